This is an optimization exercise on Yosys and OpenROAD, whose aim is small area, a short achievable clock period and few clock cycles, not a production implementation.
Only simulation tests tie the RTL to the original design; equivalence was not proved.
Runs are listed by start time; runs that overlapped did not see each other's results, and the first one shown may already differ from the original design.
Some runs may be left out. An edit can pass the tests and still lose a function that they never use.
No activity file was given, so power comes from the tool's default toggle rates.

==> design.v <==
module rledec (
    input  wire        clk,
    input  wire        rst,           
    input  wire        reg_we,
    input  wire [7:0]  reg_addr,      
    input  wire [31:0] reg_wdata,
    output reg  [31:0] reg_rdata,
    output wire        irq,
    output wire        src_req,
    output wire [11:0] src_addr,
    input  wire        src_ack,
    input  wire [7:0]  src_rdata,
    output wire        fb_req,
    output wire [11:0] fb_addr,
    output wire [7:0]  fb_wdata,
    input  wire        fb_ack
);
    localparam [31:0] SRC_BYTES = 32'd4096;
    localparam [31:0] FB_BYTES  = 32'd4096;
    localparam [3:0] OP_NOP = 4'h0, OP_RLE4 = 4'h1, OP_RLE5 = 4'h2, OP_NIBBLE = 4'h3,
                     OP_RAW = 4'h4, OP_CLEAR = 4'h5, OP_ABORT = 4'h6;
    localparam [3:0] M_NONE = 4'd0, M_RLE4 = 4'd1, M_RLE5 = 4'd2, M_NIBBLE = 4'd3,
                     M_RAW = 4'd4, M_CLEAR = 4'd5;
    localparam [3:0] C_NONE = 4'd0, C_MAXPIX = 4'd1, C_DATALEN = 4'd2, C_INPUT_END = 4'd3,
                     C_ABORTED = 4'd4, C_DST_RANGE = 4'd5, C_CLEARED = 4'd6;
    localparam [3:0] E_BAD_CMD = 4'd1, E_BUSY_CMD = 4'd2, E_BAD_CFG = 4'd3, E_DST_RANGE = 4'd4;
    localparam [2:0] R_REPEAT = 3'd0, R_REP_COLOR = 3'd1, R_MULTI = 3'd2, R_RUN = 3'd3,
                     R_RUN_DATA = 3'd4;
    localparam [2:0] S_IDLE = 3'd0, S_STEP = 3'd1, S_FETCH = 3'd2, S_SYM = 3'd3,
                     S_PIX = 3'd4, S_CLEAR = 3'd5;
    reg        irq_en;
    reg        busy, done, err;
    reg [3:0]  cause, errcode;
    reg [31:0] src_ptr, src_limit, datalen, maxpix, pixcount;
    reg [31:0] dst_base, frame_stride, frame_index, padding, line_width;
    reg [31:0] dst_ptr, linecount, count, repcount;
    reg [2:0]  stage, record, avail;
    reg [7:0]  acc;
    reg [3:0]  mode;
    reg [7:0]  auxpal [0:31];
    reg [2:0]  seq;
    reg [4:0]  sym;         
    reg [7:0]  pix_val;     
    reg [31:0] pix_left;    
    reg [3:0]  low_nib;     
    reg        nib_first;   
    reg [11:0] clr_addr;
    wire [2:0] bits = (mode == M_RLE5) ? 3'd5 : 3'd4;
    assign irq      = irq_en & (done | err);
    assign src_req  = (seq == S_FETCH);
    assign src_addr = src_ptr[11:0];
    assign fb_req   = (seq == S_CLEAR) | ((seq == S_PIX) && (dst_ptr < FB_BYTES));
    assign fb_addr  = (seq == S_CLEAR) ? clr_addr : dst_ptr[11:0];
    assign fb_wdata = (seq == S_CLEAR) ? 8'h00 : pix_val;
    always @(*) begin
        reg_rdata = 32'd0;
        if (reg_addr[7]) begin
            reg_rdata = {24'd0, auxpal[reg_addr[6:2]]};
        end else begin
            case (reg_addr[6:2])
                5'h01: reg_rdata = {31'd0, irq_en};
                5'h02: reg_rdata = {20'd0, errcode, cause, 1'b0, err, done, busy};
                5'h03: reg_rdata = src_ptr;
                5'h04: reg_rdata = src_limit;
                5'h05: reg_rdata = datalen;
                5'h06: reg_rdata = maxpix;
                5'h07: reg_rdata = pixcount;
                5'h08: reg_rdata = dst_base;
                5'h09: reg_rdata = frame_stride;
                5'h0A: reg_rdata = frame_index;
                5'h0B: reg_rdata = padding;
                5'h0C: reg_rdata = line_width;
                5'h0D: reg_rdata = dst_ptr;
                5'h0E: reg_rdata = linecount;
                5'h0F: reg_rdata = {4'd0, mode, acc, 5'd0, avail, 1'b0, record, 1'b0, stage};
                5'h10: reg_rdata = count;
                5'h11: reg_rdata = repcount;
                default: reg_rdata = 32'd0;
            endcase
        end
    end
    wire [4:0] acc_sym  = (bits == 3'd5) ? acc[7:3] : {1'b0, acc[7:4]};
    wire [2:0] need     = bits - avail;
    wire [4:0]  top_hi  = (avail == 3'd0) ? 5'd0 : (acc >> (8 - avail));
    wire [4:0] byte_sym = (top_hi << need) | (src_rdata >> (8 - need));
    wire [31:0] lc_inc   = linecount + 32'd1;
    wire        line_end = (padding != 32'd0) && (lc_inc >= line_width);
    reg [31:0] cs_count;
    reg [2:0]  cs_stage;
    always @(*) begin
        cs_count = count;
        cs_stage = stage;
        case (stage)
            3'd0: if (sym == 5'd0) cs_stage = 3'd1;
                  else begin cs_count = {27'd0, sym}; cs_stage = 3'd6; end
            3'd1: begin cs_count = {27'd0, sym}; cs_stage = 3'd2; end
            3'd2: begin
                cs_count = (count << 4) | {27'd0, sym};
                cs_stage = (cs_count == 32'd0) ? 3'd3 : 3'd6;
            end
            3'd3: begin cs_count = (count << 4) | {27'd0, sym}; cs_stage = 3'd4; end
            3'd4: begin cs_count = (count << 4) | {27'd0, sym}; cs_stage = 3'd5; end
            3'd5: begin cs_count = (count << 4) | {27'd0, sym}; cs_stage = 3'd6; end
            default: ;
        endcase
    end
    integer i;
    always @(posedge clk) begin
        if (rst) begin
            irq_en <= 1'b0;
            busy <= 1'b0; done <= 1'b0; err <= 1'b0;
            cause <= C_NONE; errcode <= 4'd0;
            src_ptr <= 32'd0; src_limit <= 32'd0; datalen <= 32'd0; maxpix <= 32'd0;
            pixcount <= 32'd0; dst_base <= 32'd0; frame_stride <= 32'd0; frame_index <= 32'd0;
            padding <= 32'd0; line_width <= 32'd0; dst_ptr <= 32'd0; linecount <= 32'd0;
            count <= 32'd0; repcount <= 32'd0;
            stage <= 3'd0; record <= R_REPEAT; avail <= 3'd0; acc <= 8'd0; mode <= M_NONE;
            seq <= S_IDLE;
            sym <= 5'd0; pix_val <= 8'd0; pix_left <= 32'd0; low_nib <= 4'd0;
            nib_first <= 1'b0; clr_addr <= 12'd0;
        end else begin
            case (seq)
                S_STEP: begin
                    if (pixcount >= maxpix) begin
                        busy <= 1'b0; done <= 1'b1; cause <= C_MAXPIX; seq <= S_IDLE;
                    end else if ((mode != M_NIBBLE) && (datalen == 32'd0)) begin
                        busy <= 1'b0; done <= 1'b1; cause <= C_DATALEN; seq <= S_IDLE;
                    end else if ((mode == M_RLE4 || mode == M_RLE5) && (avail >= bits)) begin
                        sym   <= acc_sym;
                        acc   <= acc << bits;
                        avail <= avail - bits;
                        seq   <= S_SYM;
                    end else if (src_ptr >= src_limit) begin
                        busy <= 1'b0; done <= 1'b1; cause <= C_INPUT_END; seq <= S_IDLE;
                    end else begin
                        seq <= S_FETCH;
                    end
                end
                S_FETCH: if (src_ack) begin
                    src_ptr <= src_ptr + 32'd1;
                    case (mode)
                        M_NIBBLE: begin
                            pix_val   <= auxpal[{1'b0, src_rdata[7:4]}];
                            low_nib   <= src_rdata[3:0];
                            nib_first <= 1'b1;
                            seq       <= S_PIX;
                        end
                        M_RAW: begin
                            datalen <= datalen - 32'd1;
                            pix_val <= src_rdata;
                            seq     <= S_PIX;
                        end
                        default: begin
                            sym   <= byte_sym;
                            acc   <= src_rdata << need;
                            avail <= 3'd0 - need;    
                            seq   <= S_SYM;
                        end
                    endcase
                end
                S_SYM: begin
                    datalen <= datalen - 32'd1;
                    seq     <= S_STEP;
                    if (stage != 3'd6) begin
                        count <= cs_count;
                        stage <= cs_stage;
                        if (cs_stage == 3'd6) begin
                            case (record)
                                R_REPEAT: begin
                                    if (cs_count == 32'd1) begin
                                        record <= R_RUN; stage <= 3'd0;
                                    end else if (cs_count == 32'd2) begin
                                        record <= R_MULTI; stage <= 3'd0;
                                    end else begin
                                        record <= R_REP_COLOR;
                                    end
                                end
                                R_MULTI: begin
                                    stage <= 3'd0;
                                    if (cs_count == 32'd0) begin
                                        repcount <= 32'd0; record <= R_RUN;
                                    end else begin
                                        repcount <= cs_count - 32'd1; record <= R_REPEAT;
                                    end
                                end
                                R_RUN: begin
                                    if (cs_count == 32'd0) begin
                                        record <= R_REPEAT; stage <= 3'd0;
                                    end else begin
                                        record <= R_RUN_DATA;
                                    end
                                end
                                default: ;
                            endcase
                        end
                    end else if (record == R_REP_COLOR) begin
                        pix_val  <= auxpal[sym];
                        pix_left <= count;
                        if (count == 32'd0) begin
                            stage <= 3'd0;
                            if (repcount == 32'd0) record <= R_RUN;
                            else begin repcount <= repcount - 32'd1; record <= R_REPEAT; end
                        end else begin
                            seq <= S_PIX;
                        end
                    end else begin  
                        pix_val <= auxpal[sym];
                        seq     <= S_PIX;
                    end
                end
                S_PIX: begin
                    if (dst_ptr >= FB_BYTES) begin
                        busy <= 1'b0; done <= 1'b1; cause <= C_DST_RANGE;
                        err <= 1'b1; errcode <= E_DST_RANGE;
                        seq <= S_IDLE;
                    end else if (fb_ack) begin
                        pixcount <= pixcount + 32'd1;
                        if (line_end) begin
                            linecount <= 32'd0;
                            dst_ptr   <= dst_ptr + 32'd1 + padding;
                        end else begin
                            if (padding != 32'd0) linecount <= lc_inc;
                            dst_ptr <= dst_ptr + 32'd1;
                        end
                        case (mode)
                            M_NIBBLE: begin
                                nib_first <= 1'b0;
                                if (nib_first && (pixcount + 32'd1 < maxpix))
                                    pix_val <= auxpal[{1'b0, low_nib}];
                                else
                                    seq <= S_STEP;
                            end
                            M_RAW: seq <= S_STEP;
                            default: begin
                                if (record == R_REP_COLOR) begin
                                    pix_left <= pix_left - 32'd1;
                                    if ((pix_left == 32'd1) || (pixcount + 32'd1 >= maxpix)) begin
                                        stage <= 3'd0;
                                        if (repcount == 32'd0) record <= R_RUN;
                                        else begin
                                            repcount <= repcount - 32'd1;
                                            record   <= R_REPEAT;
                                        end
                                        seq <= S_STEP;
                                    end
                                end else begin  
                                    count <= count - 32'd1;
                                    if (count == 32'd1) begin
                                        record <= R_REPEAT; stage <= 3'd0;
                                    end
                                    seq <= S_STEP;
                                end
                            end
                        endcase
                    end
                end
                S_CLEAR: if (fb_ack) begin
                    clr_addr <= clr_addr + 12'd1;
                    if (clr_addr == 12'hFFF) begin
                        busy <= 1'b0; done <= 1'b1; cause <= C_CLEARED; seq <= S_IDLE;
                    end
                end
                default: ;
            endcase
            if (reg_we && reg_addr[7]) begin
                if (!busy) auxpal[reg_addr[6:2]] <= reg_wdata[7:0];
            end else if (reg_we && !reg_addr[7]) begin
                case (reg_addr[6:2])
                    5'h00: begin  
                        if (reg_wdata[3:0] >= 4'h7) begin
                            err <= 1'b1; errcode <= E_BAD_CMD;
                        end else if (reg_wdata[3:0] == OP_ABORT) begin
                            if (busy) begin
                                busy <= 1'b0; done <= 1'b1; cause <= C_ABORTED; seq <= S_IDLE;
                            end
                        end else if (reg_wdata[3:0] != OP_NOP) begin
                            if (busy) begin
                                err <= 1'b1; errcode <= E_BUSY_CMD;
                            end else if (reg_wdata[3:0] == OP_CLEAR) begin
                                mode <= M_CLEAR; done <= 1'b0; cause <= C_NONE; busy <= 1'b1;
                                clr_addr <= 12'd0;
                                seq <= S_CLEAR;
                            end else if (src_limit > SRC_BYTES) begin
                                err <= 1'b1; errcode <= E_BAD_CFG;
                            end else begin
                                case (reg_wdata[3:0])
                                    OP_RLE4: mode <= M_RLE4;
                                    OP_RLE5: mode <= M_RLE5;
                                    OP_NIBBLE: mode <= M_NIBBLE;
                                    default: mode <= M_RAW;
                                endcase
                                stage <= 3'd0; record <= R_REPEAT;
                                count <= 32'd0; repcount <= 32'd0;
                                avail <= 3'd0; acc <= 8'd0;
                                dst_ptr <= dst_base + frame_index * frame_stride;
                                linecount <= 32'd0; pixcount <= 32'd0;
                                done <= 1'b0; cause <= C_NONE; busy <= 1'b1;
                                seq <= S_STEP;
                            end
                        end
                    end
                    5'h01: irq_en <= reg_wdata[0];
                    5'h02: begin  
                        if (reg_wdata[1]) done <= 1'b0;
                        if (reg_wdata[2]) begin err <= 1'b0; errcode <= 4'd0; end
                    end
                    5'h03: if (!busy) src_ptr <= reg_wdata;
                    5'h04: if (!busy) src_limit <= reg_wdata;
                    5'h05: if (!busy) datalen <= reg_wdata;
                    5'h06: if (!busy) maxpix <= reg_wdata;
                    5'h08: if (!busy) dst_base <= reg_wdata;
                    5'h09: if (!busy) frame_stride <= reg_wdata;
                    5'h0A: if (!busy) frame_index <= reg_wdata;
                    5'h0B: if (!busy) padding <= reg_wdata;
                    5'h0C: if (!busy) line_width <= reg_wdata;
                    default: ;
                endcase
            end
        end
    end
endmodule
==> run.sh <==
#!/bin/bash
# synth_recipe.tcl (not shown) runs the flow's synth.tcl, then flattens the netlist and writes it again
# the make line also repeats each setting of config.mk as NAME=value (left out here)
make -C /OpenROAD-flow-scripts/flow DESIGN_CONFIG=/design/flow/config.mk WORK_HOME=/design/flow/orfs CLKGATE_MAP_FILE= SYNTH_SCRIPT=/design/flow/synth_recipe.tcl finish
==> config.mk <==
export PLATFORM = sky130hd
export DESIGN_NAME = rledec
export DESIGN_NICKNAME = rledec
export VERILOG_FILES = /design/flow/design.v
export SDC_FILE = /design/flow/constraint.sdc
export NUM_CORES = 4
export LEC_CHECK = 0
export CAP_MARGIN = 20
export CORE_MARGIN = 2
export CORE_UTILIZATION = 40
export SLEW_MARGIN = 20
==> constraint.sdc <==
create_clock -name core_clock -period 12.0 [get_ports {clk}]
set_input_delay 2.4000 -clock core_clock [delete_from_list [all_inputs] [get_ports {clk}]]
set_output_delay 2.4000 -clock core_clock [all_outputs]
set_load 0.01 [all_outputs]
==> impl_metrics.tcl, run 1 <==
set metrics [dict create \
    synth.area.top_cells "dfxtp_1 (16%), fa_1 (13%), edfxtp_1 (11%)" \
    setup_viol 0 \
    outcome "timing/DRC/antenna clean" \
    reg2reg_depth 22 \
    p_per_area_mw_per_mm2 117 \
    cts.htree.levels 3 \
    worst_pin_slew_ns 1.27 \
    portBuffers 117 \
    num_vias 60436 \
    use_met2_pct 46.6 \
    cp-start-kind "primary input" \
    grt_pass1_vias 58530 \
    cts-buffers-inserted 92 \
    drive_above_1_share_pct 8.79 \
    drv_slew 0 \
    hold_viol 0 \
    use_met1_pct 41.3 \
    ys_types 101 \
    synth-seq-area-share_pct 27.5 \
    rsz0062_at_grt "no" \
    report.power.total_uw 8750 \
    row_count 151 \
    min_period_over_period_pct 77.9 \
    crit_chain "clkdlybuf4s50_1 > or3b_2 > nor2_4 > a221oi_1 > and3_1 > a31oi_1 > clkdlybuf4s50_1" \
    drc 0 \
    worstSetupPathType "primary input to primary output" \
    synth_enable_flop_cells 256 \
    antenna_left 0 \
    timing.fmax_mhz 107 \
    die_w_um 417 \
    synth_compound_area_share_pct 15.4 \
    path_clk_slew_ns 0.06 \
    clk_latency_ns 0.76 \
    antenna_found_initial 21 \
    synthMuxAreaShare_pct 8.77 \
    initialDrtViolationCount 7640 \
    async_reset_ff_share_pct 0 \
    yosysTopAreaCell "dfxtp_1" \
    nFillCells 16355 \
    finalClockSkew_ns 0.0661 \
    cts_root_buffer "clkbuf_16" \
    die_area_mm2 0.174 \
    pin_count 120 \
    synth_comb_area_leader "simple AND/OR/NAND/NOR gates" \
    synth.net_count 8487 \
    slew_headroom_pct 15.1 \
    grt_pass1_wl_um 393000 \
    cp_common_cell "clkdlybuf4s50_1" \
    met3_usage_pct 5.13 \
    hold_buffers 0 \
    setup_tns_ns 0 \
    cts_setup_buffers 0 \
    ir_drop_mv 0.135 \
    synth_cells 7686 \
    cts_sinks 810 \
    leakage_uw 0.0282 \
    yosys.area_share.adder_pct 18.6 \
    first_pass_iters 7 \
    gp_congestion 0.981 \
    syn_to_final_growth_pct 9.24 \
    grt_util_all_layers_pct 30.2 \
    ys.flop_type "dfxtp_1" \
    drt_wl_total_um 267000 \
    finalCriticalPeriod_ns 9.34 \
    start_util_pct 40.3 \
    cts_resized 0 \
    end_kind "primary output" \
    critPathSlowestCell "nor2_4" \
    min_path_type "flop to flop" \
    grt_busiest_layer "met2" \
    cts_buffer_depth 3 \
    holdPathStages 2 \
    place_inst 9583 \
    cts_tree "built" \
    ys_ff_latch 810 \
    cap_viol_max_count 0 \
    syn_area_mm2 0.0682 \
    grt_max_degree 193 \
    synth_top_area_share_pct 16.3 \
    vias_per_cell 6.19 \
    synth_warnings 1 \
    core-area_mm2 0.169 \
    grt_overflow_total 0 \
    synthXorXnorAreaFrac_pct 4.19 \
    wl_per_cell_um 27.4 \
    fin_nets 8260 \
    critPathArrivalTime_ns 6.94 \
    synth-simple-area-share_pct 18.6 \
    hpwl_um 195000 \
    cp_slowest_stage_delay_ns 1.02 \
    cp_max_fo 33 \
    fin_cells 9761 \
    crit_required_ns 9.60 \
    syn_area_per_cell_um2 8.88 \
    whs_ns 0.457 \
    die_h_um 417 \
]
-- final timing paths --
path / start / to / slack [ns]
setup / recovery: reg_addr[6] / reg_rdata[10] / 2.66
setup reg to reg: frame_index[14] / dst_ptr[30] / 3.95
hold reg to reg: low_nib[0] / flop / 0.46
hold / removal: low_nib[0] / flop / 0.46
-- logic make-up after synthesis --
family                     Yosys count
buffers and inverters             1231
muxes                              305
and+or+nand+nor                   2659
AOI/OAI and AO/OA                 1607
adders and majority gates          748
xor gates and xnor gates           326
DFF                                810
-- Yosys cell counts, types with 51 or more instances --
master    count
nand3_1     161
a31oi_1      75
a22o_1       69
a21oi_1     512
mux2i_1      53
edfxtp_1    256
or3_1        51
dfxtp_1     554
mux4_2      232
and3_1       79
a211oi_1    117
ha_1        309
xnor2_1     200
inv_1       647
nor4_1       75
xor2_1      126
nor3_1      128
a221oi_1    100
clkbuf_1    498
nand4_1      95
o21ai_0     246
nor2_1      472
nand2_1    1053
fa_1        439
a22oi_1     154
and2_1      347
a21o_1       70
-- cell type report --
class / instances / area, um^2 / share of cell area (%)
diodes: 11 / 27.5 / 0.0369
clock buffers: 113 / 2470 / 3.32
clock inverters: 54 / 850 / 1.14
inverters: 647 / 2430 / 3.26
multi-input cells: 5645 / 44900 / 60.3
flip-flops and latches: 810 / 18800 / 25.2
well taps: 2218 / 2780 / 3.72
repair buffers: 263 / 2250 / 3.02
-- metal layers --
layer / share of wire, % / vias up
met1: 41 / 30096
met3: 9.7 / 570
met4: 5.3 / 22
li1: - / 26468
met2: 44 / 3280
met5: 0.058 / -
-- state kept, by name (all words and copies together) (netlist names), 5 cells and up, named ones only --
name          flops
line_width       32
frame_stride     32
acc               8
count            32
dst_base         32
pix_left         32
auxpal          256
repcount         32
dst_ptr          32
padding          32
frame_index      32
linecount        32
sym               5
src_limit        32
pix_val           8
datalen          32
maxpix           32
pixcount         32
src_ptr          32
clr_addr         12
-- critical path, delay by kind of cell --
kind / cells / cell delay [ns]
and+or+nand+nor: 3 / 2.10
buffers and inverters: 2 / 1.42
AOI/OAI and AO/OA: 2 / 0.96
-- cell usage in the layout, fill, tap and decap left out, types with 100 or more instances in the layout --
cell type,instances
nand2_1,1050
inv_1,647
dfxtp_1,546
a21oi_1,511
nor2_1,450
fa_1,439
and2_1,347
ha_1,309
edfxtp_1,256
o21ai_0,245
mux4_2,232
xnor2_1,200
nand3_1,161
a22oi_1,154
buf_4,146
nor3_1,127
xor2_1,126
a211oi_1,117
clkdlybuf4s50_1,105
a221oi_1,100
-- power breakdown --
group	total, uW	switching (uW)	internal (uW)
clock network	3180	1330	1850
logic	2440	1620	820
registers	3130	240	2890
-- per-stage QoR --
step           utilization (%)  cell area (um^2)  setup slack [ns]
6_report                  44.0             74500              2.66
5_1_grt                   44.0             74500              2.81
4_1_cts                   43.9             74500              2.85
3_5_place_dp              42.0             71100              2.88
3_3_place_gp              42.0             71100              2.92
2_1_floorplan                -             68200              4.79
Testbench counts, summed over its fixed seeds: cycles 237,830.
==> run 2: changes to the inputs <==
==> design.v (replaced) <==
module rledec (
    input  wire        clk,
    input  wire        rst,           
    input  wire        reg_we,
    input  wire [7:0]  reg_addr,      
    input  wire [31:0] reg_wdata,
    output reg  [31:0] reg_rdata,
    output wire        irq,
    output wire        src_req,
    output wire [11:0] src_addr,
    input  wire        src_ack,
    input  wire [7:0]  src_rdata,
    output wire        fb_req,
    output wire [11:0] fb_addr,
    output wire [7:0]  fb_wdata,
    input  wire        fb_ack
);
    localparam [3:0] OP_NOP = 4'h0, OP_RLE4 = 4'h1, OP_RLE5 = 4'h2, OP_NIBBLE = 4'h3,
                     OP_RAW = 4'h4, OP_CLEAR = 4'h5, OP_ABORT = 4'h6;
    localparam [2:0] M_NONE = 3'd0, M_RLE4 = 3'd1, M_RLE5 = 3'd2, M_NIBBLE = 3'd3,
                     M_RAW = 3'd4, M_CLEAR = 3'd5;
    localparam [2:0] C_NONE = 3'd0, C_MAXPIX = 3'd1, C_DATALEN = 3'd2, C_INPUT_END = 3'd3,
                     C_ABORTED = 3'd4, C_DST_RANGE = 3'd5, C_CLEARED = 3'd6;
    localparam [2:0] E_BAD_CMD = 3'd1, E_BUSY_CMD = 3'd2, E_BAD_CFG = 3'd3, E_DST_RANGE = 3'd4;
    localparam [2:0] R_REPEAT = 3'd0, R_REP_COLOR = 3'd1, R_MULTI = 3'd2, R_RUN = 3'd3,
                     R_RUN_DATA = 3'd4;
    localparam [1:0] J_REP = 2'd0, J_RUN = 2'd1, J_NIB = 2'd2, J_RAW = 2'd3;
    reg        irq_en;
    reg        busy, done, err;
    reg [2:0]  cause, errcode;
    reg [31:0] src_ptr, src_limit, datalen, maxpix, pixcount;
    reg [31:0] dst_base, frame_stride, frame_index, padding, line_width;
    reg [31:0] dst_ptr, linecount;
    reg [12:0] count, repcount;    
    reg [2:0]  stage, record, avail;
    reg [7:0]  acc;
    reg [2:0]  mode;
    reg [7:0]  auxpal [0:31];
    reg        at_max;      
    reg        wact;        
    reg [1:0]  wkind;
    reg [7:0]  wbyte;       
    reg [12:0] wleft;       
    reg [1:0]  mst;         
    reg [4:0]  mpos;        
    wire is_rle4  = (mode == M_RLE4);
    wire is_rle5  = (mode == M_RLE5);
    wire is_rle   = is_rle4 | is_rle5;
    wire is_nib   = (mode == M_NIBBLE);
    wire is_raw   = (mode == M_RAW);
    wire is_clear = (mode == M_CLEAR);
    wire [2:0] bits = is_rle5 ? 3'd5 : 3'd4;
    wire        dst_oob = |dst_ptr[31:12];
    wire        wgo     = wact & (mst == 2'd0);
    wire [31:0] pc1     = pixcount + 32'd1;
    wire        pc1_eq  = (pc1 == maxpix);
    wire        wlast   = (wleft == 13'd1) | pc1_eq;
    wire [12:0] wleft_m1 = wleft - 13'd1;
    wire [4:0]  pidx = (wkind == J_NIB) ? {1'b0, wleft[1] ? wbyte[7:4] : wbyte[3:0]} : wbyte[4:0];
    wire [7:0]  pval = auxpal[pidx];
    assign fb_req   = wgo & (is_clear | ~dst_oob);
    assign fb_addr  = is_clear ? wleft[11:0] : dst_ptr[11:0];
    assign fb_wdata = (wkind == J_RAW) ? wbyte : pval;
    wire wpix  = wgo & ~is_clear & ~dst_oob & fb_ack;     
    wire wdone = wpix & wlast;                            
    wire        pad_nz   = |padding;
    wire [31:0] lc_inc   = linecount + 32'd1;
    wire        line_end = pad_nz & ((lc_inc == line_width) | ~|line_width);
    wire        m_shift = (mst == 2'd1);
    wire        m_base  = (mst == 2'd2);
    wire [31:0] dp_a = m_shift ? {dst_ptr[30:0], 1'b0} : dst_ptr;
    wire [31:0] dp_b = m_shift ? (frame_index[mpos] ? frame_stride : 32'd0)
                     : m_base  ? dst_base
                     : (line_end ? padding : 32'd0);
    wire [31:0] dp_sum = dp_a + dp_b + {31'd0, ~(m_shift | m_base)};
    wire        j_rep = wact & (wkind == J_REP);
    wire        j_run = wact & (wkind == J_RUN);
    wire        rep_z = (repcount == 13'd0);
    wire        cnt_1 = (count == 13'd1);
    wire [12:0] count_m1 = count - 13'd1;
    wire [12:0] rep_m1   = repcount - 13'd1;
    reg  [2:0]  stg_e, rec_e;
    reg  [12:0] cnt_e, rep_e;
    always @(*) begin
        stg_e = stage; rec_e = record; cnt_e = count; rep_e = repcount;
        if (j_rep) begin
            stg_e = 3'd0;
            if (rep_z) rec_e = R_RUN;
            else begin rep_e = rep_m1; rec_e = R_REPEAT; end
        end else if (j_run) begin
            cnt_e = count_m1;
            if (cnt_1) begin rec_e = R_REPEAT; stg_e = 3'd0; end
        end
    end
    wire at_e = wact ? pc1_eq : at_max;
    wire fe_mode  = busy & (is_rle | is_nib | is_raw);
    wire dl_z     = ~|datalen;
    wire src_ok   = ~|src_ptr[31:13] & (src_ptr[12:0] < src_limit[12:0]);
    wire have_acc = is_rle & (avail >= bits);
    wire need_byte = ~have_acc;
    wire dl_stop  = dl_z & ~is_nib;
    wire proceed  = ~at_e & ~dl_stop & (have_acc | src_ok);
    wire fe_free  = ~wact | wdone;
    assign src_req  = fe_mode & proceed & need_byte;
    assign src_addr = src_ptr[11:0];
    wire fe_fire = fe_mode & fe_free & proceed & (have_acc | src_ack);
    wire fe_halt = fe_mode & fe_free & ~proceed & (mst == 2'd0);
    wire [2:0] fe_cause = at_e ? C_MAXPIX : dl_stop ? C_DATALEN : C_INPUT_END;
    wire [4:0] acc_sym  = is_rle5 ? acc[7:3] : {1'b0, acc[7:4]};
    wire [2:0] need     = bits - avail;
    wire [4:0] top_hi   = (avail == 3'd0) ? 5'd0 : (acc >> (4'd8 - avail));
    wire [4:0] byte_sym = (top_hi << need) | (src_rdata >> (4'd8 - need));
    wire [4:0] sym      = have_acc ? acc_sym : byte_sym;
    wire [7:0] acc_n    = have_acc ? (acc << bits) : (src_rdata << need);
    reg [12:0] cs_count;
    reg [2:0]  cs_stage;
    always @(*) begin
        cs_count = cnt_e;
        cs_stage = stg_e;
        case (stg_e)
            3'd0: if (sym == 5'd0) cs_stage = 3'd1;
                  else begin cs_count = {8'd0, sym}; cs_stage = 3'd6; end
            3'd1: begin cs_count = {8'd0, sym}; cs_stage = 3'd2; end
            3'd2: begin
                cs_count = {count[8:0], 4'd0} | {8'd0, sym};
                cs_stage = (cs_count == 13'd0) ? 3'd3 : 3'd6;
            end
            3'd3, 3'd4: begin cs_count = {count[8:0], 4'd0} | {8'd0, sym}; cs_stage = stg_e + 3'd1; end
            3'd5: begin cs_count = {count[8:0], 4'd0} | {8'd0, sym}; cs_stage = 3'd6; end
            default: ;
        endcase
    end
    reg [4:0] lead;
    integer i;
    always @(*) begin
        lead = 5'd0;
        for (i = 1; i < 32; i = i + 1)
            if (frame_index[i]) lead = i - 1;
    end
    wire idx_hi = |frame_index[31:1];
    always @(*) begin
        reg_rdata = 32'd0;
        if (reg_addr[7]) begin
            reg_rdata = {24'd0, auxpal[reg_addr[6:2]]};
        end else begin
            case (reg_addr[6:2])
                5'h01: reg_rdata = {31'd0, irq_en};
                5'h02: reg_rdata = {20'd0, 1'b0, errcode, 1'b0, cause, 1'b0, err, done, busy};
                5'h03: reg_rdata = src_ptr;
                5'h04: reg_rdata = src_limit;
                5'h05: reg_rdata = datalen;
                5'h06: reg_rdata = maxpix;
                5'h07: reg_rdata = pixcount;
                5'h08: reg_rdata = dst_base;
                5'h09: reg_rdata = frame_stride;
                5'h0A: reg_rdata = frame_index;
                5'h0B: reg_rdata = padding;
                5'h0C: reg_rdata = line_width;
                5'h0D: reg_rdata = dst_ptr;
                5'h0E: reg_rdata = linecount;
                5'h0F: reg_rdata = {5'd0, mode, acc, 5'd0, avail, 1'b0, record, 1'b0, stage};
                5'h10: reg_rdata = {19'd0, count};
                5'h11: reg_rdata = {19'd0, repcount};
                default: reg_rdata = 32'd0;
            endcase
        end
    end
    assign irq = irq_en & (done | err);
    always @(posedge clk) begin
        if (rst) begin
            irq_en <= 1'b0;
            busy <= 1'b0; done <= 1'b0; err <= 1'b0;
            cause <= C_NONE; errcode <= 3'd0;
            src_ptr <= 32'd0; src_limit <= 32'd0; datalen <= 32'd0; maxpix <= 32'd0;
            pixcount <= 32'd0; dst_base <= 32'd0; frame_stride <= 32'd0; frame_index <= 32'd0;
            padding <= 32'd0; line_width <= 32'd0; dst_ptr <= 32'd0; linecount <= 32'd0;
            count <= 13'd0; repcount <= 13'd0;
            stage <= 3'd0; record <= R_REPEAT; avail <= 3'd0; acc <= 8'd0; mode <= M_NONE;
            at_max <= 1'b0; wact <= 1'b0; wkind <= J_REP; wbyte <= 8'd0; wleft <= 13'd0;
            mst <= 2'd0; mpos <= 5'd0;
        end else begin
            if (m_shift) begin
                dst_ptr <= dp_sum;
                mpos <= mpos - 5'd1;
                if (mpos == 5'd0) mst <= 2'd2;
            end else if (m_base) begin
                dst_ptr <= dp_sum;
                mst <= 2'd0;
            end
            if (wgo && is_clear) begin
                if (fb_ack) begin
                    wleft <= wleft_m1;
                    if (wleft[11:0] == 12'd0) begin
                        busy <= 1'b0; done <= 1'b1; cause <= C_CLEARED; wact <= 1'b0;
                    end
                end
            end else if (wgo) begin
                if (dst_oob) begin
                    busy <= 1'b0; done <= 1'b1; cause <= C_DST_RANGE;
                    err <= 1'b1; errcode <= E_DST_RANGE;
                    wact <= 1'b0;
                end else if (fb_ack) begin
                    pixcount <= pc1;
                    at_max   <= pc1_eq;
                    dst_ptr  <= dp_sum;
                    if (line_end) linecount <= 32'd0;
                    else if (pad_nz) linecount <= lc_inc;
                    wleft <= wleft_m1;
                    if (wlast) begin
                        wact <= 1'b0;
                        stage <= stg_e; record <= rec_e; count <= cnt_e; repcount <= rep_e;
                    end
                end
            end
            if (fe_halt) begin
                busy <= 1'b0; done <= 1'b1; cause <= fe_cause;
            end
            if (fe_fire) begin
                if (need_byte) src_ptr <= src_ptr + 32'd1;
                if (is_nib) begin
                    wact <= 1'b1; wkind <= J_NIB; wbyte <= src_rdata; wleft <= 13'd2;
                end else if (is_raw) begin
                    datalen <= datalen - 32'd1;
                    wact <= 1'b1; wkind <= J_RAW; wbyte <= src_rdata; wleft <= 13'd1;
                end else begin
                    datalen <= datalen - 32'd1;
                    acc   <= acc_n;
                    avail <= avail - bits;
                    if (stg_e != 3'd6) begin
                        count <= cs_count;
                        stage <= cs_stage;
                        record <= rec_e;
                        repcount <= rep_e;
                        if (cs_stage == 3'd6) begin
                            case (rec_e)
                                R_REPEAT: begin
                                    if (cs_count == 13'd1) begin
                                        record <= R_RUN; stage <= 3'd0;
                                    end else if (cs_count == 13'd2) begin
                                        record <= R_MULTI; stage <= 3'd0;
                                    end else begin
                                        record <= R_REP_COLOR;
                                    end
                                end
                                R_MULTI: begin
                                    stage <= 3'd0;
                                    if (cs_count == 13'd0) begin
                                        repcount <= 13'd0; record <= R_RUN;
                                    end else begin
                                        repcount <= cs_count - 13'd1; record <= R_REPEAT;
                                    end
                                end
                                R_RUN: begin
                                    if (cs_count == 13'd0) begin
                                        record <= R_REPEAT; stage <= 3'd0;
                                    end else begin
                                        record <= R_RUN_DATA;
                                    end
                                end
                                default: ;
                            endcase
                        end
                    end else if (rec_e == R_REP_COLOR) begin
                        if (count == 13'd0) begin
                            stage <= 3'd0;
                            if (rep_z) record <= R_RUN;
                            else begin repcount <= rep_m1; record <= R_REPEAT; end
                        end else begin
                            wact <= 1'b1; wkind <= J_REP; wbyte <= {3'd0, sym}; wleft <= count;
                        end
                    end else begin  
                        stage <= stg_e; record <= rec_e; count <= cnt_e; repcount <= rep_e;
                        wact <= 1'b1; wkind <= J_RUN; wbyte <= {3'd0, sym}; wleft <= 13'd1;
                    end
                end
            end
            if (reg_we && reg_addr[7]) begin
                if (!busy) auxpal[reg_addr[6:2]] <= reg_wdata[7:0];
            end else if (reg_we && !reg_addr[7]) begin
                case (reg_addr[6:2])
                    5'h00: begin  
                        if (reg_wdata[3:0] >= 4'h7) begin
                            err <= 1'b1; errcode <= E_BAD_CMD;
                        end else if (reg_wdata[3:0] == OP_ABORT) begin
                            if (busy) begin
                                busy <= 1'b0; done <= 1'b1; cause <= C_ABORTED;
                                wact <= 1'b0; mst <= 2'd0;
                            end
                        end else if (reg_wdata[3:0] != OP_NOP) begin
                            if (busy) begin
                                err <= 1'b1; errcode <= E_BUSY_CMD;
                            end else if (reg_wdata[3:0] == OP_CLEAR) begin
                                mode <= M_CLEAR; done <= 1'b0; cause <= C_NONE; busy <= 1'b1;
                                wact <= 1'b1; wkind <= J_RAW; wbyte <= 8'd0; wleft <= 13'h0FFF;
                            end else if (|src_limit[31:13] || (src_limit[12] && |src_limit[11:0])) begin
                                err <= 1'b1; errcode <= E_BAD_CFG;
                            end else begin
                                mode <= reg_wdata[2:0];
                                stage <= 3'd0; record <= R_REPEAT;
                                count <= 13'd0; repcount <= 13'd0;
                                avail <= 3'd0; acc <= 8'd0;
                                linecount <= 32'd0; pixcount <= 32'd0;
                                at_max <= ~|maxpix;
                                done <= 1'b0; cause <= C_NONE; busy <= 1'b1;
                                wact <= 1'b0;
                                if (idx_hi) begin
                                    dst_ptr <= frame_stride; mst <= 2'd1; mpos <= lead;
                                end else if (frame_index[0]) begin
                                    dst_ptr <= frame_stride; mst <= 2'd2;
                                end else begin
                                    dst_ptr <= dst_base; mst <= 2'd0;
                                end
                            end
                        end
                    end
                    5'h01: irq_en <= reg_wdata[0];
                    5'h02: begin  
                        if (reg_wdata[1]) done <= 1'b0;
                        if (reg_wdata[2]) begin err <= 1'b0; errcode <= 3'd0; end
                    end
                    5'h03: if (!busy) src_ptr <= reg_wdata;
                    5'h04: if (!busy) src_limit <= reg_wdata;
                    5'h05: if (!busy) datalen <= reg_wdata;
                    5'h06: if (!busy) maxpix <= reg_wdata;
                    5'h08: if (!busy) dst_base <= reg_wdata;
                    5'h09: if (!busy) frame_stride <= reg_wdata;
                    5'h0A: if (!busy) frame_index <= reg_wdata;
                    5'h0B: if (!busy) padding <= reg_wdata;
                    5'h0C: if (!busy) line_width <= reg_wdata;
                    default: ;
                endcase
            end
        end
    end
endmodule
==> run 2 against run 1 <==
Compared with the run above: clock-buffer cell count is 2 lower; still clean on timing, DRC and antenna; design area is 33% lower; first-iteration DRC count is 16% lower; critical path depth is 1 higher; largest cell class unchanged.
==> impl_metrics.tcl, run 2 <==
set metrics [dict create \
    min_path_type "flop to flop" \
    finalWorstSetupSlack_ns 2.74 \
    wl_per_cell_um 28.2 \
    synth_comb_area_leader "compound AO/OA/AOI/OAI gates" \
    die_h_um 339 \
    cts_sinks 728 \
    cp-start-kind "primary input" \
    path_clk_slew_ns 0.06 \
    synth_warnings 1 \
    num_vias 43374 \
    cts_root_buffer "clkbuf_16" \
    reg2reg_depth 24 \
    cts_resized 0 \
    hold_viol 0 \
    synthMuxAreaShare_pct 6.91 \
    antenna_found_initial 2 \
    r2r_setup_slack_ns 2.79 \
    clk_latency_ns 0.71 \
    ys_top_cells_by_count "nand2_1 (875), dfxtp_1 (472), a21oi_1 (471)" \
    async_reset_ff_share_pct 0 \
    synth_enable_flop_cells 256 \
    drive_above_1_share_pct 8.86 \
    grt_max_degree 171 \
    end_kind "primary output" \
    cap_viol_max_count 0 \
    setup_tns_ns 0 \
    hold_buffers 0 \
    drt_wl_total_um 188000 \
    initialDrtViolationCount 6396 \
    ys.flop_type "dfxtp_1" \
    cp-endpoint "reg_rdata[18]" \
    timing.fmax_mhz 108 \
    synth-simple-area-share_pct 21.7 \
    leakage_uw 0.0169 \
    drc 0 \
    core-area_mm2 0.111 \
    synth-seq-area-share_pct 38.1 \
    fin_cells 6670 \
    worst_r2r_endpoint "dst_ptr[31]" \
    hpwl_um 133000 \
    syn_area_mm2 0.0449 \
    p_per_area_mw_per_mm2 113 \
    cts.htree.levels 3 \
    grt_util_all_layers_pct 31.3 \
    synth.most_common_cell "nand2_1" \
    syn_to_final_growth_pct 11.1 \
    row_count 122 \
    start_util_pct 40.5 \
    synth_compound_area_share_pct 22.4 \
    gp_congestion 0.987 \
    whs_ns 0.475 \
    rsz0062_at_grt "no" \
    grt_pass1_vias 39297 \
    antenna_left 0 \
    yosysTopAreaCell "dfxtp_1" \
    fin_nets 5235 \
    crit_required_ns 9.60 \
    ys_types 97 \
    portBuffers 117 \
    seq_area_mm2 0.0171 \
    final_util_pct 45.0 \
    ys_ff_latch 728 \
    die_area_mm2 0.115 \
    cts-buffers-inserted 85 \
    critPathArrivalTime_ns 6.86 \
    pre_cts_ws_ns 2.91 \
    startpoint "reg_addr[6]" \
    first_pass_iters 9 \
    nFillCells 10736 \
    layout_commonest_cell "nand2_1" \
    vias_per_cell 6.50 \
    cts_setup_buffers 0 \
    yosys.area_share.adder_pct 2.04 \
    synth_cells 5288 \
    worstSetupPathType "primary input to primary output" \
    drv_slew 0 \
    syn_area_per_cell_um2 8.50 \
    place_inst 6511 \
    multi_input_area_mm2 0.0259 \
    worst_pin_slew_ns 1.16 \
    setup_viol 0 \
    finalClockSkew_ns 0.0438 \
    cts_tree "built" \
    ir_drop_mv 0.131 \
    synth_top_area_share_pct 21.0 \
    grt_overflow_total 0 \
    cp_max_fo 17 \
    synthXorXnorAreaFrac_pct 4.01 \
    min_period_over_period_pct 77.2 \
    cts_buffer_depth 3 \
    synth.net_count 5413 \
    largest_reg_flops 256 \
    slew_headroom_pct 22.6 \
    synth.area.top_cells "dfxtp_1 (21%), edfxtp_1 (17%), nand2_1 (7.3%)" \
    finalCriticalPeriod_ns 9.26 \
    pin_count 120 \
    grt_pass1_wl_um 271000 \
    die_w_um 339 \
    most-common-layout-cells "nand2_1 (870), dfxtp_1 (472), a21oi_1 (471)" \
    reg2reg_from "linecount[0]" \
    outcome "timing/DRC/antenna clean" \
]
run 2: cell count changes after synthesis, sizes merged, moves of 91 or more:
cell	delta
and2	-263
clkbuf	-91
fa	-437
ha	-239
inv	-571
mux4	-148
nand2	-179
nor2	-106
o21ai	-100
run 2: layer usage:
layer,vias up,wire [um],share of wire (%),track usage (%)
met5,-,104,0.055,0.490
met4,6,8170,4.4,12.5
met3,396,23100,12,8.06
met2,2608,78200,42,45.1
met1,21051,78300,42,44.3
li1,19313,-,-,-
run 2: where the power goes:
part	switching, uW	leakage, uW	total (uW)	internal [uW]
clock network	1170	0.00142	2740	1570
registers	10.3	0.00610	2570	2560
logic	227	0.00936	316	89.0
total	1410	0.0169	5620	4210
run 2: worst max-delay path, cell delays in order:
cell	delay, ns
clkdlybuf4s50_1	0.76
or3b_2	0.78
nor2_2	0.95
buf_4	0.43
a22o_1	0.27
a221oi_1	0.07
a31oi_1	0.52
clkdlybuf4s50_1	0.65
run 2: cells by family (layout without fill, tap and decap cells):
group	count (synthesis)	in the layout
other	0	2
xor gates and xnor gates	204	204
adders and majority gates	72	72
muxes	199	199
buffers and inverters	546	438
AOI/OAI and AO/OA	1496	1496
DFF	728	728
and+or+nand+nor	2043	2043
run 2: through the flow:
step	power, uW	instance area [um^2]
final	5620	49900
after global routing	5740	49900
after CTS	5630	49900
after detailed placement	2930	47000
after global placement	2930	46900
after floorplan	2780	44900
run 2: worst min path at each step:
stage                        from             to  slack, ns  cells after the start
detailed placement  src_limit[28]  src_limit[28]       0.47                      2
global placement      src_ptr[25]    src_ptr[25]       0.45                      2
global route        src_limit[20]  src_limit[20]       0.50                      2
finish                src_ptr[20]    src_ptr[20]       0.47                      2
floorplan                stage[1]       stage[1]       0.45                      2
CTS                   src_ptr[20]    src_ptr[20]       0.47                      2
run 2: cell type report:
type	count	area share [%]
Antenna cell	2	0.0100
Clock buffer	111	4.68
Sequential cell	728	34.3
Timing Repair Buffer	204	3.69
Clock inverter	46	1.22
Tap cell	1488	3.73
Inverter	77	0.579
Multi-Input combinational cell	4014	51.8
Testbench counts for the RTL of run 2, summed over its fixed seeds: cycles 119,605.
==> run 3: changes to the inputs <==
--- a/design.v
+++ b/design.v
@@ -43,6 +43,7 @@
     reg [12:0] wleft;       
     reg [1:0]  mst;         
     reg [4:0]  mpos;        
+    reg        mbit;        
     wire is_rle4  = (mode == M_RLE4);
     wire is_rle5  = (mode == M_RLE5);
     wire is_rle   = is_rle4 | is_rle5;
@@ -69,10 +70,11 @@
     wire        m_shift = (mst == 2'd1);
     wire        m_base  = (mst == 2'd2);
     wire [31:0] dp_a = m_shift ? {dst_ptr[30:0], 1'b0} : dst_ptr;
-    wire [31:0] dp_b = m_shift ? (frame_index[mpos] ? frame_stride : 32'd0)
-                     : m_base  ? dst_base
-                     : (line_end ? padding : 32'd0);
-    wire [31:0] dp_sum = dp_a + dp_b + {31'd0, ~(m_shift | m_base)};
+    wire [31:0] dp_b = m_shift ? (mbit ? frame_stride : 32'd0)
+                     : m_base  ? dst_base : padding;
+    wire [31:0] dp_add = dp_a + dp_b + {31'd0, ~(m_shift | m_base)};
+    wire [31:0] dp_inc = dst_ptr + 32'd1;
+    wire [31:0] dp_sum = (line_end | m_shift | m_base) ? dp_add : dp_inc;
     wire        j_rep = wact & (wkind == J_REP);
     wire        j_run = wact & (wkind == J_RUN);
     wire        rep_z = (repcount == 13'd0);
@@ -101,17 +103,26 @@
     wire dl_stop  = dl_z & ~is_nib;
     wire proceed  = ~at_e & ~dl_stop & (have_acc | src_ok);
     wire fe_free  = ~wact | wdone;
-    assign src_req  = fe_mode & proceed & need_byte;
+    assign src_req  = fe_mode & need_byte;
     assign src_addr = src_ptr[11:0];
     wire fe_fire = fe_mode & fe_free & proceed & (have_acc | src_ack);
     wire fe_halt = fe_mode & fe_free & ~proceed & (mst == 2'd0);
     wire [2:0] fe_cause = at_e ? C_MAXPIX : dl_stop ? C_DATALEN : C_INPUT_END;
-    wire [4:0] acc_sym  = is_rle5 ? acc[7:3] : {1'b0, acc[7:4]};
-    wire [2:0] need     = bits - avail;
-    wire [4:0] top_hi   = (avail == 3'd0) ? 5'd0 : (acc >> (4'd8 - avail));
-    wire [4:0] byte_sym = (top_hi << need) | (src_rdata >> (4'd8 - need));
-    wire [4:0] sym      = have_acc ? acc_sym : byte_sym;
-    wire [7:0] acc_n    = have_acc ? (acc << bits) : (src_rdata << need);
+    wire [7:0] rsh      = have_acc ? 8'd0 : (src_rdata >> avail);
+    wire [4:0] sym      = is_rle5 ? (acc[7:3] | rsh[7:3]) : {1'b0, acc[7:4] | rsh[7:4]};
+    reg  [7:0] acc_n;
+    always @(*) begin
+        if (have_acc) acc_n = is_rle5 ? {acc[2:0], 5'd0} : {acc[3:0], 4'd0};
+        else if (is_rle5)
+            case (avail)
+                3'd0: acc_n = {src_rdata[2:0], 5'd0};
+                3'd1: acc_n = {src_rdata[3:0], 4'd0};
+                3'd2: acc_n = {src_rdata[4:0], 3'd0};
+                3'd3: acc_n = {src_rdata[5:0], 2'd0};
+                default: acc_n = {src_rdata[6:0], 1'd0};
+            endcase
+        else acc_n = {src_rdata[3:0], 4'd0};
+    end
     reg [12:0] cs_count;
     reg [2:0]  cs_stage;
     always @(*) begin
@@ -177,11 +188,12 @@
             count <= 13'd0; repcount <= 13'd0;
             stage <= 3'd0; record <= R_REPEAT; avail <= 3'd0; acc <= 8'd0; mode <= M_NONE;
             at_max <= 1'b0; wact <= 1'b0; wkind <= J_REP; wbyte <= 8'd0; wleft <= 13'd0;
-            mst <= 2'd0; mpos <= 5'd0;
+            mst <= 2'd0; mpos <= 5'd0; mbit <= 1'b0;
         end else begin
             if (m_shift) begin
                 dst_ptr <= dp_sum;
                 mpos <= mpos - 5'd1;
+                mbit <= frame_index[mpos - 5'd1];
                 if (mpos == 5'd0) mst <= 2'd2;
             end else if (m_base) begin
                 dst_ptr <= dp_sum;
@@ -305,6 +317,7 @@
                                 wact <= 1'b0;
                                 if (idx_hi) begin
                                     dst_ptr <= frame_stride; mst <= 2'd1; mpos <= lead;
+                                    mbit <= frame_index[lead];
                                 end else if (frame_index[0]) begin
                                     dst_ptr <= frame_stride; mst <= 2'd2;
                                 end else begin
--- a/config.mk
+++ b/config.mk
@@ -8,4 +8,5 @@
 export CAP_MARGIN = 20
 export CORE_MARGIN = 2
 export CORE_UTILIZATION = 40
+export SETUP_SLACK_MARGIN = 3
 export SLEW_MARGIN = 20
==> run 3 against run 2 <==
Compared with the run above: core utilization down 0.44 points; first-iteration DRC count grew 6.6%; setup slack better by 0.23 ns; critical path type unchanged; still clean; clock power decreased by 2%; non-clock buffer count is 2 higher; synthesized cell count up 1.0%.
==> impl_metrics.tcl, run 3 <==
set metrics [dict create \
    drive_above_1_share_pct 8.39 \
    wl_per_cell_um 29.7 \
    synth-seq-area-share_pct 38.1 \
    hp-start "src_ptr[14]" \
    num_vias 44535 \
    synth_top_area_share_pct 21.0 \
    startpoint "reg_addr[6]" \
    gp_congestion 1.03 \
    cts_sinks 729 \
    cp-start-kind "primary input" \
    drc 0 \
    cts_tree "built" \
    drt_wl_total_um 200000 \
    hold_buffers 0 \
    pin_count 120 \
    grt_pass1_vias 40135 \
    synthMuxAreaShare_pct 6.69 \
    initialDrtViolationCount 6819 \
    setup_viol 0 \
    cp_common_cell "clkdlybuf4s50_1" \
    synthXorXnorAreaFrac_pct 4.36 \
    die_area_mm2 0.115 \
    min_period_over_period_pct 75.3 \
    cts_buffer_depth 3 \
    synth.most_common_cell "nand2_1" \
    critPathArrivalTime_ns 6.64 \
    die_h_um 339 \
    grt_overflow_total 0 \
    final_cell_area_mm2 0.0499 \
    cts-buffers-inserted 88 \
    timing.fmax_mhz 111 \
    rsz0062_at_grt "no" \
    grt_pass1_wl_um 286000 \
    setup_tns_ns 0 \
    synth_compound_area_share_pct 22.3 \
    portBuffers 117 \
    syn_area_mm2 0.0450 \
    worst_pin_slew_ns 1.27 \
    ys_top_cells_by_count "nand2_1 (910), dfxtp_1 (473), a21oi_1 (452)" \
    crit_required_ns 9.60 \
    synth_warnings 1 \
    synth.area.top_cells "dfxtp_1 (21%), edfxtp_1 (17%), nand2_1 (7.6%)" \
    ys_types 104 \
    leakage_uw 0.0166 \
    slew_headroom_pct 15.6 \
    cap_viol_max_count 0 \
    hpwl_um 138000 \
    clk_latency_ns 0.70 \
    largest_reg_flops 256 \
    grt_util_all_layers_pct 33.3 \
    dpl_cell_area_mm2 0.0470 \
    worstSetupPathType "primary input to primary output" \
    r2r_setup_slack_ns 6.03 \
    syn_area_per_cell_um2 8.43 \
    yosys.area_share.adder_pct 1.95 \
    start_util_pct 40.2 \
    ys.flop_type "dfxtp_1" \
    syn_to_final_growth_pct 10.9 \
    critPathSlowestCell "or3b_2" \
    cp_max_fo 32 \
    nFillCells 11027 \
    first_pass_iters 10 \
    finalCriticalPeriod_ns 9.04 \
    cp_slowest_stage_delay_ns 0.93 \
    layout_commonest_cell "nand2_1" \
    drv_slew 0 \
    synth_cells 5341 \
    cts_root_buffer "clkbuf_16" \
    cts.htree.levels 3 \
    reg2reg_from "wkind[1]" \
    path_clk_slew_ns 0.06 \
    synth-simple-area-share_pct 21.6 \
    die_w_um 339 \
    core-area_mm2 0.112 \
    vias_per_cell 6.61 \
    most-common-layout-cells "nand2_1 (902), dfxtp_1 (473), a21oi_1 (452)" \
    finalClockSkew_ns 0.0473 \
    antenna_found_initial 10 \
    yosysTopAreaCell "dfxtp_1" \
    fin_nets 5288 \
    synth_enable_flop_cells 256 \
    async_reset_ff_share_pct 0 \
    synth_comb_area_leader "compound AO/OA/AOI/OAI gates" \
    grt_max_degree 178 \
    p_per_area_mw_per_mm2 112 \
    antenna_left 0 \
    synth.net_count 5462 \
    row_count 123 \
    hold_viol 0 \
    ys_ff_latch 729 \
    ir_drop_mv 0.115 \
    crit_chain "clkdlybuf4s50_1 > or3b_2 > nor2_2 > buf_4 > a22o_1 > a221oi_1 > and3_1 > a31oi_1 > clkdlybuf4s50_1" \
    min_path_type "flop to flop" \
    end_kind "primary output" \
    outcome "timing/DRC/antenna clean" \
]
[run 3: worst max-delay path: cells and delay by family]
family	cells	cell delay, ns
buf+inv	3	1.94
simple gates	3	1.36
compound gates	3	0.90
[run 3: layout make-up]
| class | count | area, um^2 | share of cell area (%) |
|---|---|---|---|
| multi-input combinational | 4056 | 25900 | 51.9 |
| sequential | 729 | 17200 | 34.4 |
| clock buffer | 120 | 2450 | 4.91 |
| tap | 1500 | 1880 | 3.76 |
| timing repair buffer | 206 | 1820 | 3.65 |
| clock inverter | 37 | 383 | 0.767 |
| inverter | 86 | 323 | 0.647 |
| antenna | 1 | 2.50 | 0.00501 |
[run 3: cells by family after synthesis]
kind of cell	count (synthesis)
simple gates	2056
compound gates	1504
flops	729
buf+inv	558
xor+xnor	224
mux	201
fa+ha+maj	69
[run 3: final timing paths]
check | end | depth (start not counted)
hold / removal | src_ptr[14] | 2
setup reg to reg | repcount[12] | 17
setup / recovery | reg_rdata[9] | 9
hold reg to reg | src_ptr[14] | 2
[run 3: report_power, final]
group / internal, uW / switching (uW) / total, uW
registers: 2560 / 14.2 / 2580
logic: 95.1 / 244 / 339
clock network: 1520 / 1170 / 2690
total: 4180 / 1420 / 5610
[run 3: through the flow]
step / hold slack (ns) / std cells / total power [uW] / util (%) / setup slack, ns
after CTS: 0.476 / 6729 / 5600 / 44.5 / 2.98
after global routing: 0.495 / 6734 / 5710 / 44.6 / 3.01
after floorplan: 0.444 / 5341 / 2800 / - / 5.07
after detailed placement: 0.466 / 6567 / 2950 / 41.9 / 2.88
final: 0.481 / 6735 / 5610 / 44.6 / 2.96
after global placement: 0.461 / 6567 / 2950 / 41.9 / 2.68
[run 3: routing by layer]
metal,share of wire (%),track usage (%),wire length (um)
met3,13,8.90,25400
met2,41,47.6,82300
met1,40,46.1,80800
met5,0.067,0.204,133
met4,5.6,16.3,11100
[run 3: timing repair]
item,in CTS,in global routing
setup endpoints to repair,3,13
setup buffers,3,4
gates resized for setup,0,2
cloned,2,0
pin swaps,3,1
Testbench counts for the RTL of run 3, summed over its fixed seeds: cycles 119,605.
==> run 4: changes to the inputs <==
==> flow/run.sh (new file) <==
#!/bin/bash
# The standard layout, with the port buffers made from buf_4 cells instead of the
# default (a slow delay buffer), so that paths through the ports are not slowed.
set -euo pipefail
export BUFFER_PORTS_ARGS="-buffer_cell sky130_fd_sc_hd__buf_4"
bash standard.sh > standard_flow.log 2>&1
==> standard.sh (new file) <==
#!/bin/bash
# synth_recipe.tcl (not shown) runs the flow's synth.tcl, then flattens the netlist and writes it again
# the make line also repeats each setting of config.mk as NAME=value (left out here)
make -C /OpenROAD-flow-scripts/flow DESIGN_CONFIG=/design/flow/config.mk WORK_HOME=/design/flow/orfs CLKGATE_MAP_FILE= SYNTH_SCRIPT=/design/flow/synth_recipe.tcl "${@:-finish}"
removed: run.sh
==> run 4 against run 3 <==
Compared with the run above: register-to-register slack better by 0.09 ns; power rose by 2.5%; critical endpoint unchanged; design area down 0.34%; sequential cell count did not move; global-route usage down 0.50 points; still clean; synthesized area unchanged; die area unchanged; largest cell class unchanged.
==> impl_metrics.tcl, run 4 <==
set metrics [dict create \
    outcome "timing/DRC/antenna clean" \
    initialDrtViolationCount 7091 \
    start_util_pct 40.2 \
    synth.net_count 5462 \
    synth.most_common_cell "nand2_1" \
    die_area_mm2 0.115 \
    cts-buffers-inserted 86 \
    nFillCells 11094 \
    async_reset_ff_share_pct 0 \
    first_pass_iters 8 \
    synth.area.top_cells "dfxtp_1 (21%), edfxtp_1 (17%), nand2_1 (7.6%)" \
    hpwl_um 138000 \
    dpl_cell_area_mm2 0.0467 \
    row_count 123 \
    syn_area_mm2 0.0450 \
    layout_commonest_cell "nand2_1" \
    power_frac_clock_pct 49.4 \
    setup_viol 0 \
    clk_latency_ns 0.71 \
    drt_wl_total_um 197000 \
    min_path_type "flop to flop" \
    slew_headroom_pct 16.8 \
    gp_congestion 1.00 \
    cts_resized 0 \
    cts_buffer_depth 3 \
    hold_buffers 0 \
    synth_cells 5341 \
    synth-seq-area-share_pct 38.1 \
    pin_count 120 \
    grt_pass1_wl_um 282000 \
    vias_per_cell 6.61 \
    cp_max_fo 37 \
    p_per_area_mw_per_mm2 116 \
    grt_overflow_total 0 \
    cts_sinks 729 \
    path_clk_slew_ns 0.06 \
    cp-start-kind "primary input" \
    intPower_uw 4330 \
    antenna_found_initial 6 \
    synth_top_area_share_pct 21.0 \
    cts_root_buffer "clkbuf_16" \
    cts_setup_buffers 0 \
    timing.fmax_mhz 119 \
    final_util_pct 44.4 \
    ys_ff_latch 729 \
    critPathArrivalTime_ns 6.02 \
    seq_area_mm2 0.0172 \
    ys.flop_type "dfxtp_1" \
    yosysTopAreaCell "dfxtp_1" \
    cts_tree "built" \
    rsz0062_at_grt "no" \
    synth_enable_flop_cells 256 \
    whs_ns 0.472 \
    min_period_over_period_pct 70.1 \
    finalCriticalPeriod_ns 8.42 \
    most-common-layout-cells "nand2_1 (902), dfxtp_1 (473), a21oi_1 (452)" \
    final_cell_area_mm2 0.0498 \
    grt_util_all_layers_pct 32.8 \
    ys_top_cells_by_count "nand2_1 (910), dfxtp_1 (473), a21oi_1 (452)" \
    syn_area_per_cell_um2 8.43 \
    syn_to_final_growth_pct 10.5 \
    setup_tns_ns 0 \
    worstSetupPathType "primary input to primary output" \
    antenna_left 0 \
    sw_frac_of_total_pct 24.7 \
    portBuffers 117 \
    grt_max_degree 213 \
    place_inst 6560 \
    multi_input_area_mm2 0.0259 \
    die_w_um 339 \
    cts.htree.levels 3 \
    worst_pin_slew_ns 1.25 \
    synth_warnings 1 \
    ys_types 104 \
    drc 0 \
    wl_per_cell_um 29.3 \
    drive_above_1_share_pct 10.3 \
    cap_viol_max_count 0 \
    core-area_mm2 0.112 \
    drv_slew 0 \
    hold_viol 0 \
    crit_required_ns 9.60 \
    comb_power_share_pct 5.7 \
    num_vias 44460 \
    fin_nets 5270 \
    largest_reg_flops 256 \
    grt_pass1_vias 39724 \
    end_kind "primary output" \
    p_seq_share_pct 44.8 \
    p_switching_uw 1420 \
    ir_drop_mv 0.174 \
    leakage_uw 0.0168 \
    die_h_um 339 \
    fin_cells 6723 \
    finalClockSkew_ns 0.0568 \
]
==> run 4: worst paths after layout <==
path	startpoint	to	slack, ns	cells past startpoint
hold reg to reg	src_ptr[31]	src_ptr[31]	0.47	2
setup / recovery	reg_addr[3]	reg_rdata[9]	3.58	8
hold / removal	src_ptr[31]	src_ptr[31]	0.47	2
setup reg to reg	mode[1]	repcount[12]	6.12	14
==> run 4: cell families after synthesis <==
| kind of cell | Yosys count | synth area share [%] |
|---|---|---|
| buffers and inverters | 558 | 4.97 |
| muxes | 201 | 6.69 |
| and+or+nand+nor | 2056 | 21.6 |
| adders and majority gates | 69 | 1.95 |
| xor gates and xnor gates | 224 | 4.36 |
| AOI/OAI and AO/OA | 1504 | 22.3 |
| DFF | 729 | 38.1 |
==> run 4: power groups by stage <==
stage / Sequential (uW) / Combinational [uW] / Clock [uW]
floorplan: 2620 / 177 / 0
global placement: 2630 / 314 / 0
detailed placement: 2630 / 316 / 0
CTS: 2580 / 317 / 2850
global route: 2580 / 338 / 2960
finish: 2580 / 329 / 2840
==> run 4: area by class of cell <==
class	count	share of cell area [%]
tap	1500	3.77
clock inverter	48	1.37
sequential	729	34.5
clock buffer	109	4.70
inverter	86	0.649
multi-input combinational	4054	52.0
timing repair buffer	192	2.99
antenna	5	0.0251
==> run 4: per-stage QoR <==
| stage | setup slack (ns) | total power [uW] |
|---|---|---|
| floorplan | 5.07 | 2800 |
| global placement | 3.86 | 2940 |
| detailed placement | 3.83 | 2950 |
| CTS | 3.82 | 5750 |
| global route | 3.77 | 5870 |
| finish | 3.58 | 5750 |
==> run 4: critical path: stages <==
cell	delay, ns
buf_4	0.43
nand2b_1	0.31
nor2_2	0.92
buf_4	0.48
a221oi_1	0.25
and3_1	0.31
a31oi_1	0.60
buf_4	0.24
==> run 4: metal layers <==
layer	vias up	GRT usage, %	routed length, um
li1	19462	-	-
met3	524	8.04	24500
met4	10	15.0	10600
met1	21625	46.3	80700
met5	-	0	132
met2	2839	46.9	80900
==> run 5: changes to the inputs <==
==> run.sh (new file) <==
#!/bin/bash
# synth_recipe.tcl (not shown) runs the flow's synth.tcl, then flattens the netlist and writes it again
# the make line also repeats each setting of config.mk as NAME=value (left out here)
make -C /OpenROAD-flow-scripts/flow DESIGN_CONFIG=/design/flow/config.mk WORK_HOME=/design/flow/orfs CLKGATE_MAP_FILE= SYNTH_SCRIPT=/design/flow/synth_recipe.tcl finish
--- a/config.mk
+++ b/config.mk
@@ -8,5 +8,5 @@
 export CAP_MARGIN = 20
 export CORE_MARGIN = 2
 export CORE_UTILIZATION = 40
-export SETUP_SLACK_MARGIN = 3
+export SETUP_SLACK_MARGIN = 5
 export SLEW_MARGIN = 20
removed: flow/run.sh
removed: standard.sh
==> run 5 against run 4 <==
Compared with the run above: clock skew shrank 0.015 ns; sequential cell count stayed put; core utilization up 1.4 points; sequential share of layout area is 1.0 points lower; clock-buffer cell count increased by 11; cell count is 1.1% higher; synthesized cell count unchanged.
==> impl_metrics.tcl, run 5 <==
set metrics [dict create \
    outcome "timing/DRC/antenna clean" \
    reg2reg_depth 14 \
    most-common-layout-cells "nand2_1 (894), dfxtp_1 (472), a21oi_1 (450)" \
    first_pass_iters 9 \
    synth-seq-area-share_pct 38.1 \
    hpwl_um 138000 \
    synth.net_count 5462 \
    r2r_setup_slack_ns 6.05 \
    cts_tree "built" \
    worstSetupPathType "primary input to primary output" \
    slew_headroom_pct 12.5 \
    pre_cts_ws_ns 2.88 \
    layout_commonest_cell "nand2_1" \
    worst_r2r_endpoint "repcount[12]" \
    report.power.total_uw 5650 \
    end_kind "primary output" \
    ys_top_cells_by_count "nand2_1 (910), dfxtp_1 (473), a21oi_1 (452)" \
    drive_above_1_share_pct 11.0 \
    p_per_area_mw_per_mm2 110 \
    antenna_left 0 \
    finalClockSkew_ns 0.0417 \
    fin_nets 5350 \
    holdPathStages 2 \
    syn_area_per_cell_um2 8.43 \
    rsz0062_at_grt "yes" \
    hold_viol 0 \
    cp_max_fo 8 \
    synth_warnings 1 \
    wl_per_cell_um 30.0 \
    gp_congestion 1.03 \
    min_period_over_period_pct 59.0 \
    drv_slew 0 \
    nFillCells 10908 \
    hp-start "src_limit[30]" \
    leakage_uw 0.0173 \
    grt_pass1_wl_um 289000 \
    timing.fmax_mhz 141 \
    yosysTopAreaCell "dfxtp_1" \
    multi_input_area_mm2 0.0264 \
    syn_to_final_growth_pct 13.9 \
    initialDrtViolationCount 7409 \
    die_w_um 339 \
    ir_drop_mv 0.115 \
    synth_cells 5341 \
    cts_sinks 729 \
    start_util_pct 40.2 \
    grt_pass1_vias 40388 \
    grt_util_all_layers_pct 33.8 \
    finalCriticalPeriod_ns 7.08 \
    die_area_mm2 0.115 \
    largest_reg_flops 256 \
    hold_buffers 0 \
    fin_cells 6799 \
    synth.most_common_cell "nand2_1" \
    drt_wl_total_um 204000 \
    ys_ff_latch 729 \
    cts-buffers-inserted 88 \
    synth_enable_flop_cells 256 \
    cts_buffer_depth 3 \
    place_inst 6567 \
    synth_top_area_share_pct 21.0 \
    cap_viol_max_count 0 \
    die_h_um 339 \
    crit_required_ns 9.60 \
    startpoint "reg_addr[2]" \
    core-area_mm2 0.112 \
    reg2reg_from "mode[1]" \
    cp-start-kind "primary input" \
    portBuffers 117 \
    seq_area_mm2 0.0172 \
    critPathArrivalTime_ns 4.68 \
    vias_per_cell 6.67 \
    drc 0 \
    antenna_found_initial 6 \
    clk_latency_ns 0.70 \
    grt_overflow_total 0 \
    ys_types 104 \
    final_util_pct 45.8 \
    worst_pin_slew_ns 1.30 \
    ys.flop_type "dfxtp_1" \
    cts_root_buffer "clkbuf_16" \
    num_vias 45368 \
    row_count 123 \
    finalWorstSetupSlack_ns 4.92 \
    grt_max_degree 178 \
    setup_tns_ns 0 \
    syn_area_mm2 0.0450 \
    async_reset_ff_share_pct 0 \
    pin_count 120 \
    min_path_type "flop to flop" \
    synth.area.top_cells "dfxtp_1 (21%), edfxtp_1 (17%), nand2_1 (7.6%)" \
    path_clk_slew_ns 0.05 \
    setup_viol 0 \
    min_to "src_limit[30]" \
    cts.htree.levels 3 \
]
==> run 5: power by group <==
part	internal, uW	switching, uW	leakage (uW)	total, uW
registers	2560	14.3	0.00611	2580
clock network	1520	1170	0.00140	2700
logic	116	256	0.00982	373
total	4200	1440	0.0173	5650
==> run 5: worst max-delay path by stage <==
stage | to | cells past startpoint
floorplan | reg_rdata[1] | 10
global placement | reg_rdata[4] | 10
detailed placement | reg_rdata[3] | 9
CTS | reg_rdata[3] | 12
global route | reg_rdata[3] | 11
finish | reg_rdata[2] | 11
==> run 5: timing repair <==
item | CTS | global route
endpoints found under the hold margin | 0 | 0
pin swaps | 39 | 20
setup buffers | 53 | 9
resized for setup | 196 | 41
endpoints found under the setup margin | 40 | 29
cloned | 7 | 2
==> run 5: metal layers <==
layer,track usage (%),up-vias,part of all wire [%]
met3,9.02,581,13
met1,46.9,21992,40
met4,16.5,8,6.0
li1,-,19648,-
met5,0,-,0.025
met2,48.3,3139,41
==> run 5: cell type report <==
type,instances,share of cell area (%)
multi-input combinational,4057,51.4
sequential,729,33.5
timing repair buffer,267,5.33
clock buffer,120,4.78
tap,1500,3.66
clock inverter,37,0.746
inverter,86,0.629
antenna,3,0.0146
==> run 5: cells by family after synthesis <==
kind of cell	count (synthesis)	synth area share [%]
AO/OA/AOI/OAI	1504	22.3
XOR/XNOR	224	4.36
adder cells (fa/ha/maj)	69	1.95
buffers and inverters	558	4.97
flip-flops	729	38.1
multiplexers	201	6.69
AND/OR/NAND/NOR	2056	21.6
==> run 5: worst max-delay path, stage by stage <==
cell     delay [ns]
buf_16         0.12
buf_16         0.16
buf_16         0.16
buf_12         0.11
buf_4          0.10
mux4_2         0.55
a22oi_2        0.28
nand4_1        0.25
nand2_2        0.23
o21ai_4        0.12
buf_6          0.16
==> run 5: through the flow <==
stage / cell area [um^2] / hold WS (ns)
floorplan: 45000 / 0.444
global placement: 47000 / 0.461
detailed placement: 47000 / 0.466
CTS: 51100 / 0.476
global route: 51300 / 0.495
finish: 51300 / 0.485
==> run 6: changes to the inputs <==
--- a/design.v
+++ b/design.v
@@ -43,7 +43,6 @@
     reg [12:0] wleft;       
     reg [1:0]  mst;         
     reg [4:0]  mpos;        
-    reg        mbit;        
     wire is_rle4  = (mode == M_RLE4);
     wire is_rle5  = (mode == M_RLE5);
     wire is_rle   = is_rle4 | is_rle5;
@@ -70,7 +69,7 @@
     wire        m_shift = (mst == 2'd1);
     wire        m_base  = (mst == 2'd2);
     wire [31:0] dp_a = m_shift ? {dst_ptr[30:0], 1'b0} : dst_ptr;
-    wire [31:0] dp_b = m_shift ? (mbit ? frame_stride : 32'd0)
+    wire [31:0] dp_b = m_shift ? (frame_index[mpos] ? frame_stride : 32'd0)
                      : m_base  ? dst_base : padding;
     wire [31:0] dp_add = dp_a + dp_b + {31'd0, ~(m_shift | m_base)};
     wire [31:0] dp_inc = dst_ptr + 32'd1;
@@ -145,10 +144,9 @@
     integer i;
     always @(*) begin
         lead = 5'd0;
-        for (i = 1; i < 32; i = i + 1)
-            if (frame_index[i]) lead = i - 1;
+        for (i = 0; i < 32; i = i + 1)
+            if (frame_index[i]) lead = i;
     end
-    wire idx_hi = |frame_index[31:1];
     always @(*) begin
         reg_rdata = 32'd0;
         if (reg_addr[7]) begin
@@ -177,23 +175,33 @@
         end
     end
     assign irq = irq_en & (done | err);
+    wire [31:0] wd_m  = reg_wdata & {32{~rst}};
+    wire        cfg_w = reg_we & ~reg_addr[7] & ~busy;
+    always @(posedge clk) begin
+        if (rst | (cfg_w & (reg_addr[6:2] == 5'h04))) src_limit    <= wd_m;
+        if (rst | (cfg_w & (reg_addr[6:2] == 5'h06))) maxpix       <= wd_m;
+        if (rst | (cfg_w & (reg_addr[6:2] == 5'h08))) dst_base     <= wd_m;
+        if (rst | (cfg_w & (reg_addr[6:2] == 5'h09))) frame_stride <= wd_m;
+        if (rst | (cfg_w & (reg_addr[6:2] == 5'h0A))) frame_index  <= wd_m;
+        if (rst | (cfg_w & (reg_addr[6:2] == 5'h0B))) padding      <= wd_m;
+        if (rst | (cfg_w & (reg_addr[6:2] == 5'h0C))) line_width   <= wd_m;
+    end
     always @(posedge clk) begin
         if (rst) begin
             irq_en <= 1'b0;
             busy <= 1'b0; done <= 1'b0; err <= 1'b0;
             cause <= C_NONE; errcode <= 3'd0;
-            src_ptr <= 32'd0; src_limit <= 32'd0; datalen <= 32'd0; maxpix <= 32'd0;
-            pixcount <= 32'd0; dst_base <= 32'd0; frame_stride <= 32'd0; frame_index <= 32'd0;
-            padding <= 32'd0; line_width <= 32'd0; dst_ptr <= 32'd0; linecount <= 32'd0;
+            src_ptr <= 32'd0; datalen <= 32'd0;
+            pixcount <= 32'd0;
+            dst_ptr <= 32'd0; linecount <= 32'd0;
             count <= 13'd0; repcount <= 13'd0;
             stage <= 3'd0; record <= R_REPEAT; avail <= 3'd0; acc <= 8'd0; mode <= M_NONE;
             at_max <= 1'b0; wact <= 1'b0; wkind <= J_REP; wbyte <= 8'd0; wleft <= 13'd0;
-            mst <= 2'd0; mpos <= 5'd0; mbit <= 1'b0;
+            mst <= 2'd0; mpos <= 5'd0;
         end else begin
             if (m_shift) begin
                 dst_ptr <= dp_sum;
                 mpos <= mpos - 5'd1;
-                mbit <= frame_index[mpos - 5'd1];
                 if (mpos == 5'd0) mst <= 2'd2;
             end else if (m_base) begin
                 dst_ptr <= dp_sum;
@@ -315,14 +323,8 @@
                                 at_max <= ~|maxpix;
                                 done <= 1'b0; cause <= C_NONE; busy <= 1'b1;
                                 wact <= 1'b0;
-                                if (idx_hi) begin
-                                    dst_ptr <= frame_stride; mst <= 2'd1; mpos <= lead;
-                                    mbit <= frame_index[lead];
-                                end else if (frame_index[0]) begin
-                                    dst_ptr <= frame_stride; mst <= 2'd2;
-                                end else begin
-                                    dst_ptr <= dst_base; mst <= 2'd0;
-                                end
+                                dst_ptr <= 32'd0; mpos <= lead;
+                                mst <= (|frame_index) ? 2'd1 : 2'd2;
                             end
                         end
                     end
@@ -332,14 +334,7 @@
                         if (reg_wdata[2]) begin err <= 1'b0; errcode <= 3'd0; end
                     end
                     5'h03: if (!busy) src_ptr <= reg_wdata;
-                    5'h04: if (!busy) src_limit <= reg_wdata;
                     5'h05: if (!busy) datalen <= reg_wdata;
-                    5'h06: if (!busy) maxpix <= reg_wdata;
-                    5'h08: if (!busy) dst_base <= reg_wdata;
-                    5'h09: if (!busy) frame_stride <= reg_wdata;
-                    5'h0A: if (!busy) frame_index <= reg_wdata;
-                    5'h0B: if (!busy) padding <= reg_wdata;
-                    5'h0C: if (!busy) line_width <= reg_wdata;
                     default: ;
                 endcase
             end
==> run 6 against run 5 <==
Compared with the run above: maximum frequency rose by 0.31%; clock skew decreased by 0.017 ns; cell count fell by 13%; highest routed layer unchanged; largest cell class unchanged.
==> impl_metrics.tcl, run 6 <==
set metrics [dict create \
    cts_sinks 728 \
    finalCriticalPeriod_ns 7.06 \
    p_seq_share_pct 47.5 \
    synth.most_common_cell "edfxtp_1" \
    r2r_setup_slack_ns 5.61 \
    grt_overflow_total 0 \
    syn_area_mm2 0.0433 \
    final_util_pct 46.5 \
    rsz0062_at_grt "yes" \
    fin_nets 4585 \
    yosysTopAreaCell "edfxtp_1" \
    syn_area_per_cell_um2 9.66 \
    antenna_found_initial 7 \
    reg2reg_from "mode[0]" \
    ys_types 94 \
    timing.fmax_mhz 142 \
    antenna_left 0 \
    grt_max_degree 77 \
    pin_count 120 \
    synth.net_count 4609 \
    ys.flop_type "edfxtp_1" \
    slew_headroom_pct 15.3 \
    cts.htree.levels 3 \
    wl_per_cell_um 31.0 \
    critPathArrivalTime_ns 4.66 \
    row_count 120 \
    ys_top_cells_by_count "edfxtp_1 (480), nand2_1 (426), nor2_1 (364)" \
    comb_power_share_pct 7.5 \
    grt_pass1_wl_um 259000 \
    ir_drop_mv 0.109 \
    cp-start-kind "primary input" \
    portBuffers 117 \
    cap_viol_max_count 0 \
    setup_tns_ns 0 \
    p_switching_uw 1530 \
    synth_warnings 1 \
    synth_cells 4487 \
    crit_required_ns 9.60 \
    initialDrtViolationCount 5845 \
    die_area_mm2 0.111 \
    power_frac_clock_pct 45.0 \
    synth-seq-area-share_pct 44.7 \
    holdPathStages 2 \
    outcome "timing/DRC/antenna clean" \
    intPower_uw 4460 \
    async_reset_ff_share_pct 0 \
    first_pass_iters 6 \
    end_kind "primary output" \
    drc 0 \
    hold_buffers 0 \
    grt_pass1_vias 36138 \
    cp_max_fo 8 \
    synth.area.top_cells "edfxtp_1 (33%), dfxtp_1 (11%), mux4_2 (3.9%)" \
    leakage_uw 0.0167 \
    worst_pin_slew_ns 1.27 \
    clk_latency_ns 0.68 \
    place_inst 5729 \
    die_w_um 333 \
    min_path_type "flop to flop" \
    min_to "at_max" \
    cts_buffer_depth 3 \
    fin_cells 5941 \
    synth_top_area_share_pct 33.3 \
    drt_wl_total_um 184000 \
    drv_slew 0 \
    cts_root_buffer "clkbuf_16" \
    reg2reg_depth 18 \
    min_period_over_period_pct 58.8 \
    gp_congestion 1.02 \
    worst_r2r_endpoint "repcount[3]" \
    setup_viol 0 \
    drive_above_1_share_pct 12.2 \
    sw_frac_of_total_pct 25.6 \
    worstSetupPathType "primary input to primary output" \
    hold_viol 0 \
    layout_commonest_cell "edfxtp_1" \
    hpwl_um 126000 \
    most-common-layout-cells "edfxtp_1 (480), nand2_1 (418), nor2_1 (344)" \
    finalClockSkew_ns 0.0251 \
    vias_per_cell 6.72 \
    p_per_area_mw_per_mm2 120 \
    syn_to_final_growth_pct 15.1 \
    path_clk_slew_ns 0.06 \
    hp-start "at_max" \
    cts_tree "built" \
    die_h_um 333 \
    grt_util_all_layers_pct 31.8 \
    start_util_pct 40.4 \
    num_vias 39925 \
    synth_enable_flop_cells 480 \
    cts-buffers-inserted 87 \
    ys_ff_latch 728 \
    largest_reg_flops 256 \
    core-area_mm2 0.107 \
]
run 6: how the worst max path moves through the flow:
stage	startpoint	endpoint	slack (ns)	depth (start not counted)
6_report	reg_addr[2]	reg_rdata[3]	4.94	8
5_1_grt	reg_addr[4]	reg_rdata[0]	4.94	10
4_1_cts	reg_addr[5]	reg_rdata[5]	4.80	10
3_5_place_dp	reg_addr[5]	reg_rdata[1]	2.85	9
3_3_place_gp	reg_addr[5]	reg_rdata[1]	2.84	9
2_1_floorplan	reg_addr[6]	reg_rdata[24]	5.26	8
run 6: stage by stage:
stage	hold slack [ns]	area [um^2]	power, uW	setup slack, ns
3_5_place_dp	0.464	45600	3290	2.85
4_1_cts	0.475	49600	5980	4.80
6_report	0.475	49900	5990	4.94
2_1_floorplan	0.445	43300	3070	5.26
5_1_grt	0.533	49900	6110	4.94
3_3_place_gp	0.461	45600	3290	2.84
run 6: final cells by class:
cell class | count | area, um^2
Antenna cell | 3 | 7.51
Multi-Input combinational cell | 3313 | 22900
Tap cell | 1403 | 1760
Sequential cell | 728 | 19400
Timing Repair Buffer | 247 | 2650
Fill cell | 10132 | 57300
Clock buffer | 110 | 2330
Inverter | 86 | 323
Clock inverter | 51 | 520
run 6: per-layer routing:
metal	GRT usage [%]	vias to the layer above	share of wire, %
met3	7.12	508	11
met1	43.4	19635	40
met5	0	-	0.041
met4	15.3	10	6.0
li1	-	17221	-
met2	47.6	2551	43
run 6: critical path: stages:
cell           delay [ns]
buf_16               0.15
buf_16               0.15
buf_12               0.13
mux4_2               0.53
a22oi_2              0.38
nand4_1              0.29
a21o_4               0.31
dlygate4sd2_1        0.29
run 6: cells by family (layout without fill, tap and decap cells):
| family | after synthesis | in the layout | share of synthesized area [%] |
|---|---|---|---|
| and+or+nand+nor | 1594 | 1594 | 18.3 |
| AOI/OAI and AO/OA | 1259 | 1259 | 20.3 |
| DFF | 728 | 728 | 44.7 |
| buffers and inverters | 447 | 494 | 4.03 |
| xor gates and xnor gates | 220 | 220 | 4.45 |
| muxes | 169 | 170 | 6.17 |
| adders and majority gates | 70 | 70 | 2.05 |
| other | 0 | 3 | 0 |
run 6: what timing repair did:
item,CTS,global route
pin swaps,35,24
endpoints found under the setup margin,40,32
endpoints found under the hold margin,0,0
cloned,8,4
gates resized for setup,200,51
setup buffers,31,5
run 6: power by group through the flow:
stage / Combinational [uW] / Clock (uW) / Sequential, uW
floorplan: 226 / 0 / 2840
global placement: 400 / 0 / 2890
detailed placement: 401 / 0 / 2890
CTS: 433 / 2710 / 2840
global route: 467 / 2800 / 2840
finish: 450 / 2690 / 2840
Testbench counts for the RTL of run 6, summed over its fixed seeds: cycles 119,687.
==> run 7: changes to the inputs <==
--- a/config.mk
+++ b/config.mk
@@ -7,6 +7,6 @@
 export LEC_CHECK = 0
 export CAP_MARGIN = 20
 export CORE_MARGIN = 2
-export CORE_UTILIZATION = 40
+export CORE_UTILIZATION = 50
 export SETUP_SLACK_MARGIN = 5
 export SLEW_MARGIN = 20
==> run 7 against run 6 <==
Compared with the run above: sequential cell count is the same; sequential power hardly changed; maximum frequency increased by 0.46%; design area is 0.25% lower; setup slack improved by 0.032 ns; sequential share of layout area increased by 0.10 points; die area fell by 20%; critical endpoint is now reg_rdata[18]; largest cell class unchanged.
==> impl_metrics.tcl, run 7 <==
set metrics [dict create \
    hold_viol 0 \
    wl_met2_um 77400 \
    drc 0 \
    largest_reg_flops 256 \
    clk_latency_ns 0.68 \
    reg2reg_depth 18 \
    start_util_pct 50.7 \
    setup_viol 0 \
    wl_met1_um 71600 \
    critPathArrivalTime_ns 4.63 \
    syn_area_per_cell_um2 9.66 \
    async_reset_ff_share_pct 0 \
    wl_met3_um 23900 \
    cts_sinks 728 \
    end_kind "primary output" \
    fin_nets 4595 \
    synth_warnings 1 \
    initialDrtViolationCount 6540 \
    pin_count 120 \
    num_vias 40446 \
    ir_drop_mv 0.112 \
    layout_commonest_cell "edfxtp_1" \
    top_layer_used "met5" \
    synth.area.top_cells "edfxtp_1 (33%), dfxtp_1 (11%), mux4_2 (3.9%)" \
    ys.flop_type "edfxtp_1" \
    drv_slew 0 \
    cts_tree "built" \
    min_period_over_period_pct 58.6 \
    grt_util_all_layers_pct 40.3 \
    die_area_mm2 0.0891 \
    min_path_type "flop to flop" \
    holdPathStages 2 \
    leakage_uw 0.0168 \
    worst_pin_slew_ns 1.23 \
    drt_wl_total_um 186000 \
    antenna_left 0 \
    antenna_cells 0 \
    path_clk_slew_ns 0.06 \
    worstSetupPathType "primary input to primary output" \
    setup_tns_ns 0 \
    p_per_area_mw_per_mm2 121 \
    synth_top_area_share_pct 33.3 \
    outcome "timing/DRC/antenna clean" \
    synth_enable_flop_cells 480 \
    core-area_mm2 0.0855 \
    portBuffers 117 \
    cts_root_buffer "clkbuf_16" \
    worst_r2r_endpoint "repcount[11]" \
    grt_max_degree 129 \
    row_count 107 \
    finalWorstSetupSlack_ns 4.97 \
    wl_per_cell_um 32.7 \
    grt_pass1_vias 36633 \
    antenna_found_initial 8 \
    min_to "at_max" \
    syn_to_final_growth_pct 14.8 \
    syn_area_mm2 0.0433 \
    grt_overflow_total 0 \
    fin_cells 5689 \
    cts_buffer_depth 3 \
    finalCriticalPeriod_ns 7.03 \
    cts-buffers-inserted 84 \
    most-common-layout-cells "edfxtp_1 (480), nand2_1 (416), nor2_1 (346)" \
    vias_per_cell 7.11 \
    drive_above_1_share_pct 12.3 \
    reg2reg_from "mode[0]" \
    whs_ns 0.478 \
    hp-start "at_max" \
    hpwl_um 127000 \
    grt_pass1_wl_um 263000 \
    cp_max_fo 20 \
    place_inst 5470 \
    final_util_pct 58.2 \
    die_w_um 298 \
    yosysTopAreaCell "edfxtp_1" \
    ys_top_cells_by_count "edfxtp_1 (480), nand2_1 (426), nor2_1 (364)" \
    ys_types 94 \
    r2r_setup_slack_ns 5.62 \
    slew_headroom_pct 17.6 \
    ys_ff_latch 728 \
    crit_required_ns 9.60 \
    cap_viol_max_count 0 \
    cp-start-kind "primary input" \
    timing.fmax_mhz 142 \
    cts.htree.levels 3 \
    synth_cells 4487 \
    finalClockSkew_ns 0.0401 \
    first_pass_iters 9 \
    gp_congestion 1.00 \
    rsz0062_at_grt "yes" \
    synth-seq-area-share_pct 44.7 \
    die_h_um 298 \
    synth.most_common_cell "edfxtp_1" \
    pre_cts_ws_ns 2.81 \
    synth.net_count 4609 \
]
-- run 7: metrics by stage --
stage,area (um^2),total power (uW)
6_report,49800,6010
5_1_grt,49800,6110
4_1_cts,49500,5980
3_5_place_dp,45300,3290
3_3_place_gp,45300,3280
2_1_floorplan,43300,3070
-- run 7: cell families after synthesis --
group,share of synthesized area [%]
AOI/OAI and AO/OA,20.3
DFF,44.7
muxes,6.17
and+or+nand+nor,18.3
adders and majority gates,2.05
buffers and inverters,4.03
xor gates and xnor gates,4.45
-- run 7: critical path: stages --
cell	delay, ns
buf_6	0.13
or3b_4	0.32
buf_4	0.15
nor2_4	0.05
buf_12	0.17
a22oi_1	0.20
nand2_1	0.08
a221oi_1	0.54
a31oi_1	0.22
dlygate4sd2_1	0.34
-- run 7: repair_timing --
item | in CTS | in global routing
gates cloned | 12 | 2
pin swaps | 29 | 13
setup endpoints to repair | 40 | 33
gates resized for setup | 181 | 52
endpoints found under the hold margin | 0 | 0
hold buffers | 0 | 0
setup buffers | 38 | 9
-- run 7: metal layers --
metal	up-vias	GRT usage [%]
met5	-	0
met4	12	23.0
met3	564	10.2
met2	2886	58.0
met1	19768	55.3
li1	17216	-
-- run 7: how the worst max path moves through the flow --
stage	end	start	slack [ns]
after CTS	reg_rdata[6]	reg_addr[6]	4.84
after global placement	reg_rdata[11]	reg_addr[5]	2.78
after global routing	reg_rdata[22]	reg_addr[4]	4.98
after detailed placement	reg_rdata[11]	reg_addr[5]	2.81
after floorplan	reg_rdata[24]	reg_addr[6]	5.26
final	reg_rdata[18]	reg_addr[5]	4.97
-- run 7: power breakdown --
group / internal (uW) / leakage, uW / switching (uW)
clock network: 1570 / 0.00138 / 1140
logic: 158 / 0.00891 / 294
registers: 2750 / 0.00646 / 90.5
total: 4480 / 0.0168 / 1530
-- run 7: cell type report --
cell class / instances / area, um^2
fill: 7442 / 35800
timing repair buffer: 260 / 2890
sequential: 728 / 19400
clock buffer: 125 / 2430
inverter: 86 / 323
tap: 1144 / 1430
clock inverter: 33 / 425
multi-input combinational: 3313 / 22900
==> run 8: changes to the inputs <==
--- a/config.mk
+++ b/config.mk
@@ -7,6 +7,7 @@
 export LEC_CHECK = 0
 export CAP_MARGIN = 20
 export CORE_MARGIN = 2
-export CORE_UTILIZATION = 50
+export CORE_UTILIZATION = 40
 export SETUP_SLACK_MARGIN = 5
 export SLEW_MARGIN = 20
+export TNS_END_PERCENT = 10
==> run 8 against run 7 <==
Compared with the run above: maximum frequency decreased by 4.6%; setup slack worse by 0.34 ns; via count shrank 2.4%; sequential share of layout area is 0.21 points higher; power decreased by 0.44%; critical path depth down 3; register-to-register slack worse by 0.08 ns; non-clock buffer count down 30; sequential power is essentially flat; clock power about the same; critical path type unchanged.
==> impl_metrics.tcl, run 8 <==
set metrics [dict create \
    path_buf_inv 2 \
    hold_viol 0 \
    min_to "at_max" \
    p_switching_uw 1530 \
    cp_slowest_stage_delay_ns 0.61 \
    synth.net_count 4609 \
    fin_cells 5923 \
    comb_power_share_pct 7.4 \
    critPathSlowestCell "a22oi_1" \
    layout_commonest_cell "edfxtp_1" \
    reg2reg_from "count[2]" \
    cts_root_buffer "clkbuf_16" \
    p_seq_share_pct 47.5 \
    cts_sinks 728 \
    sw_frac_of_total_pct 25.5 \
    synth_warnings 1 \
    cap_viol_max_count 0 \
    async_reset_ff_share_pct 0 \
    cp-start-kind "primary input" \
    report.power.total_uw 5980 \
    place_inst 5729 \
    most-common-layout-cells "edfxtp_1 (480), nand2_1 (419), nor2_1 (347)" \
    clk_latency_ns 0.68 \
    die_w_um 333 \
    cp.depth 7 \
    slew_headroom_pct 16.6 \
    path_clk_slew_ns 0.06 \
    worst_pin_slew_ns 1.25 \
    cts_tree "built" \
    syn_area_mm2 0.0433 \
    setup_viol 0 \
    wl_per_cell_um 30.7 \
    holdPathStages 2 \
    crit_required_ns 9.60 \
    finalCriticalPeriod_ns 7.36 \
    core-area_mm2 0.107 \
    critPathArrivalTime_ns 4.96 \
    worst_r2r_endpoint "repcount[3]" \
    synth_top_area_share_pct 33.3 \
    drc 0 \
    yosysTopAreaCell "edfxtp_1" \
    synth-simple-area-share_pct 18.3 \
    power_frac_clock_pct 45.1 \
    ys_top_cells_by_count "edfxtp_1 (480), nand2_1 (426), nor2_1 (364)" \
    synth.area.top_cells "edfxtp_1 (33%), dfxtp_1 (11%), mux4_2 (3.9%)" \
    timing.fmax_mhz 136 \
    vias_per_cell 6.67 \
    ir_drop_mv 0.103 \
    rsz0062_at_grt "yes" \
    grt_pass1_wl_um 257000 \
    synthMuxAreaShare_pct 6.17 \
    first_pass_iters 6 \
    nFillCells 10141 \
    initialDrtViolationCount 5765 \
    syn_area_per_cell_um2 9.66 \
    synth_compound_area_share_pct 20.3 \
    grt_max_degree 77 \
    synth_cells 4487 \
    end_kind "primary output" \
    die_area_mm2 0.111 \
    hp-start "at_max" \
    drv_slew 0 \
    antenna_left 0 \
    p_per_area_mw_per_mm2 121 \
    synth_comb_area_leader "compound AO/OA/AOI/OAI gates" \
    ys_types 94 \
    cts_buffer_depth 3 \
    pin_count 120 \
    reg2reg_depth 20 \
    crit_chain "buf_16 > mux4_2 > a22oi_1 > nand4_1 > nand2_1 > o21ai_2 > clkdlybuf4s50_1" \
    cts.htree.levels 3 \
    leakage_uw 0.0164 \
    portBuffers 117 \
    drive_above_1_share_pct 11.2 \
    setup_tns_ns 0 \
    cts-buffers-inserted 87 \
    worstSetupPathType "primary input to primary output" \
    yosys.area_share.adder_pct 2.05 \
    intPower_uw 4450 \
    gp_congestion 1.02 \
    crit_family "compound AO/OA/AOI/OAI gates" \
    grt_pass1_vias 36030 \
    ys_ff_latch 728 \
    die_h_um 333 \
    cp_max_fo 18 \
    syn_to_final_growth_pct 14.2 \
    drt_wl_total_um 182000 \
    synthXorXnorAreaFrac_pct 4.45 \
    min_path_type "flop to flop" \
    finalClockSkew_ns 0.0206 \
    antenna_found_initial 8 \
    row_count 120 \
    ys.flop_type "edfxtp_1" \
    synth_enable_flop_cells 480 \
    largest_reg_flops 256 \
    hpwl_um 126000 \
    synth-seq-area-share_pct 44.7 \
    r2r_setup_slack_ns 5.54 \
    min_period_over_period_pct 61.4 \
    fin_nets 4568 \
    grt_overflow_total 0 \
    outcome "timing/DRC/antenna clean" \
    start_util_pct 40.4 \
    synth.most_common_cell "edfxtp_1" \
    num_vias 39488 \
    grt_util_all_layers_pct 31.4 \
]
-- run 8: cell counts after synthesis --
No cell type changed its count.
-- run 8: logic make-up (layout without fill, tap and decap cells) --
logic type               after synthesis  count (layout)
adder cells (fa/ha/maj)               70              70
buffers and inverters                447             477
XOR/XNOR                             220             220
AND/OR/NAND/NOR                     1594            1594
other                                  0               2
multiplexers                         169             170
flip-flops                           728             728
AO/OA/AOI/OAI                       1259            1259
-- run 8: final cells by class --
| type | instances | area [um^2] | share of cell area, % |
|---|---|---|---|
| Clock inverter | 51 | 520 | 1.05 |
| Clock buffer | 110 | 2330 | 4.71 |
| Multi-Input combinational cell | 3313 | 22800 | 46.0 |
| Antenna cell | 2 | 5.00 | 0.0101 |
| Timing Repair Buffer | 230 | 2410 | 4.88 |
| Sequential cell | 728 | 19400 | 39.2 |
| Tap cell | 1403 | 1760 | 3.55 |
| Inverter | 86 | 323 | 0.652 |
-- run 8: through the flow --
step / worst slack [ns] / hold WS (ns) / instance area (um^2) / util (%)
final: 4.64 / 0.486 / 49500 / 46.2
after global routing: 4.67 / 0.533 / 49500 / 46.2
after CTS: 4.74 / 0.475 / 49300 / 46.0
after detailed placement: 2.85 / 0.464 / 45600 / 42.5
after global placement: 2.84 / 0.461 / 45600 / 42.5
after floorplan: 5.26 / 0.445 / 43300 / -
-- run 8: timing repair --
action	CTS	global route
pin swaps	18	2
gates resized for setup	142	30
hold endpoints to repair	0	0
setup endpoints to repair	40	42
hold buffers	0	0
gates cloned	5	3
setup buffers	23	0
-- run 8: tightest hold or removal path, delay by kind of cell (launching register included) --
family | cells | cell delay, ns
AOI/OAI and AO/OA | 1 | 0.07
DFF | 1 | 0.30
and+or+nand+nor | 1 | 0.05
-- run 8: metal layers --
| layer | vias to the layer above | wire length, um | global-route usage, % |
|---|---|---|---|
| li1 | 17159 | - | - |
| met1 | 19266 | 72700 | 43.4 |
| met2 | 2602 | 78200 | 46.8 |
| met3 | 449 | 20200 | 6.39 |
| met4 | 12 | 10300 | 15.7 |
| met5 | - | 234 | 0 |
-- run 8: how the worst max path moves through the flow --
stage	startpoint	end
finish	reg_addr[2]	reg_rdata[2]
floorplan	reg_addr[6]	reg_rdata[24]
global route	reg_addr[5]	reg_rdata[16]
global placement	reg_addr[5]	reg_rdata[1]
detailed placement	reg_addr[5]	reg_rdata[1]
CTS	reg_addr[3]	reg_rdata[3]
-- run 8: power groups by stage --
stage | Combinational, uW | Clock (uW) | Sequential [uW]
after floorplan | 226 | 0 | 2840
after global placement | 400 | 0 | 2890
after detailed placement | 401 | 0 | 2890
after CTS | 426 | 2710 | 2840
after global routing | 457 | 2800 | 2840
final | 440 | 2700 | 2840
==> run 9: changes to the inputs <==
--- a/config.mk
+++ b/config.mk
@@ -8,6 +8,6 @@
 export CAP_MARGIN = 20
 export CORE_MARGIN = 2
 export CORE_UTILIZATION = 40
+export GPL_TIMING_DRIVEN = 1
 export SETUP_SLACK_MARGIN = 5
 export SLEW_MARGIN = 20
-export TNS_END_PERCENT = 10
==> run 9 against run 8 <==
Compared with the run above: first-iteration DRC count rose by 1.4%; clock-buffer cell count unchanged; maximum frequency increased by 4.3%; die area stayed put; critical path type unchanged.
==> impl_metrics.tcl, run 9 <==
set metrics [dict create \
    outcome "timing/DRC/antenna clean" \
    pin_count 120 \
    ys_types 94 \
    drt_wl_total_um 184000 \
    synth_warnings 1 \
    wl_per_cell_um 31.0 \
    cts.htree.levels 3 \
    synth_top_area_share_pct 33.3 \
    timing.fmax_mhz 142 \
    first_pass_iters 6 \
    fin_nets 4585 \
    crit_required_ns 9.60 \
    syn_area_mm2 0.0433 \
    final_cell_area_mm2 0.0499 \
    worst_pin_slew_ns 1.27 \
    cp_max_fo 8 \
    antenna_found_initial 7 \
    setup_viol 0 \
    finalCriticalPeriod_ns 7.06 \
    drive_above_1_share_pct 12.2 \
    die_w_um 333 \
    hold_viol 0 \
    die_area_mm2 0.111 \
    antenna_left 0 \
    synth.net_count 4609 \
    cts-buffers-inserted 87 \
    path_clk_slew_ns 0.06 \
    vias_per_cell 6.72 \
    whs_ns 0.475 \
    setup_tns_ns 0 \
    min_path_type "flop to flop" \
    num_vias 39925 \
    hold_buffers 0 \
    clk_latency_ns 0.68 \
    r2r_setup_slack_ns 5.61 \
    synth_enable_flop_cells 480 \
    yosysTopAreaCell "edfxtp_1" \
    leakage_uw 0.0167 \
    nFillCells 10132 \
    syn_to_final_growth_pct 15.1 \
    gp_congestion 1.02 \
    initialDrtViolationCount 5845 \
    rsz0062_at_grt "yes" \
    syn_area_per_cell_um2 9.66 \
    worstSetupPathType "primary input to primary output" \
    start_util_pct 40.4 \
    die_h_um 333 \
    p_per_area_mw_per_mm2 120 \
    reg2reg_depth 18 \
    largest_reg_flops 256 \
    drc 0 \
    synth.area.top_cells "edfxtp_1 (33%), dfxtp_1 (11%), mux4_2 (3.9%)" \
    async_reset_ff_share_pct 0 \
    grt_overflow_total 0 \
    slew_headroom_pct 15.3 \
    cts_root_buffer "clkbuf_16" \
    layout_commonest_cell "edfxtp_1" \
    worst_r2r_endpoint "repcount[3]" \
    grt_util_all_layers_pct 31.8 \
    cts_buffer_depth 3 \
    most-common-layout-cells "edfxtp_1 (480), nand2_1 (418), nor2_1 (344)" \
    ys_top_cells_by_count "edfxtp_1 (480), nand2_1 (426), nor2_1 (364)" \
    ys_ff_latch 728 \
    cts_sinks 728 \
    synth-seq-area-share_pct 44.7 \
    synth_cells 4487 \
    grt_pass1_wl_um 259000 \
    dpl_cell_area_mm2 0.0456 \
    grt_pass1_vias 36138 \
    portBuffers 117 \
    hp-start "at_max" \
    ys.flop_type "edfxtp_1" \
    min_period_over_period_pct 58.8 \
    core-area_mm2 0.107 \
    cp-start-kind "primary input" \
    drv_slew 0 \
    cap_viol_max_count 0 \
    critPathArrivalTime_ns 4.66 \
    grt_max_degree 77 \
    reg2reg_from "mode[0]" \
    hpwl_um 126000 \
    min_to "at_max" \
    row_count 120 \
    cts_tree "built" \
    holdPathStages 2 \
    ir_drop_mv 0.109 \
    end_kind "primary output" \
    synth.most_common_cell "edfxtp_1" \
    report.power.total_uw 5990 \
    finalClockSkew_ns 0.0251 \
]
==> run 9: changes by cell type in the layout (fill, tap and decap cells not counted), sizes merged, moves of 2 or more <==
cell           delta
clkdlybuf4s50    -24
buf              +17
dlygate4sd2      +12
clkbuf            +6
clkdlybuf4s15     +2
dlymetal6s2s      +2
==> run 9: cell type report <==
class / instances / area [um^2] / share of cell area (%)
Clock inverter: 51 / 520 / 1.04
Sequential cell: 728 / 19400 / 38.8
Timing Repair Buffer: 247 / 2650 / 5.30
Clock buffer: 110 / 2330 / 4.68
Tap cell: 1403 / 1760 / 3.52
Antenna cell: 3 / 7.51 / 0.0150
Inverter: 86 / 323 / 0.647
Multi-Input combinational cell: 3313 / 22900 / 46.0
==> run 9: how the worst max path moves through the flow <==
stage / from / cells after the start / endpoint
2_1_floorplan: reg_addr[6] / 8 / reg_rdata[24]
3_3_place_gp: reg_addr[5] / 9 / reg_rdata[1]
3_5_place_dp: reg_addr[5] / 9 / reg_rdata[1]
4_1_cts: reg_addr[5] / 10 / reg_rdata[5]
5_1_grt: reg_addr[4] / 10 / reg_rdata[0]
6_report: reg_addr[2] / 8 / reg_rdata[3]
==> run 9: timing repair <==
action,CTS,global route
resized for setup,200,51
setup endpoints to repair,40,32
cloned,8,4
pin swaps,35,24
setup buffers,31,5
==> run 9: cell families after synthesis <==
logic type / count (synthesis) / share of synthesized area (%)
AND/OR/NAND/NOR: 1594 / 18.3
AO/OA/AOI/OAI: 1259 / 20.3
flip-flops: 728 / 44.7
buffers and inverters: 447 / 4.03
XOR/XNOR: 220 / 4.45
multiplexers: 169 / 6.17
adder cells (fa/ha/maj): 70 / 2.05
==> run 9: report_power, final <==
part | switching (uW) | leakage, uW | internal (uW)
registers | 92.6 | 0.00646 | 2750
logic | 297 | 0.00880 | 153
clock network | 1140 | 0.00140 | 1550
total | 1530 | 0.0167 | 4460
==> run 9: layer usage <==
layer	GRT usage, %	wire (um)	vias to the layer above	part of all wire [%]
met3	7.12	20500	508	11
met5	0	76	-	0.041
met4	15.3	11000	10	6.0
met2	47.6	78700	2551	43
met1	43.4	73700	19635	40
li1	-	-	17221	-
==> run 9: per-stage QoR <==
stage               instances  setup WS [ns]  util [%]
CTS                      5929           4.80      46.3
finish                   5941           4.94      46.5
floorplan                4487           5.26         -
global route             5938           4.94      46.5
detailed placement       5729           2.85      42.5
global placement         5729           2.84      42.5
==> run 9: worst max-delay path, stage by stage <==
cell	delay (ns)
buf_16	0.15
buf_16	0.15
buf_12	0.13
mux4_2	0.53
a22oi_2	0.38
nand4_1	0.29
a21o_4	0.31
dlygate4sd2_1	0.29
==> run 10: changes to the inputs <==
--- a/config.mk
+++ b/config.mk
@@ -8,6 +8,8 @@
 export CAP_MARGIN = 20
 export CORE_MARGIN = 2
 export CORE_UTILIZATION = 40
-export GPL_TIMING_DRIVEN = 1
+export CTS_BUF_LIST = sky130_fd_sc_hd__clkbuf_16
+export CTS_CLUSTER_DIAMETER = 80
+export CTS_CLUSTER_SIZE = 20
 export SETUP_SLACK_MARGIN = 5
 export SLEW_MARGIN = 20
==> run 10 against run 9 <==
Compared with the run above: design area fell by 2.5%; first-iteration DRC count fell by 1.9%; via count decreased by 1.0%; global-route usage decreased by 0.45 points; worst hold slack improved by 0.015 ns; setup slack got worse by 0.25 ns; sequential share of layout area increased by 0.98 points; critical path type unchanged; clock-buffer cell count decreased by 60; largest cell class unchanged; clock power shrank 32%; highest routed layer unchanged; non-clock buffer count rose by 9; register-to-register slack barely moved; critical path depth grew 1.
==> impl_metrics.tcl, run 10 <==
set metrics [dict create \
    synth_cells 4487 \
    intPower_uw 3720 \
    min_period_over_period_pct 60.9 \
    yosysTopAreaCell "edfxtp_1" \
    hold_viol 0 \
    worst_pin_slew_ns 1.33 \
    cap_viol_max_count 0 \
    cp_max_fo 16 \
    path_clk_slew_ns 0.10 \
    ys_types 94 \
    synth.net_count 4609 \
    num_vias 39508 \
    first_pass_iters 8 \
    syn_area_per_cell_um2 9.66 \
    timing.fmax_mhz 137 \
    setup_tns_ns 0 \
    sw_frac_of_total_pct 27.5 \
    grt_overflow_total 0 \
    outcome "timing/DRC/antenna clean" \
    syn_to_final_growth_pct 12.3 \
    wl_per_cell_um 31.0 \
    die_h_um 333 \
    slew_headroom_pct 11.1 \
    grt_max_degree 77 \
    row_count 120 \
    cts_buffer_depth 3 \
    drt_wl_total_um 182000 \
    clk_latency_ns 0.70 \
    end_kind "primary output" \
    initialDrtViolationCount 5734 \
    cts-buffers-inserted 50 \
    comb_power_share_pct 8.8 \
    synth_top_area_share_pct 33.3 \
    finalClockSkew_ns 0.0396 \
    grt_util_all_layers_pct 31.3 \
    leakage_uw 0.0162 \
    synth-seq-area-share_pct 44.7 \
    gp_congestion 1.02 \
    synth_warnings 1 \
    synth_enable_flop_cells 480 \
    start_util_pct 40.4 \
    p_seq_share_pct 55.3 \
    ys.flop_type "edfxtp_1" \
    worstSetupPathType "primary input to primary output" \
    core-area_mm2 0.107 \
    cts.htree.levels 2 \
    async_reset_ff_share_pct 0 \
    critPathArrivalTime_ns 4.91 \
    grt_pass1_vias 35752 \
    p_per_area_mw_per_mm2 105 \
    portBuffers 117 \
    fin_nets 4557 \
    synth.area.top_cells "edfxtp_1 (33%), dfxtp_1 (11%), mux4_2 (3.9%)" \
    ys_ff_latch 728 \
    nFillCells 10252 \
    min_path_type "flop to flop" \
    antenna_found_initial 6 \
    cts_root_buffer "clkbuf_16" \
    whs_ns 0.490 \
    antenna_left 0 \
    pin_count 120 \
    cts_sinks 728 \
    r2r_setup_slack_ns 5.60 \
    ys_top_cells_by_count "edfxtp_1 (480), nand2_1 (426), nor2_1 (364)" \
    most-common-layout-cells "edfxtp_1 (480), nand2_1 (418), nor2_1 (345)" \
    vias_per_cell 6.72 \
    synth.most_common_cell "edfxtp_1" \
    cp-start-kind "primary input" \
    largest_reg_flops 256 \
    syn_area_mm2 0.0433 \
    finalCriticalPeriod_ns 7.31 \
    layout_commonest_cell "edfxtp_1" \
    crit_required_ns 9.60 \
    die_w_um 333 \
    drive_above_1_share_pct 11.2 \
    p_switching_uw 1410 \
    die_area_mm2 0.111 \
    cts_tree "built" \
    final_util_pct 45.4 \
    rsz0062_at_grt "yes" \
    setup_viol 0 \
    hpwl_um 126000 \
    drc 0 \
    grt_pass1_wl_um 256000 \
    ir_drop_mv 0.112 \
    power_frac_clock_pct 35.9 \
    drv_slew 0 \
]
==> run 10: layout make-up <==
cell class	instances	area (um^2)	area share, %
clock inverters	42	365	0.751
clock buffers	50	1250	2.57
well taps	1403	1760	3.61
repair buffers	256	2680	5.50
flip-flops and latches	728	19400	39.8
inverters	86	323	0.663
diodes	2	5.00	0.0103
multi-input cells	3313	22900	47.1
==> run 10: layer usage <==
layer / GRT usage (%) / part of all wire, %
met5: 0 / 0.050
met3: 6.92 / 12
met2: 46.7 / 42
met1: 42.8 / 40
met4: 15.7 / 6.1
==> run 10: cell families (layout without fill, tap and decap cells) <==
logic type | count (synthesis) | in the layout | share of synthesized area (%)
mux | 169 | 170 | 6.17
other cells | 0 | 2 | 0
flops | 728 | 728 | 44.7
simple gates | 1594 | 1594 | 18.3
compound gates | 1259 | 1259 | 20.3
buf+inv | 447 | 434 | 4.03
fa+ha+maj | 70 | 70 | 2.05
xor+xnor | 220 | 220 | 4.45
==> run 10: worst max-delay path: stages <==
cell	delay, ns
buf_4	0.21
or3b_4	0.51
nor2_4	0.23
buf_6	0.23
a22oi_1	0.19
nand4_1	0.13
nor2_1	0.09
o21ai_4	0.29
clkdlybuf4s50_1	0.61
==> run 10: repair_timing <==
item | 4_1_cts | 5_1_grt
pin swaps | 32 | 20
setup buffers | 28 | 17
resized for setup | 187 | 60
gates cloned | 6 | 5
hold buffers | 0 | 0
setup endpoints to repair | 40 | 34
==> run 10: power groups by stage <==
stage               registers [uW]  clock network, uW  logic [uW]
floorplan                     2840                  0         226
global placement              2890                  0         400
detailed placement            2890                  0         401
CTS                           2830               1850         428
global route                  2840               1930         466
finish                        2840               1840         450
==> run 10: final timing paths <==
kind | cells after the start | endpoint | from
min reg2reg | 2 | at_max | at_max
max | 9 | reg_rdata[1] | reg_addr[5]
max reg2reg | 18 | repcount[3] | mode[0]
min | 2 | at_max | at_max
==> run 10: through the flow <==
| stage | worst slack [ns] | std cells | area (um^2) | total power (uW) |
|---|---|---|---|---|
| finish | 4.69 | 5880 | 48700 | 5130 |
| global route | 4.75 | 5878 | 48700 | 5240 |
| CTS | 4.79 | 5855 | 48200 | 5110 |
| detailed placement | 2.85 | 5729 | 45600 | 3290 |
| global placement | 2.84 | 5729 | 45600 | 3290 |
| floorplan | 5.26 | 4487 | 43300 | 3070 |
==> run 11: changes to the inputs <==
--- a/config.mk
+++ b/config.mk
@@ -8,8 +8,8 @@
 export CAP_MARGIN = 20
 export CORE_MARGIN = 2
 export CORE_UTILIZATION = 40
-export CTS_BUF_LIST = sky130_fd_sc_hd__clkbuf_16
-export CTS_CLUSTER_DIAMETER = 80
-export CTS_CLUSTER_SIZE = 20
+export CTS_BUF_LIST = sky130_fd_sc_hd__clkbuf_8 sky130_fd_sc_hd__clkbuf_16
+export CTS_CLUSTER_DIAMETER = 60
+export CTS_CLUSTER_SIZE = 14
 export SETUP_SLACK_MARGIN = 5
 export SLEW_MARGIN = 20
==> run 11 against run 10 <==
Compared with the run above: highest routed layer unchanged; critical endpoint is now reg_rdata[3]; cell count up 1.1%; global-route usage up 0.63 points; setup slack better by 0.31 ns; critical path type unchanged.
==> impl_metrics.tcl, run 11 <==
set metrics [dict create \
    startpoint "reg_addr[2]" \
    ys.flop_type "edfxtp_1" \
    async_reset_ff_share_pct 0 \
    die_h_um 333 \
    cp-endpoint "reg_rdata[3]" \
    grt_pass1_wl_um 260000 \
    worstSetupPathType "primary input to primary output" \
    largest_reg_flops 256 \
    grt_overflow_total 0 \
    rsz0062_at_grt "yes" \
    timing.fmax_mhz 143 \
    path_clk_slew_ns 0.05 \
    final_util_pct 46.7 \
    row_count 120 \
    cp_slowest_stage_delay_ns 0.52 \
    cts-buffers-inserted 82 \
    synth_top_area_share_pct 33.3 \
    min_period_over_period_pct 58.3 \
    cp_common_cell "buf_16" \
    drc 0 \
    ys_ff_latch 728 \
    cts.htree.levels 3 \
    cp-start-kind "primary input" \
    synth.most_common_cell "edfxtp_1" \
    clk_latency_ns 0.71 \
    min_path_type "flop to flop" \
    ys_types 94 \
    synth.net_count 4609 \
    drt_wl_total_um 185000 \
    hold_viol 0 \
    core-area_mm2 0.107 \
    setup_tns_ns 0 \
    finalClockSkew_ns 0.0427 \
    hold_buffers 0 \
    crit_chain "buf_16 > buf_16 > buf_8 > buf_4 > mux4_2 > a22oi_2 > nand4_1 > a21o_1 > buf_2" \
    outcome "timing/DRC/antenna clean" \
    cts_tree "built" \
    grt_max_degree 77 \
    fin_nets 4596 \
    leakage_uw 0.0169 \
    pin_count 120 \
    antenna_left 0 \
    start_util_pct 40.4 \
    drv_slew 0 \
    synth_cells 4487 \
    hpwl_um 126000 \
    ys_top_cells_by_count "edfxtp_1 (480), nand2_1 (426), nor2_1 (364)" \
    num_vias 39919 \
    critPathSlowestCell "mux4_2" \
    reg2reg_depth 18 \
    cts_buffer_depth 3 \
    synth_warnings 1 \
    holdPathStages 2 \
    worst_pin_slew_ns 1.29 \
    end_kind "primary output" \
    cap_viol_max_count 0 \
    layout_commonest_cell "edfxtp_1" \
    slew_headroom_pct 13.7 \
    first_pass_iters 9 \
    crit_required_ns 9.60 \
    gp_congestion 1.02 \
    grt_pass1_vias 36411 \
    vias_per_cell 6.71 \
    reg2reg_from "mode[0]" \
    grt_util_all_layers_pct 31.9 \
    most-common-layout-cells "edfxtp_1 (480), nand2_1 (417), nor2_1 (344)" \
    syn_area_per_cell_um2 9.66 \
    setup_viol 0 \
    portBuffers 117 \
    yosysTopAreaCell "edfxtp_1" \
    initialDrtViolationCount 6192 \
    whs_ns 0.470 \
    critPathArrivalTime_ns 4.60 \
    synth-seq-area-share_pct 44.7 \
    die_w_um 333 \
    cp_max_fo 7 \
    r2r_setup_slack_ns 5.63 \
    ir_drop_mv 0.119 \
    finalCriticalPeriod_ns 7.00 \
    syn_to_final_growth_pct 15.5 \
    drive_above_1_share_pct 12.9 \
    synth_enable_flop_cells 480 \
    die_area_mm2 0.111 \
    antenna_found_initial 8 \
    cts_sinks 728 \
    synth.area.top_cells "edfxtp_1 (33%), dfxtp_1 (11%), mux4_2 (3.9%)" \
    wl_per_cell_um 31.1 \
    syn_area_mm2 0.0433 \
    p_per_area_mw_per_mm2 118 \
    cts_root_buffer "clkbuf_16" \
    worst_r2r_endpoint "repcount[3]" \
]
[run 11: cell counts after synthesis]
Identical to the previous run, type by type.
[run 11: cell type report]
cell class                 count  area [um^2]
clock inverter                62          557
clock buffer                  90         2210
fill                       10116        57100
tap                         1403         1760
timing repair buffer         263         2840
sequential                   728        19400
antenna                        2         5.00
multi-input combinational   3313        23000
inverter                      86          323
[run 11: critical path, delay by kind of cell]
| kind | cells | cell delay (ns) |
|---|---|---|
| AO/OA/AOI/OAI | 2 | 0.68 |
| AND/OR/NAND/NOR | 1 | 0.25 |
| buffers and inverters | 5 | 0.72 |
| multiplexers | 1 | 0.52 |
[run 11: worst min path at each step]
stage,start,to,slack [ns]
2_1_floorplan,at_max,at_max,0.45
3_3_place_gp,at_max,at_max,0.46
3_5_place_dp,at_max,at_max,0.46
4_1_cts,at_max,at_max,0.47
5_1_grt,at_max,at_max,0.53
6_report,at_max,at_max,0.47
[run 11: metal layers]
metal	wire length, um	GRT usage, %	up-vias	part of all wire, %
met4	11200	16.8	8	6.1
met2	78200	47.1	2701	42
met3	21800	7.51	511	12
li1	-	-	17229	-
met1	73500	43.4	19470	40
met5	210	1.13	-	0.11
[run 11: where the power goes]
part | total [uW] | leakage [uW] | internal, uW | switching (uW)
sequential | 2840 | 0.00646 | 2750 | 93.5
combinational | 461 | 0.00897 | 160 | 302
clock | 2600 | 0.00142 | 1410 | 1190
[run 11: cell families after synthesis]
kind of cell,Yosys count,share of synthesized area [%]
AND/OR/NAND/NOR,1594,18.3
AO/OA/AOI/OAI,1259,20.3
flip-flops,728,44.7
buffers and inverters,447,4.03
XOR/XNOR,220,4.45
multiplexers,169,6.17
adder cells (fa/ha/maj),70,2.05
[run 11: what timing repair did]
item,in CTS,in global routing
endpoints found under the setup margin,40,41
setup buffers,35,15
pin swaps,32,27
cloned,10,4
gates resized for setup,204,76
[run 11: stage by stage]
stage | std cells | total power (uW) | setup slack [ns] | area, um^2
2_1_floorplan | 4487 | 3070 | 5.26 | 43300
4_1_cts | 5926 | 5890 | 4.81 | 49600
3_3_place_gp | 5729 | 3290 | 2.84 | 45600
5_1_grt | 5945 | 6030 | 4.95 | 50100
3_5_place_dp | 5729 | 3290 | 2.85 | 45600
6_report | 5947 | 5910 | 5.00 | 50100
==> run 12: changes to the inputs <==
==> flow/run.sh (new file) <==
#!/bin/bash
# The standard layout, with the port buffers made from buf_4 cells instead of the
# default (a slow delay buffer), so that paths through the ports are not slowed.
set -euo pipefail
export BUFFER_PORTS_ARGS="-buffer_cell sky130_fd_sc_hd__buf_4"
bash standard.sh > standard_flow.log 2>&1
==> standard.sh (new file) <==
#!/bin/bash
# synth_recipe.tcl (not shown) runs the flow's synth.tcl, then flattens the netlist and writes it again
# the make line also repeats each setting of config.mk as NAME=value (left out here)
make -C /OpenROAD-flow-scripts/flow DESIGN_CONFIG=/design/flow/config.mk WORK_HOME=/design/flow/orfs CLKGATE_MAP_FILE= SYNTH_SCRIPT=/design/flow/synth_recipe.tcl "${@:-finish}"
--- a/config.mk
+++ b/config.mk
@@ -8,8 +8,8 @@
 export CAP_MARGIN = 20
 export CORE_MARGIN = 2
 export CORE_UTILIZATION = 40
-export CTS_BUF_LIST = sky130_fd_sc_hd__clkbuf_8 sky130_fd_sc_hd__clkbuf_16
-export CTS_CLUSTER_DIAMETER = 60
-export CTS_CLUSTER_SIZE = 14
+export CTS_BUF_LIST = sky130_fd_sc_hd__clkbuf_16
+export CTS_CLUSTER_DIAMETER = 80
+export CTS_CLUSTER_SIZE = 20
 export SETUP_SLACK_MARGIN = 5
 export SLEW_MARGIN = 20
removed: run.sh
==> run 12 against run 11 <==
Compared with the run above: still clean on timing, DRC and antenna; maximum frequency shrank 0.91%; sequential power about the same; die area unchanged; wire length fell by 4.2%; power fell by 14%; critical path depth down 1; design area down 5.2%; combinational power decreased by 8.0%; synthesized cell count is the same; non-clock buffer count is 57 lower; cell count is 2.0% lower; synthesized area did not move; largest cell class unchanged; largest power group unchanged; highest routed layer unchanged.
==> impl_metrics.tcl, run 12 <==
set metrics [dict create \
    hold_buffers 0 \
    synth_cells 4487 \
    synth.area.top_cells "edfxtp_1 (33%), dfxtp_1 (11%), mux4_2 (3.9%)" \
    portBuffers 117 \
    drv_slew 0 \
    ys.flop_type "edfxtp_1" \
    start_util_pct 40.4 \
    yosysTopAreaCell "edfxtp_1" \
    final_cell_area_mm2 0.0475 \
    synth.net_count 4609 \
    most-common-layout-cells "edfxtp_1 (480), nand2_1 (423), nor2_1 (344)" \
    clk_latency_ns 0.70 \
    wl_met3_um 18700 \
    die_h_um 333 \
    drc 0 \
    wl_per_cell_um 30.4 \
    syn_area_mm2 0.0433 \
    ys_top_cells_by_count "edfxtp_1 (480), nand2_1 (426), nor2_1 (364)" \
    synth-seq-area-share_pct 44.7 \
    min_period_over_period_pct 58.9 \
    vias_per_cell 6.72 \
    slew_headroom_pct 21.8 \
    largest_reg_flops 256 \
    drive_above_1_share_pct 11.6 \
    leakage_uw 0.0157 \
    synth_compound_area_share_pct 20.3 \
    grt_pass1_vias 35495 \
    outcome "timing/DRC/antenna clean" \
    core-area_mm2 0.107 \
    setup_viol 0 \
    reg2reg_depth 20 \
    synth_comb_area_leader "compound AO/OA/AOI/OAI gates" \
    finalCriticalPeriod_ns 7.07 \
    antenna_found_initial 4 \
    antenna_cells 0 \
    cp_max_fo 19 \
    dpl_cell_area_mm2 0.0453 \
    synth-simple-area-share_pct 18.3 \
    cts_tree "built" \
    cap_viol_max_count 0 \
    fin_nets 4505 \
    setup_tns_ns 0 \
    ys_types 94 \
    first_pass_iters 8 \
    initialDrtViolationCount 5607 \
    synthXorXnorAreaFrac_pct 4.45 \
    worstSetupPathType "primary input to primary output" \
    synth_warnings 1 \
    syn_area_per_cell_um2 9.66 \
    drt_wl_total_um 177000 \
    timing.fmax_mhz 142 \
    layout_commonest_cell "edfxtp_1" \
    min_path_type "flop to flop" \
    synthMuxAreaShare_pct 6.17 \
    top_layer_used "met5" \
    wl_met2_um 76900 \
    crit_required_ns 9.60 \
    die_area_mm2 0.111 \
    cp-endpoint "reg_rdata[6]" \
    worst_pin_slew_ns 1.16 \
    async_reset_ff_share_pct 0 \
    cp-start-kind "primary input" \
    synth_top_area_share_pct 33.3 \
    cts.htree.levels 2 \
    cts_root_buffer "clkbuf_16" \
    die_w_um 333 \
    grt_pass1_wl_um 253000 \
    wl_met1_um 71600 \
    cts-buffers-inserted 49 \
    hold_viol 0 \
    path_clk_slew_ns 0.08 \
    r2r_setup_slack_ns 5.46 \
    cts_buffer_depth 3 \
    num_vias 39177 \
    critPathArrivalTime_ns 4.67 \
    synth.most_common_cell "edfxtp_1" \
    grt_overflow_total 0 \
    grt_max_degree 80 \
    rsz0062_at_grt "yes" \
    yosys.area_share.adder_pct 2.05 \
    antenna_left 0 \
    grt_util_all_layers_pct 30.8 \
    startpoint "reg_addr[2]" \
    worst_r2r_endpoint "repcount[3]" \
    pin_count 120 \
    final_util_pct 44.3 \
    gp_congestion 1.02 \
    row_count 120 \
    p_per_area_mw_per_mm2 107 \
    finalClockSkew_ns 0.0364 \
    hpwl_um 125000 \
    cts_sinks 728 \
    ir_drop_mv 0.109 \
    reg2reg_from "count[2]" \
    end_kind "primary output" \
    syn_to_final_growth_pct 9.52 \
    ys_ff_latch 728 \
    synth_enable_flop_cells 480 \
]
==> run 12: cell counts after synthesis <==
No cell type changed its count.
==> run 12: timing repair <==
action,4_1_cts,5_1_grt
endpoints found under the setup margin,40,35
cloned,3,2
resized for setup,79,18
pin swaps,3,6
setup buffers,9,2
==> run 12: final cells by class <==
| class | count | area, um^2 |
|---|---|---|
| Fill cell | 10252 | 59700 |
| Inverter | 86 | 323 |
| Multi-Input combinational cell | 3312 | 22600 |
| Tap cell | 1403 | 1760 |
| Sequential cell | 728 | 19400 |
| Clock inverter | 43 | 347 |
| Timing Repair Buffer | 206 | 1860 |
| Clock buffer | 49 | 1230 |
==> run 12: power breakdown <==
part / switching, uW / internal [uW] / total, uW
combinational: 283 / 140 / 424
clock: 994 / 816 / 1810
sequential: 90.1 / 2750 / 2840
==> run 12: critical path: stages <==
cell and delay [ns]:
buf_16 0.18, buf_16 0.24, mux4_2 0.51, a22oi_1 0.41
nand4_1 0.25, nand2_2 0.22, o21ai_1 0.18, buf_4 0.20
==> run 12: cells by family after synthesis <==
kind of cell / count (synthesis)
AND/OR/NAND/NOR: 1594
AO/OA/AOI/OAI: 1259
flip-flops: 728
buffers and inverters: 447
XOR/XNOR: 220
multiplexers: 169
adder cells (fa/ha/maj): 70
==> run 12: how the worst min path moves through the flow <==
stage	startpoint	end	slack [ns]	depth (start not counted)
2_1_floorplan	at_max	at_max	0.45	2
3_3_place_gp	at_max	at_max	0.46	2
3_5_place_dp	at_max	at_max	0.47	2
4_1_cts	at_max	at_max	0.48	2
5_1_grt	at_max	at_max	0.50	2
6_report	at_max	at_max	0.48	2
==> run 12: through the flow <==
stage	setup slack [ns]	instances	power [uW]	hold slack [ns]
2_1_floorplan	5.26	4487	3070	0.445
3_3_place_gp	3.59	5718	3280	0.462
3_5_place_dp	3.59	5718	3280	0.466
4_1_cts	4.94	5822	5060	0.477
5_1_grt	4.95	5827	5180	0.502
6_report	4.93	5827	5070	0.482
==> run 12: layer usage <==
metal,vias to the layer above,GRT usage (%)
li1,16990,-
met1,19415,42.7
met2,2391,46.2
met3,375,5.31
met4,6,15.3
met5,-,0
==> run 13: changes to the inputs <==
--- a/config.mk
+++ b/config.mk
@@ -8,8 +8,5 @@
 export CAP_MARGIN = 20
 export CORE_MARGIN = 2
 export CORE_UTILIZATION = 40
-export CTS_BUF_LIST = sky130_fd_sc_hd__clkbuf_16
-export CTS_CLUSTER_DIAMETER = 80
-export CTS_CLUSTER_SIZE = 20
 export SETUP_SLACK_MARGIN = 5
 export SLEW_MARGIN = 20
==> run 13 against run 12 <==
Compared with the run above: wire length is 0.51% higher; critical path type unchanged; clock skew is 0.012 ns higher; design area is 2.8% higher; maximum frequency is 0.23% lower; worst hold slack worse by 0.0091 ns; clock-buffer cell count is 63 higher; power is 19% higher; largest cell class unchanged; combinational power hardly changed; synthesized cell count stayed put; sequential share of layout area is 1.1 points lower; clock power is 53% higher.
==> impl_metrics.tcl, run 13 <==
set metrics [dict create \
    place_inst 5718 \
    ys.flop_type "edfxtp_1" \
    cts-buffers-inserted 85 \
    r2r_setup_slack_ns 5.45 \
    antenna_left 0 \
    worst_pin_slew_ns 1.16 \
    synth_warnings 1 \
    initialDrtViolationCount 5755 \
    synth_enable_flop_cells 480 \
    antenna_found_initial 7 \
    path_clk_slew_ns 0.06 \
    cts_tree "built" \
    synth.most_common_cell "edfxtp_1" \
    critPathArrivalTime_ns 4.68 \
    final_util_pct 45.5 \
    leakage_uw 0.0163 \
    min_to "at_max" \
    p_switching_uw 1500 \
    p_seq_share_pct 47.1 \
    drive_above_1_share_pct 12.6 \
    die_w_um 333 \
    async_reset_ff_share_pct 0 \
    crit_required_ns 9.60 \
    p_per_area_mw_per_mm2 124 \
    outcome "timing/DRC/antenna clean" \
    syn_area_per_cell_um2 9.66 \
    synth.net_count 4609 \
    min_path_type "flop to flop" \
    fin_nets 4541 \
    row_count 120 \
    report.power.total_uw 6030 \
    ir_drop_mv 0.124 \
    portBuffers 117 \
    drc 0 \
    largest_reg_flops 256 \
    comb_power_share_pct 7.0 \
    core-area_mm2 0.107 \
    ys_top_cells_by_count "edfxtp_1 (480), nand2_1 (426), nor2_1 (364)" \
    critPathSlowestCell "a22oi_2" \
    drt_wl_total_um 178000 \
    slew_headroom_pct 21.8 \
    rsz0062_at_grt "yes" \
    cp_slowest_stage_delay_ns 0.48 \
    die_h_um 333 \
    end_kind "primary output" \
    cts.htree.levels 3 \
    cp-start-kind "primary input" \
    cts_buffer_depth 3 \
    hp-start "at_max" \
    clk_latency_ns 0.70 \
    first_pass_iters 8 \
    intPower_uw 4530 \
    hpwl_um 125000 \
    timing.fmax_mhz 141 \
    drv_slew 0 \
    grt_util_all_layers_pct 31.0 \
    vias_per_cell 6.67 \
    yosysTopAreaCell "edfxtp_1" \
    num_vias 39299 \
    min_period_over_period_pct 59.0 \
    setup_tns_ns 0 \
    layout_commonest_cell "edfxtp_1" \
    finalCriticalPeriod_ns 7.08 \
    reg2reg_from "count[2]" \
    power_frac_clock_pct 45.9 \
    grt_pass1_wl_um 254000 \
    synth.area.top_cells "edfxtp_1 (33%), dfxtp_1 (11%), mux4_2 (3.9%)" \
    syn_to_final_growth_pct 12.6 \
    ys_ff_latch 728 \
    sw_frac_of_total_pct 24.8 \
    synth_cells 4487 \
    pin_count 120 \
    syn_area_mm2 0.0433 \
    synth_top_area_share_pct 33.3 \
    die_area_mm2 0.111 \
    fin_cells 5893 \
    hold_buffers 0 \
    ys_types 94 \
    cap_viol_max_count 0 \
    crit_chain "buf_12 > buf_16 > mux4_2 > a22oi_2 > nand4_1 > nand2_1 > o21ai_1 > buf_4" \
    worst_r2r_endpoint "repcount[3]" \
    gp_congestion 1.02 \
    most-common-layout-cells "edfxtp_1 (480), nand2_1 (423), nor2_1 (344)" \
    grt_max_degree 80 \
    nFillCells 10122 \
    wl_per_cell_um 30.2 \
    crit_family "compound AO/OA/AOI/OAI gates" \
    cp_max_fo 30 \
    worstSetupPathType "primary input to primary output" \
    hold_viol 0 \
    start_util_pct 40.4 \
    synth-seq-area-share_pct 44.7 \
    reg2reg_depth 20 \
    setup_viol 0 \
    holdPathStages 2 \
    grt_pass1_vias 35928 \
    path_buf_inv 3 \
    cts_root_buffer "clkbuf_16" \
    cts_sinks 728 \
    finalClockSkew_ns 0.0486 \
    grt_overflow_total 0 \
]
[run 13: worst max-delay path by stage]
stage | start | endpoint | slack (ns) | depth (start not counted)
floorplan | reg_addr[6] | reg_rdata[24] | 5.26 | 8
global placement | reg_addr[2] | reg_rdata[6] | 3.59 | 8
detailed placement | reg_addr[2] | reg_rdata[6] | 3.59 | 8
CTS | reg_addr[2] | reg_rdata[6] | 4.94 | 8
global route | reg_addr[6] | reg_rdata[4] | 4.96 | 9
finish | reg_addr[3] | reg_rdata[2] | 4.92 | 8
[run 13: final cells by class]
class | count | area, um^2 | area share [%]
tap | 1403 | 1760 | 3.60
timing repair buffer | 205 | 1860 | 3.80
inverter | 86 | 323 | 0.661
clock buffer | 112 | 2320 | 4.75
multi-input combinational | 3313 | 22600 | 46.3
sequential | 728 | 19400 | 39.7
antenna | 1 | 2.50 | 0.00513
clock inverter | 45 | 591 | 1.21
[run 13: worst reg2reg max path, stage by stage, from the launching register on]
cell	delay, ns
dfxtp_1	0.63
nor2_1	0.34
and4_1	0.36
a21oi_2	0.50
nand2_1	0.27
inv_1	0.17
ha_1	0.38
nor4_1	0.10
a41o_1	0.22
a21oi_1	0.47
o41a_1	0.61
o22ai_1	0.28
inv_1	0.14
ha_1	0.29
o221ai_1	0.15
nor3_1	0.18
nand4_1	0.20
nor2_1	0.50
nor2_1	0.19
a21oi_1	0.23
a221oi_1	0.11
[run 13: timing repair]
action,4_1_cts,5_1_grt
pin swaps,3,4
resized for setup,79,18
gates cloned,3,2
endpoints found under the setup margin,40,35
setup buffers,9,2
[run 13: cells by family after synthesis]
kind of cell    Yosys count  synth area share (%)
flops                   728                  44.7
compound gates         1259                  20.3
mux                     169                  6.17
fa+ha+maj                70                  2.05
simple gates           1594                  18.3
buf+inv                 447                  4.03
xor+xnor                220                  4.45
[run 13: power by group through the flow]
stage          Combinational, uW  Clock [uW]  Sequential (uW)
5_1_grt                      442        2880             2840
6_report                     424        2770             2840
2_1_floorplan                226           0             2840
3_5_place_dp                 394           0             2890
4_1_cts                      411        2780             2830
3_3_place_gp                 392           0             2890
[run 13: per-stage QoR]
| step | hold WS (ns) | area, um^2 | setup WS [ns] |
|---|---|---|---|
| 2_1_floorplan | 0.445 | 43300 | 5.26 |
| 3_3_place_gp | 0.462 | 45300 | 3.59 |
| 3_5_place_dp | 0.466 | 45300 | 3.59 |
| 4_1_cts | 0.474 | 48700 | 4.94 |
| 5_1_grt | 0.500 | 48800 | 4.96 |
| 6_report | 0.473 | 48800 | 4.92 |
[run 13: layer usage]
metal  vias up  part of all wire, %  global-route usage [%]
li1      17090                    -                       -
met1     19306                   40                    42.4
met2      2459                   43                    46.7
met3       436                   11                    6.34
met4         8                  5.4                    15.4
met5         -                0.035                       0
==> run 14: changes to the inputs <==
==> flow/run.sh (replaced) <==
#!/bin/bash
set -euo pipefail
export BUFFER_PORTS_ARGS="-buffer_cell sky130_fd_sc_hd__buf_4"
export SETUP_SLACK_MARGIN=6
bash standard.sh > standard_flow.log 2>&1
--- a/config.mk
+++ b/config.mk
@@ -8,5 +8,4 @@
 export CAP_MARGIN = 20
 export CORE_MARGIN = 2
 export CORE_UTILIZATION = 40
-export SETUP_SLACK_MARGIN = 5
 export SLEW_MARGIN = 20
==> run 14 against run 13 <==
Compared with the run above: critical path depth is 2 higher; die area stayed put; core utilization is 4.2 points higher; clock power hardly changed; register-to-register slack better by 0.79 ns; via count is 5.5% higher; sequential cell count stayed put; combinational power is 18% higher; sequential power hardly changed; critical path type unchanged.
==> impl_metrics.tcl, run 14 <==
set metrics [dict create \
    path_clk_slew_ns 0.05 \
    path_buf_inv 5 \
    ys_types 94 \
    layout_commonest_cell "edfxtp_1" \
    grt_util_all_layers_pct 32.8 \
    grt_pass1_vias 37737 \
    die_h_um 333 \
    drc 0 \
    syn_area_per_cell_um2 9.66 \
    cts_root_buffer "clkbuf_16" \
    cts_sinks 728 \
    synth_cells 4487 \
    cts_buffer_depth 3 \
    synth.area.top_cells "edfxtp_1 (33%), dfxtp_1 (11%), mux4_2 (3.9%)" \
    hold_buffers 0 \
    num_vias 41448 \
    worst_pin_slew_ns 1.21 \
    die_area_mm2 0.111 \
    critPathSlowestCell "mux4_2" \
    grt_pass1_wl_um 268000 \
    core-area_mm2 0.107 \
    use_met1_pct 44.3 \
    finalClockSkew_ns 0.0414 \
    crit_required_ns 9.60 \
    async_reset_ff_share_pct 0 \
    cts_tree "built" \
    rsz0062_at_grt "yes" \
    cap_viol_max_count 0 \
    cp_common_cell "buf_16" \
    fin_cells 6093 \
    met3_usage_pct 9.34 \
    synth.most_common_cell "edfxtp_1" \
    place_inst 5711 \
    grt_overflow_total 0 \
    synth.net_count 4609 \
    crit_family "buffers and inverters" \
    seq_area_mm2 0.0194 \
    ys.flop_type "edfxtp_1" \
    synth_top_area_share_pct 33.3 \
    p_per_area_mw_per_mm2 115 \
    synth_warnings 1 \
    ir_drop_mv 0.114 \
    yosysTopAreaCell "edfxtp_1" \
    drv_slew 0 \
    ys_top_cells_by_count "edfxtp_1 (480), nand2_1 (426), nor2_1 (364)" \
    cp-start-kind "primary input" \
    ys_ff_latch 728 \
    first_pass_iters 6 \
    gp_congestion 1.02 \
    crit_chain "buf_16 > buf_16 > buf_16 > buf_16 > mux4_2 > a22oi_2 > nand4_1 > nand2_2 > o21ai_4 > buf_6" \
    synth_enable_flop_cells 480 \
    cts.htree.levels 3 \
    syn_area_mm2 0.0433 \
    cp_max_fo 6 \
    min_period_over_period_pct 57.5 \
    startpoint "reg_addr[2]" \
    leakage_uw 0.0182 \
    clk_latency_ns 0.71 \
    hpwl_um 123000 \
    timing.fmax_mhz 145 \
    hp-start "dst_ptr[29]" \
    antenna_left 0 \
    min_path_type "flop to flop" \
    antenna_found_initial 3 \
    synth-seq-area-share_pct 44.7 \
    largest_reg_flops 256 \
    syn_to_final_growth_pct 23.0 \
    start_util_pct 40.4 \
    fin_nets 4739 \
    initialDrtViolationCount 6198 \
    finalCriticalPeriod_ns 6.90 \
    setup_viol 0 \
    reg2reg_from "pixcount[5]" \
    drt_wl_total_um 192000 \
    row_count 120 \
    worstSetupPathType "primary input to primary output" \
    end_kind "primary output" \
    grt_busiest_layer "met2" \
    vias_per_cell 6.80 \
    most-common-layout-cells "edfxtp_1 (480), nand2_1 (416), nor2_1 (335)" \
    slew_headroom_pct 17.6 \
    multi_input_area_mm2 0.0241 \
    portBuffers 117 \
    setup_tns_ns 0 \
    cts-buffers-inserted 87 \
    nFillCells 9657 \
    grt_max_degree 96 \
    die_w_um 333 \
    pin_count 120 \
    use_met2_pct 47.5 \
    drive_above_1_share_pct 21.1 \
    hold_viol 0 \
    antenna_cells 0 \
    outcome "timing/DRC/antenna clean" \
    wl_per_cell_um 31.4 \
    cp_slowest_stage_delay_ns 0.52 \
    critPathArrivalTime_ns 4.50 \
]
-- run 14: worst register-to-register path, delay by kind of cell (launching register included) --
family                    cells  cell delay (ns)
xor gates and xnor gates      1             0.20
AOI/OAI and AO/OA             4             1.48
DFF                           1             0.70
and+or+nand+nor               6             3.25
-- run 14: worst paths after layout --
kind | to | slack, ns | cells past startpoint
min reg2reg | dst_ptr[29] | 0.51 | 2
max | reg_rdata[7] | 5.10 | 10
max reg2reg | count[7] | 6.24 | 11
min | dst_ptr[29] | 0.51 | 2
-- run 14: repair_timing --
action                     4_1_cts  5_1_grt
pin swaps                      106      110
setup buffers                  120       57
setup endpoints to repair       60       65
cloned                          35        8
gates resized for setup        306      142
-- run 14: per-layer routing --
layer	routed length, um	vias to the layer above
met5	23	-
met4	12600	4
met3	26300	716
met2	79600	3125
met1	73100	20071
li1	-	17532
-- run 14: stage by stage --
stage / power, uW / worst slack, ns / hold slack, ns / cell area [um^2] / utilization [%]
4_1_cts: 6080 / 5.21 / 0.505 / 51900 / 48.5
5_1_grt: 6240 / 5.08 / 0.521 / 53300 / 49.7
3_5_place_dp: 3280 / 3.81 / 0.484 / 45500 / 42.4
3_3_place_gp: 3270 / 3.78 / 0.478 / 45500 / 42.4
2_1_floorplan: 3080 / 5.81 / 0.445 / 44100 / -
6_report: 6120 / 5.10 / 0.513 / 53300 / 49.7
-- run 14: cells by family (layout without fill, tap and decap cells) --
kind of cell    after synthesis  count (layout)  share of synthesized area (%)
flops                       728             728                           44.7
compound gates             1259            1259                           20.3
xor+xnor                    220             220                           4.45
mux                         169             170                           6.17
simple gates               1594            1596                           18.3
buf+inv                     447             647                           4.03
fa+ha+maj                    70              70                           2.05
-- run 14: power breakdown --
group	switching (uW)	total [uW]	leakage (uW)	internal [uW]
sequential	95.9	2850	0.00647	2750
clock	1170	2770	0.00143	1610
combinational	314	501	0.0103	187
-- run 14: area by class of cell --
class,instances,share of cell area [%]
timing repair buffer,399,8.94
clock buffer,111,4.38
sequential,728,36.4
multi-input combinational,3315,45.2
tap,1403,3.29
clock inverter,51,1.17
inverter,86,0.615

[separate check: timing with driven ports]
The results above use ideal ports. As a check the final layouts listed here were re-extracted and re-timed, cells and wires unchanged.
Step 1 sets driving cells, clkbuf_16 on the clock port and buf_2 on the other inputs (assumed; they add their load-dependent delay and slew).
Step 2 adds t to the input delays and takes it off the output delays; t is the mean of the earliest and latest rising clock arrival at the registers after step 1. Input paths then give back, and output paths get back, about the clock's delay inside the block.
Slacks: ideal ports / drivers / drivers and shift; pairs: ideal ports / drivers.
| run | t, ns | setup WS [ns] | worst setup path after step 2 | clock arrival spread, ns | worst register clock-pin slew, ns |
|---|---|---|---|---|---|
| run 1 | 0.810 | 2.656 / 2.633 / 2.633 | input to output | 0.068 / 0.067 | 0.07 / 0.07 |
| run 2 | 0.754 | 2.738 / 2.717 / 2.717 | input to output | 0.044 / 0.043 | 0.07 / 0.07 |
| run 3 | 0.746 | 2.965 / 2.885 / 2.885 | input to output | 0.047 / 0.047 | 0.07 / 0.07 |
| run 4 | 0.754 | 3.584 / 3.559 / 3.559 | input to output | 0.058 / 0.058 | 0.07 / 0.07 |
| run 5 | 0.748 | 4.919 / 4.731 / 4.731 | input to output | 0.043 / 0.043 | 0.06 / 0.06 |
| run 6 | 0.744 | 4.940 / 4.720 / 4.720 | input to output | 0.028 / 0.028 | 0.07 / 0.07 |
| run 7 | 0.736 | 4.973 / 4.754 / 4.754 | input to output | 0.041 / 0.040 | 0.07 / 0.07 |
| run 8 | 0.744 | 4.637 / 4.408 / 4.408 | input to output | 0.023 / 0.023 | 0.06 / 0.06 |
| run 9 | 0.744 | 4.940 / 4.720 / 4.720 | input to output | 0.028 / 0.028 | 0.07 / 0.07 |
| run 10 | 0.748 | 4.693 / 4.606 / 4.606 | input to output | 0.057 / 0.057 | 0.10 / 0.10 |
| run 11 | 0.762 | 4.998 / 4.786 / 4.784 | input to register | 0.043 / 0.042 | 0.07 / 0.07 |
| run 12 | 0.752 | 4.934 / 4.718 / 4.718 | input to output | 0.051 / 0.051 | 0.09 / 0.09 |
| run 13 | 0.746 | 4.918 / 4.735 / 4.735 | input to output | 0.049 / 0.049 | 0.07 / 0.07 |
| run 14 | 0.764 | 5.097 / 4.899 / 4.899 | input to output | 0.043 / 0.043 | 0.07 / 0.07 |
After both steps every run listed still meets setup and hold. For run 8, which loses most, drivers alone change the setup slack by -0.229 ns; drivers and shift together by -0.229 ns.
